This design comes from an exercise in tuning for small area on the open sky130 flow, not from production work.
At most, simulation tests tie the RTL to the original design; equivalence was not proved.
Order is by start time. A run may have started before the one above it ended, and the first run may already hold edits.
Some runs may be left out. An edit can pass the tests and still lose a function that they never use.
Only the layout flow was run in run 1; the RTL was not checked for function there.

### design/flow/run.sh
#!/bin/bash
# synth_recipe.tcl (not shown) runs the flow's synth.tcl, then flattens the netlist and writes it again
# the make line also repeats each setting of config.mk as NAME=value (left out here)
make -C /OpenROAD-flow-scripts/flow DESIGN_CONFIG=/design/flow/config.mk WORK_HOME=/design/flow/orfs CLKGATE_MAP_FILE= SYNTH_SCRIPT=/design/flow/synth_recipe.tcl finish
### design/flow/config.mk
export PLATFORM = sky130hd
export DESIGN_NAME = xmodem_tx
export DESIGN_NICKNAME = xmodem_tx
export VERILOG_FILES = /design/flow/design.v
export SDC_FILE = /design/flow/constraint.sdc
export NUM_CORES = 4
export LEC_CHECK = 0
export CAP_MARGIN = 20
export CORE_MARGIN = 2
export CORE_UTILIZATION = 40
export SLEW_MARGIN = 20
### design/flow/constraint.sdc
create_clock -name core_clock -period 8.0 [get_ports {clk}]
set_input_delay 1.6000 -clock core_clock [delete_from_list [all_inputs] [get_ports {clk}]]
set_output_delay 1.6000 -clock core_clock [all_outputs]
set_load 0.01 [all_outputs]
### design/flow/design.v
module xt_fifo #(
    parameter W     = 8,
    parameter DEPTH = 4,
    parameter AW    = 2
) (
    input  wire           clk,
    input  wire           rst,
    input  wire [1:0]     push_n,    
    input  wire [W-1:0]   push_d0,
    input  wire [W-1:0]   push_d1,
    input  wire [W-1:0]   push_d2,
    input  wire           pop,
    output wire           empty,
    output wire [AW:0]    count,
    output wire [W-1:0]   head
);
    reg [W-1:0]  mem [0:DEPTH-1];
    reg [AW-1:0] rd_ptr;
    reg [AW-1:0] wr_ptr;
    reg [AW:0]   cnt;
    wire do_pop = pop && (cnt != 0);
    assign empty = (cnt == 0);
    assign count = cnt;
    assign head  = mem[rd_ptr];
    always @(posedge clk) begin
        if (rst) begin
            rd_ptr <= 0;
            wr_ptr <= 0;
            cnt    <= 0;
        end else begin
            if (push_n >= 2'd1) mem[wr_ptr]          <= push_d0;
            if (push_n >= 2'd2) mem[wr_ptr + 1'b1]   <= push_d1;
            if (push_n >= 2'd3) mem[wr_ptr + 2'd2]   <= push_d2;
            wr_ptr <= wr_ptr + push_n;
            if (do_pop) rd_ptr <= rd_ptr + 1'b1;
            cnt <= cnt + push_n - do_pop;
        end
    end
endmodule
module xt_rxring #(
    parameter CAP = 16,
    parameter AW  = 4
) (
    input  wire       clk,
    input  wire       rst,
    input  wire       push,
    input  wire [7:0] push_d,
    input  wire       consume,      
    input  wire       clr_ovf,      
    output wire       nonempty,
    output wire [7:0] head,
    output reg        overflow
);
    reg [7:0]    buf_mem [0:CAP-1];
    reg [AW-1:0] rd_off;
    reg [AW-1:0] wr_off;
    wire [AW-1:0] wr_next = (wr_off == CAP - 1) ? {AW{1'b0}} : wr_off + 1'b1;
    wire [AW-1:0] rd_next = (rd_off == CAP - 1) ? {AW{1'b0}} : rd_off + 1'b1;
    wire          full    = (wr_next == rd_off);
    assign nonempty = (rd_off != wr_off);
    assign head     = buf_mem[rd_off];
    always @(posedge clk) begin
        if (rst) begin
            rd_off   <= 0;
            wr_off   <= 0;
            overflow <= 1'b0;
        end else begin
            if (clr_ovf) overflow <= 1'b0;
            if (push) begin
                if (full) begin
                    overflow <= 1'b1;
                end else begin
                    buf_mem[wr_off] <= push_d;
                    wr_off          <= wr_next;
                end
            end
            if (consume) rd_off <= rd_next;
        end
    end
endmodule
module xmodem_tx #(
    parameter [7:0]  MAX_RETRIES = 8'd10,
    parameter [31:0] ACK_TIMEOUT = 32'd200
) (
    input  wire        clk,
    input  wire        rst,
    input  wire        rx_valid,
    input  wire [7:0]  rx_data,
    output wire        tx_valid,
    output wire [7:0]  tx_data,
    input  wire        tx_pop,
    input  wire        tick,
    input  wire        cmd_valid,
    input  wire [7:0]  cmd_op,
    input  wire [15:0] cmd_arg,
    output reg         rsp_valid,
    output reg  [1:0]  rsp_status,
    output reg  [63:0] rsp_data,
    output wire [9:0]  buf_raddr,
    input  wire [7:0]  buf_rdata,
    output wire        irq
);
    localparam [3:0] S_IDLE = 4'd0, S_AWAIT_MODE = 4'd1, S_WAIT_FRAME = 4'd2,
                     S_SEND_HEADER = 4'd3, S_SEND_SEQ = 4'd4, S_SEND_CSEQ = 4'd5,
                     S_SEND_DATA = 4'd6, S_SEND_CHECKSUM = 4'd7, S_AWAIT_ACK = 4'd8,
                     S_AWAIT_EOT_ACK = 4'd9, S_DONE = 4'd10, S_CANCELLED = 4'd11,
                     S_FAILED = 4'd12;
    localparam [7:0] OP_REG_READ = 8'h01, OP_EV_POP = 8'h03, OP_XT_START = 8'h30,
                     OP_XT_SEND_FRAME = 8'h31, OP_XT_OVER = 8'h32, OP_XT_CANCEL = 8'h33,
                     OP_XT_CLR_OVF = 8'h34;
    localparam [1:0] ST_OK = 2'd0, ST_BUSY = 2'd1, ST_INVALID = 2'd2, ST_EMPTY = 2'd3;
    localparam [7:0] EV_READY = 8'h30, EV_ACKED = 8'h31, EV_DONE = 8'h32,
                     EV_CANCELLED = 8'h33, EV_RETRIES = 8'h34, EV_TIMEOUT = 8'h35;
    localparam [7:0] B_SOH = 8'h01, B_STX = 8'h02, B_EOT = 8'h04, B_ACK = 8'h06,
                     B_NAK = 8'h15, B_CAN = 8'h18, B_SUB = 8'h1A, B_C = 8'h43;
    localparam TXQ_CAP = 4;
    localparam EVQ_CAP = 4;
    reg [3:0]  state;
    reg        mode;
    reg [7:0]  seq;
    reg [10:0] data_len;
    reg        short_f;
    reg [10:0] sent;
    reg        tidx;
    reg [7:0]  retry;
    reg [31:0] total;
    reg [31:0] timer;
    reg [15:0] crc_acc;       
    reg [7:0]  sum_acc;       
    reg        tick_pend;
    wire       ring_nonempty;
    wire [7:0] ring_head;
    wire       rx_overflow;
    wire [2:0] txq_count;
    wire       txq_empty;
    wire [7:0] txq_head;
    wire [2:0]  evq_count;
    wire        evq_empty;
    wire [63:0] evq_head;
    wire [2:0] tx_room = TXQ_CAP - txq_count;
    wire [2:0] ev_room = EVQ_CAP - evq_count;
    wire [10:0] frame_size = mode ? 11'd1024 : 11'd128;
    function [15:0] step_ccitt;
        input [15:0] c;
        input [7:0]  b;
        integer i;
        reg [15:0] x;
        begin
            x = c ^ {b, 8'h00};
            for (i = 0; i < 8; i = i + 1)
                x = x[15] ? ((x << 1) ^ 16'h1021) : (x << 1);
            step_ccitt = x;
        end
    endfunction
    function is_active;
        input [3:0] s;
        is_active = (s >= S_AWAIT_MODE) && (s <= S_AWAIT_EOT_ACK);
    endfunction
    function is_send;
        input [3:0] s;
        is_send = (s >= S_SEND_HEADER) && (s <= S_SEND_CHECKSUM);
    endfunction
    reg [3:0]  n_state;
    reg        n_mode;
    reg [7:0]  n_seq;
    reg [10:0] n_data_len;
    reg        n_short_f;
    reg [10:0] n_sent;
    reg        n_tidx;
    reg [7:0]  n_retry;
    reg [31:0] n_total;
    reg [31:0] n_timer;
    reg [15:0] n_crc_acc;
    reg [7:0]  n_sum_acc;
    reg [1:0]  tx_push_n;
    reg [7:0]  tx_push_b;
    reg        ev_push;
    reg [63:0] ev_rec;
    reg        ev_pop;
    reg        clr_ovf;
    reg        consume;
    reg        tick_done;
    reg        byte_held;
    reg        n_rsp_valid;
    reg [1:0]  n_rsp_status;
    reg [63:0] n_rsp_data;
    reg [7:0]  b;
    reg [7:0]  data_byte;
    wire [31:0] reg_xt_status = {6'd0, txq_empty, tidx, retry, seq, (timer != 32'd0),
                                 rx_overflow, short_f, mode, state};
    wire [31:0] reg_xt_count  = {5'd0, data_len, 5'd0, sent};
    assign buf_raddr = sent[9:0];
    task can_cancel;
        begin
            if (ev_room < 1) byte_held = 1'b1;
            else begin
                ev_push = 1'b1;
                ev_rec  = {48'd0, seq, EV_CANCELLED};
                n_state = S_CANCELLED;
                n_timer = 32'd0;
            end
        end
    endtask
    task exhausted;
        begin
            if (tx_room < 3 || ev_room < 1) byte_held = 1'b1;
            else begin
                tx_push_n = 2'd3;
                tx_push_b = B_CAN;
                ev_push   = 1'b1;
                ev_rec    = {48'd0, seq, EV_RETRIES};
                n_state   = S_FAILED;
                n_timer   = 32'd0;
            end
        end
    endtask
    always @(*) begin
        n_state      = state;
        n_mode       = mode;
        n_seq        = seq;
        n_data_len   = data_len;
        n_short_f    = short_f;
        n_sent       = sent;
        n_tidx       = tidx;
        n_retry      = retry;
        n_total      = total;
        n_timer      = timer;
        n_crc_acc    = crc_acc;
        n_sum_acc    = sum_acc;
        tx_push_n    = 2'd0;
        tx_push_b    = 8'h00;
        ev_push      = 1'b0;
        ev_rec       = 64'd0;
        ev_pop       = 1'b0;
        clr_ovf      = 1'b0;
        consume      = 1'b0;
        tick_done    = 1'b0;
        byte_held    = 1'b0;
        n_rsp_valid  = 1'b0;
        n_rsp_status = ST_OK;
        n_rsp_data   = 64'd0;
        b            = ring_head;
        data_byte    = (sent < data_len) ? buf_rdata : B_SUB;
        if (cmd_valid) begin
            n_rsp_valid = 1'b1;
            case (cmd_op)
                OP_REG_READ: begin
                    case (cmd_arg[7:0])
                        8'h06:   n_rsp_data = {32'd0, reg_xt_status};
                        8'h07:   n_rsp_data = {32'd0, reg_xt_count};
                        8'h08:   n_rsp_data = {32'd0, total};
                        8'h09:   n_rsp_data = {32'd0, timer};
                        default: n_rsp_status = ST_INVALID;
                    endcase
                end
                OP_EV_POP: begin
                    if (cmd_arg[7:0] != 8'd2) n_rsp_status = ST_INVALID;
                    else if (evq_empty)   n_rsp_status = ST_EMPTY;
                    else begin
                        n_rsp_data = evq_head;
                        ev_pop     = 1'b1;
                    end
                end
                OP_XT_START: begin
                    if (is_active(state)) n_rsp_status = ST_BUSY;
                    else begin
                        n_mode     = 1'b0;
                        n_seq      = 8'h01;
                        n_retry    = 8'd0;
                        n_total    = 32'd0;
                        n_data_len = 11'd0;
                        n_short_f  = 1'b0;
                        n_sent     = 11'd0;
                        n_tidx     = 1'b0;
                        n_timer    = 32'd0;
                        n_state    = S_AWAIT_MODE;
                    end
                end
                OP_XT_SEND_FRAME: begin
                    if (!is_active(state))                          n_rsp_status = ST_INVALID;
                    else if (state != S_WAIT_FRAME)                 n_rsp_status = ST_BUSY;
                    else if (cmd_arg == 16'd0 || cmd_arg > {5'd0, frame_size})
                                                                    n_rsp_status = ST_INVALID;
                    else begin
                        n_data_len = cmd_arg[10:0];
                        n_short_f  = (cmd_arg[10:0] < frame_size);
                        n_sent     = 11'd0;
                        n_tidx     = 1'b0;
                        n_retry    = 8'd0;
                        n_state    = S_SEND_HEADER;
                    end
                end
                OP_XT_OVER: begin
                    if (!is_active(state))           n_rsp_status = ST_INVALID;
                    else if (state != S_WAIT_FRAME)  n_rsp_status = ST_BUSY;
                    else if (tx_room < 1)            n_rsp_status = ST_BUSY;
                    else begin
                        tx_push_n = 2'd1;
                        tx_push_b = B_EOT;
                        n_retry   = 8'd0;
                        n_state   = S_AWAIT_EOT_ACK;
                        n_timer   = ACK_TIMEOUT;
                    end
                end
                OP_XT_CANCEL: begin
                    if (!is_active(state))  n_rsp_status = ST_INVALID;
                    else if (tx_room < 3)   n_rsp_status = ST_BUSY;
                    else begin
                        tx_push_n = 2'd3;
                        tx_push_b = B_CAN;
                        n_state   = S_CANCELLED;
                        n_timer   = 32'd0;
                    end
                end
                OP_XT_CLR_OVF: begin
                    clr_ovf = 1'b1;
                end
                default: n_rsp_status = ST_INVALID;
            endcase
        end else if (tick_pend && !(timer == 32'd1 && (tx_room < 3 || ev_room < 1))) begin
            tick_done = 1'b1;
            if (timer == 32'd0) begin
            end else if (timer > 32'd1) begin
                n_timer = timer - 32'd1;
            end else begin
                n_timer   = 32'd0;
                tx_push_n = 2'd3;
                tx_push_b = B_CAN;
                ev_push   = 1'b1;
                ev_rec    = {48'd0, seq, EV_TIMEOUT};
                n_state   = S_FAILED;
            end
        end else begin
            if (ring_nonempty) begin
                case (state)
                    S_AWAIT_MODE: begin
                        if (b == B_C || b == B_NAK) begin
                            if (ev_room < 1) byte_held = 1'b1;
                            else begin
                                n_mode  = (b == B_C);
                                ev_push = 1'b1;
                                ev_rec  = {48'd0, 7'd0, (b == B_C), EV_READY};
                                n_state = S_WAIT_FRAME;
                            end
                        end else if (b == B_CAN) begin
                            can_cancel;
                        end
                    end
                    S_WAIT_FRAME, S_SEND_HEADER, S_SEND_SEQ, S_SEND_CSEQ,
                    S_SEND_DATA, S_SEND_CHECKSUM: begin
                        if (b == B_CAN) can_cancel;
                    end
                    S_AWAIT_ACK: begin
                        case (b)
                            B_ACK: begin
                                if (ev_room < 1 || (short_f && tx_room < 1)) byte_held = 1'b1;
                                else begin
                                    ev_push = 1'b1;
                                    ev_rec  = {24'd0, 7'd0, short_f, 5'd0, data_len, seq, EV_ACKED};
                                    n_total = total + {21'd0, data_len};
                                    n_seq   = seq + 8'd1;
                                    n_retry = 8'd0;
                                    if (short_f) begin
                                        tx_push_n = 2'd1;
                                        tx_push_b = B_EOT;
                                        n_state   = S_AWAIT_EOT_ACK;
                                        n_timer   = ACK_TIMEOUT;
                                    end else begin
                                        n_state   = S_WAIT_FRAME;
                                        n_timer   = 32'd0;
                                    end
                                end
                            end
                            B_NAK: begin
                                if (retry == MAX_RETRIES) exhausted;
                                else begin
                                    n_retry = retry + 8'd1;
                                    n_sent  = 11'd0;
                                    n_tidx  = 1'b0;
                                    n_state = S_SEND_HEADER;
                                    n_timer = 32'd0;
                                end
                            end
                            B_CAN:   can_cancel;
                            default: n_timer = ACK_TIMEOUT;
                        endcase
                    end
                    S_AWAIT_EOT_ACK: begin
                        case (b)
                            B_ACK: begin
                                if (ev_room < 1) byte_held = 1'b1;
                                else begin
                                    ev_push = 1'b1;
                                    ev_rec  = {total, 24'd0, EV_DONE};
                                    n_state = S_DONE;
                                    n_timer = 32'd0;
                                end
                            end
                            B_NAK: begin
                                if (retry == MAX_RETRIES) exhausted;
                                else if (tx_room < 1) byte_held = 1'b1;
                                else begin
                                    n_retry   = retry + 8'd1;
                                    tx_push_n = 2'd1;
                                    tx_push_b = B_EOT;
                                    n_timer   = ACK_TIMEOUT;
                                end
                            end
                            B_CAN:   can_cancel;
                            default: n_timer = ACK_TIMEOUT;
                        endcase
                    end
                    default: ;    
                endcase
                if (byte_held) begin
                    n_state   = state;
                    n_mode    = mode;
                    n_seq     = seq;
                    n_sent    = sent;
                    n_tidx    = tidx;
                    n_retry   = retry;
                    n_total   = total;
                    n_timer   = timer;
                    tx_push_n = 2'd0;
                    ev_push   = 1'b0;
                end else begin
                    consume = 1'b1;
                end
            end
            if (!consume && is_send(state) && tx_room >= 1) begin
                tx_push_n = 2'd1;
                case (state)
                    S_SEND_HEADER: begin
                        tx_push_b = mode ? B_STX : B_SOH;
                        n_state   = S_SEND_SEQ;
                    end
                    S_SEND_SEQ: begin
                        tx_push_b = seq;
                        n_state   = S_SEND_CSEQ;
                    end
                    S_SEND_CSEQ: begin
                        tx_push_b = ~seq;
                        n_sent    = 11'd0;
                        n_crc_acc = 16'h0000;
                        n_sum_acc = 8'h00;
                        n_state   = S_SEND_DATA;
                    end
                    S_SEND_DATA: begin
                        tx_push_b = data_byte;
                        n_sent    = sent + 11'd1;
                        n_crc_acc = step_ccitt(crc_acc, data_byte);
                        n_sum_acc = sum_acc + data_byte;
                        if (sent + 11'd1 == frame_size) begin
                            n_tidx  = 1'b0;
                            n_state = S_SEND_CHECKSUM;
                        end
                    end
                    default: begin    
                        if (!mode) begin
                            tx_push_b = sum_acc;
                            n_state   = S_AWAIT_ACK;
                            n_timer   = ACK_TIMEOUT;
                        end else if (!tidx) begin
                            tx_push_b = crc_acc[15:8];
                            n_tidx    = 1'b1;
                        end else begin
                            tx_push_b = crc_acc[7:0];
                            n_tidx    = 1'b0;
                            n_state   = S_AWAIT_ACK;
                            n_timer   = ACK_TIMEOUT;
                        end
                    end
                endcase
            end
        end
    end
    always @(posedge clk) begin
        if (rst) begin
            state      <= S_IDLE;
            mode       <= 1'b0;
            seq        <= 8'h01;
            data_len   <= 11'd0;
            short_f    <= 1'b0;
            sent       <= 11'd0;
            tidx       <= 1'b0;
            retry      <= 8'd0;
            total      <= 32'd0;
            timer      <= 32'd0;
            crc_acc    <= 16'd0;
            sum_acc    <= 8'd0;
            tick_pend  <= 1'b0;
            rsp_valid  <= 1'b0;
            rsp_status <= ST_OK;
            rsp_data   <= 64'd0;
        end else begin
            state      <= n_state;
            mode       <= n_mode;
            seq        <= n_seq;
            data_len   <= n_data_len;
            short_f    <= n_short_f;
            sent       <= n_sent;
            tidx       <= n_tidx;
            retry      <= n_retry;
            total      <= n_total;
            timer      <= n_timer;
            crc_acc    <= n_crc_acc;
            sum_acc    <= n_sum_acc;
            tick_pend  <= (tick_pend && !tick_done) || tick;
            rsp_valid  <= n_rsp_valid;
            rsp_status <= n_rsp_status;
            rsp_data   <= n_rsp_data;
        end
    end
    xt_rxring #(.CAP(16), .AW(4)) u_ring (
        .clk      (clk),
        .rst      (rst),
        .push     (rx_valid),
        .push_d   (rx_data),
        .consume  (consume),
        .clr_ovf  (clr_ovf),
        .nonempty (ring_nonempty),
        .head     (ring_head),
        .overflow (rx_overflow)
    );
    xt_fifo #(.W(8), .DEPTH(TXQ_CAP), .AW(2)) u_txq (
        .clk     (clk),
        .rst     (rst),
        .push_n  (tx_push_n),
        .push_d0 (tx_push_b),
        .push_d1 (tx_push_b),
        .push_d2 (tx_push_b),
        .pop     (tx_pop),
        .empty   (txq_empty),
        .count   (txq_count),
        .head    (txq_head)
    );
    xt_fifo #(.W(64), .DEPTH(EVQ_CAP), .AW(2)) u_evq (
        .clk     (clk),
        .rst     (rst),
        .push_n  ({1'b0, ev_push}),
        .push_d0 (ev_rec),
        .push_d1 (64'd0),
        .push_d2 (64'd0),
        .pop     (ev_pop),
        .empty   (evq_empty),
        .count   (evq_count),
        .head    (evq_head)
    );
    assign tx_valid = !txq_empty;
    assign tx_data  = txq_head;
    assign irq      = !evq_empty;
endmodule
==> impl_metrics.yaml, run 1 <==
outcome:
  outcome: "timing/DRC/antenna clean"
clocking:
  postCtsSetupRepairBufs: 0
  numCtsBuffers: 68
  cts_tree: "done"
  hold_buffers: 0
  clk_pin_slew_worst_paths_ns: 0.06
  cts_sinks: 612
  cts_max_path_buffers: 3
  htree_levels: 3
  cts-root-buf: "clkbuf_16"
  clkLatencyLatePin_ns: 0.61
  cts_resized: 0
routing:
  drc: 0
  wire_per_inst_um: 22.6
  via_per_inst: 5.76
  firstDrtPassIters: 7
  drt_iter0_markers: 1888
  routed_wl_um: 76900
  vias: 19589
  ant_nets: 0
synthesis:
  postSynthCellCount: 2326
  synth_top_area_share_pct: 41.0
  synthArstFlopShare_pct: 0
  ys_seq_area_share_pct: 57.7
  synth_top_cell_by_area: "edfxtp_1"
  yosys_most_used_dff: "edfxtp_1"
  ys_ff_latch: 612
  synth_area_um2: 27800
  yosys-top-cells-area: "edfxtp_1 41%, dfxtp_1 17%, mux4_2 7.8%, a21oi_1 2.8%, nor2_1 2.7%"
  synth_common_cells: "380 x edfxtp_1, 232 x dfxtp_1, 199 x nor2_1"
  synth_fp_nets: 2429
  synth_most_common_cell: "edfxtp_1"
  syn_avg_cell_area_um2: 12.0
  synth_warnings: 4
  synth_edf_count: 380
  synth_cell_types: 88
setup_path:
  critPathMaxFanout: 31
  r2r-end: "u_evq.mem[3][50]$_DFFE_PP_"
  crit_type: "flop to flop"
  rrSetupSlack_ns: 2.14
  startpoint_type: "flop"
  cp.required_ns: 8.29
  worstSetupEndpointType: "flop"
  reg2reg_depth: 13
  cp.arrival_ns: 6.15
global_route:
  grt_util_all_layers_pct: 21.6
  grt_pass1_wl_um: 118000
  grt_max_degree: 63
  antenna_found_initial: 1
  grt_remaining_overflow: 0
  grt_pass1_vias: 19279
sta:
  setup_tns_ns: 0
  slew_headroom_pct: 25.2
  slew_violations: 0
  finalSetupViolations: 0
  rsz0062_at_grt: "false"
  finalHoldViolCount: 0
  finClkSkew_ns: 0.0222
  max_slew.worst_pin.slew_ns: 1.12
  fmax_ghz: 0.171
  period_needed_ns: 5.86
  period_share_pct: 73.3
die:
  core-area_um2: 68700
  die_y_um: 268
  die_width_um: 268
  dieArea_um2: 71700
  initial_core_util_pct: 40.5
  row_count: 96
  ios: 133
cells_and_area:
  nets: 2521
  reg_top3: "u_evq.mem (220), u_ring.buf_mem (128), rsp_data (64)"
  top_register: "u_evq.mem"
  area_growth_pct: 15.8
  layout-drive-gt1-share_pct: 11.9
  largest_reg_flops: 220
flow_run:
  maxCapViolCount: 0
placed_design:
  gp_congestion: 0.942
  port_buffers: 132
  dp_hpwl_um: 52900
min_path:
  hold_end: "sum_acc[6]$_SDFFE_PP0P_"
  hold_path_class: "flop to flop"
  hold_path_depth: 2
  hp-start: "sum_acc[6]$_SDFFE_PP0P_"
==> final cells by class <==
class | count | area [µm²]
clock inverters | 37 | 355
clock buffers | 86 | 1850
repair buffers | 163 | 1550
well taps | 931 | 1160
multi-input cells | 1504 | 11000
fillers | 6238 | 36500
diodes | 1 | 2.50
flip-flops and latches | 612 | 16100
inverters | 69 | 259
==> per-stage QoR <==
| stage | instances | util, % | worst slack, ns | hold WS [ns] | instance area, µm² |
|---|---|---|---|---|---|
| CTS | 3402 | 46.9 | 1.77 | 0.478 | 32200 |
| detailed placement | 3279 | 43.7 | 1.82 | 0.469 | 30000 |
| global placement | 3279 | 43.7 | 1.94 | 0.460 | 30000 |
| finish | 3403 | 46.9 | 2.14 | 0.481 | 32200 |
| floorplan | 2326 | - | 1.19 | 0.449 | 27800 |
| global route | 3402 | 46.9 | 1.70 | 0.508 | 32200 |
==> layer usage <==
| layer | share of wire (%) | vias to the layer above | GRT usage (%) | wire [µm] |
|---|---|---|---|---|
| met3 | 6.3 | 167 | 4.14 | 4860 |
| met4 | 3.2 | 2 | 7.31 | 2450 |
| met1 | 43 | 9776 | 29.1 | 33000 |
| met2 | 48 | 665 | 35.0 | 36600 |
| met5 | 0.023 | - | 0 | 18 |
| li1 | - | 8979 | - | - |
==> worst max-delay path by stage <==
stage	start	end	slack (ns)	depth (start not counted)
after floorplan	flop	u_evq.mem[1][0]$_DFFE_PP_	1.19	15
after global placement	flop	u_evq.mem[3][50]$_DFFE_PP_	1.94	13
after detailed placement	flop	u_evq.mem[3][49]$_DFFE_PP_	1.82	13
after CTS	flop	u_evq.mem[3][47]$_DFFE_PP_	1.77	13
after global routing	flop	u_evq.mem[3][49]$_DFFE_PP_	1.70	13
final	flop	u_evq.mem[3][50]$_DFFE_PP_	2.14	13
==> cells in the final DEF, fill, tap and decap left out, types with 8 or more instances in the layout <==
cell,n
xnor2_1,50
inv_1,68
a21o_1,11
buf_4,32
nor2b_1,20
a31o_2,17
a21oi_1,154
nor4_1,14
and3_1,57
nand2_1,175
o21bai_1,11
nor2_1,197
o22ai_1,9
dfxtp_1,229
or4_1,11
nand3_1,60
clkbuf_1,11
mux2i_1,14
clkbuf_16,69
a22oi_1,15
a31oi_1,26
a22o_1,15
a311oi_1,20
and4_1,8
xor2_1,37
a222oi_1,27
clkdlybuf4s50_1,131
nor3_1,50
edfxtp_1,380
ha_1,53
clkinv_2,13
o21ai_0,88
or3_1,32
o21a_1,8
nand4_1,17
and2_1,61
nand2b_1,16
mux4_2,96
==> logic make-up after synthesis <==
kind of cell,Yosys count,synth area share (%)
muxes,110,8.27
xor gates and xnor gates,87,2.74
adders and majority gates,60,2.79
DFF,612,57.7
and+or+nand+nor,765,13.8
AOI/OAI and AO/OA,482,11.5
buffers and inverters,210,3.17
==> worst max-delay path, cell delays in order (launching register included) <==
cell and delay (ns):
dfxtp_4 0.73, mux4_2 0.57, a22o_1 0.27, or3b_2 0.49, nor3_1 0.57, nand2_1 0.32, nor3_1 0.36, o21ai_0 0.16
nand2_1 0.11, o21ai_0 0.14, a21o_1 0.33, inv_1 0.16, and4_2 0.91, buf_4 0.38
Power of run 1 is not shown: the default activity estimate is doubtful for this run.
==> inputs of run 2 (changes only) <==
==> design/flow/design.v (replaced) <==
module xt_fifo #(
    parameter W = 8
) (
    input  wire         clk,
    input  wire         rst,
    input  wire [1:0]   push_n,    
    input  wire [W-1:0] push_d,
    input  wire         pop,
    output wire         empty,
    output wire [2:0]   count,
    output wire [W-1:0] head,
    output wire [W-1:0] prev,
    output wire [1:0]   rd_at,
    output wire [4*W-1:0] ents
);
    reg [W-1:0] mem [0:3];
    reg [1:0]   rd_ptr;
    reg [2:0]   cnt;
    wire [1:0] wr_ptr = rd_ptr + cnt[1:0];
    wire [1:0] pv_ptr = rd_ptr - 1'b1;
    wire [1:0] wr_p1  = wr_ptr + 2'd1;
    wire [1:0] wr_p2  = wr_ptr + 2'd2;
    wire       do_pop = pop && (cnt != 0);
    assign empty = (cnt == 0);
    assign count = cnt;
    assign head  = mem[rd_ptr];
    assign prev  = mem[pv_ptr];
    assign rd_at = rd_ptr;
    assign ents  = {mem[3], mem[2], mem[1], mem[0]};
    always @(posedge clk) begin
        if (push_n >= 2'd1) mem[wr_ptr]        <= push_d;
        if (push_n >= 2'd2) mem[wr_p1] <= push_d;
        if (push_n >= 2'd3) mem[wr_p2] <= push_d;
    end
    always @(posedge clk) begin
        if (rst) begin
            rd_ptr <= 0;
            cnt    <= 0;
        end else begin
            if (do_pop) rd_ptr <= rd_ptr + 1'b1;
            cnt <= cnt + push_n - do_pop;
        end
    end
endmodule
module xt_rxring #(
    parameter CAP = 15,
    parameter AW  = 4,
    parameter CW  = 3
) (
    input  wire          clk,
    input  wire          rst,
    input  wire          push,
    input  wire [CW-1:0] push_c,
    input  wire          consume,      
    input  wire          clr_ovf,      
    output wire          nonempty,
    output wire [CW-1:0] head,
    output reg           overflow
);
    reg [CW-1:0] buf_mem [0:CAP-1];
    reg [AW-1:0] rd_off;
    reg [AW-1:0] wr_off;
    reg          full;
    wire [AW-1:0] wr_next = (wr_off == CAP - 1) ? {AW{1'b0}} : wr_off + 1'b1;
    wire [AW-1:0] rd_next = (rd_off == CAP - 1) ? {AW{1'b0}} : rd_off + 1'b1;
    wire          put     = push && !full;
    assign nonempty = (rd_off != wr_off) || full;
    assign head     = buf_mem[rd_off];
    always @(posedge clk) begin
        if (put) buf_mem[wr_off] <= push_c;
    end
    always @(posedge clk) begin
        if (rst) begin
            rd_off   <= 0;
            wr_off   <= 0;
            full     <= 1'b0;
            overflow <= 1'b0;
        end else begin
            if (clr_ovf) overflow <= 1'b0;
            if (push && full) overflow <= 1'b1;
            if (put) wr_off <= wr_next;
            if (consume) rd_off <= rd_next;
            if (consume) full <= 1'b0;
            else if (put && wr_next == rd_off) full <= 1'b1;
        end
    end
endmodule
module xmodem_tx (
    input  wire        clk,
    input  wire        rst,
    input  wire        rx_valid,
    input  wire [7:0]  rx_data,
    output wire        tx_valid,
    output wire [7:0]  tx_data,
    input  wire        tx_pop,
    input  wire        tick,
    input  wire        cmd_valid,
    input  wire [7:0]  cmd_op,
    input  wire [15:0] cmd_arg,
    output reg         rsp_valid,
    output reg  [1:0]  rsp_status,
    output reg  [63:0] rsp_data,
    output wire [9:0]  buf_raddr,
    input  wire [7:0]  buf_rdata,
    output wire        irq
);
    localparam [3:0] S_IDLE = 4'd0, S_AWAIT_MODE = 4'd1, S_WAIT_FRAME = 4'd2,
                     S_SEND_HEADER = 4'd3, S_SEND_SEQ = 4'd4, S_SEND_CSEQ = 4'd5,
                     S_SEND_DATA = 4'd6, S_SEND_CHECKSUM = 4'd7, S_AWAIT_ACK = 4'd8,
                     S_AWAIT_EOT_ACK = 4'd9, S_DONE = 4'd10, S_CANCELLED = 4'd11,
                     S_FAILED = 4'd12;
    localparam [1:0] ST_OK = 2'd0, ST_BUSY = 2'd1, ST_INVALID = 2'd2, ST_EMPTY = 2'd3;
    localparam [2:0] K_READY = 3'd0, K_ACKED = 3'd1, K_CANCELLED = 3'd3,
                     K_RETRIES = 3'd4, K_TIMEOUT = 3'd5;
    localparam [7:0] B_SOH = 8'h01, B_STX = 8'h02, B_EOT = 8'h04, B_ACK = 8'h06,
                     B_NAK = 8'h15, B_CAN = 8'h18, B_SUB = 8'h1A, B_C = 8'h43;
    localparam [7:0] ACK_TIMEOUT = 8'd200;
    localparam [3:0] MAX_RETRIES = 4'd10;
    reg [3:0]  state;
    reg        mode;
    reg [7:0]  seq;
    reg [10:0] data_len;
    reg [10:0] sent;
    reg        tidx;
    reg [3:0]  retry;
    reg [31:0] total;
    reg [7:0]  timer;
    reg [15:0] acc;           
    reg        tick_pend;
    reg [3:0]  rsp_reg;       
    reg [3:0]  rsp_ev;        
    reg        cap_txe;       
    reg        cap_ovf;
    wire short_f = (data_len != 11'd0) &&
                   (mode ? !data_len[10] : (data_len[10:7] == 4'd0));
    wire       ring_nonempty;
    wire [2:0] ring_head;
    wire       rx_overflow;
    wire [2:0]   txq_count;
    wire         txq_empty;
    wire [7:0]   txq_head;
    wire [7:0]   txq_prev;
    wire [1:0]   txq_rd;
    wire [31:0]  txq_ents;
    wire [2:0]   evq_count;
    wire         evq_empty;
    wire [32:0]  evq_head;
    wire [32:0]  evq_prev;
    wire [1:0]   evq_rd;
    wire [131:0] evq_ents;
    wire tx_full = txq_count[2];
    wire tx_lt3  = txq_count[2] | txq_count[1];      
    wire ev_full = evq_count[2];
    wire [2:0] rx_cls = {rx_data == B_CAN,
                         rx_data == B_NAK || rx_data == B_ACK,
                         rx_data == B_C   || rx_data == B_ACK};
    wire h_can = ring_head[2];
    wire h_nak = ring_head[1] & ~ring_head[0];
    wire h_ack = ring_head[1] &  ring_head[0];
    wire h_c   = ~ring_head[1] & ring_head[0];
    function [15:0] crc_byte;
        input [15:0] c;
        input [7:0]  d;
        reg   [7:0]  x;
        begin
            x = c[15:8] ^ d;
            x = x ^ {4'h0, x[7:4]};
            crc_byte = {c[7:0], 8'h00} ^ {x[3:0], 12'h000} ^ {3'b000, x, 5'b00000} ^ {8'h00, x};
        end
    endfunction
    wire st_idle  = (state == S_IDLE);
    wire st_mode  = (state == S_AWAIT_MODE);
    wire st_wait  = (state == S_WAIT_FRAME);
    wire st_hdr   = (state == S_SEND_HEADER);
    wire st_seq   = (state == S_SEND_SEQ);
    wire st_cseq  = (state == S_SEND_CSEQ);
    wire st_data  = (state == S_SEND_DATA);
    wire st_cks   = (state == S_SEND_CHECKSUM);
    wire st_ack   = (state == S_AWAIT_ACK);
    wire st_eot   = (state == S_AWAIT_EOT_ACK);
    wire st_ackish = st_ack | st_eot;
    wire active   = (state >= S_AWAIT_MODE) && (state <= S_AWAIT_EOT_ACK);
    wire in_send  = (state >= S_SEND_HEADER) && (state <= S_SEND_CHECKSUM);
    wire retry_max = (retry == MAX_RETRIES);
    wire timer_one = (timer == 8'd1);
    wire timer_nz  = (timer != 8'd0);
    wire last_data = mode ? (sent[9:0] == 10'h3FF) : (sent[6:0] == 7'h7F);
    wire op_read   = (cmd_op == 8'h01);
    wire op_pop    = (cmd_op == 8'h03);
    wire op_start  = (cmd_op == 8'h30);
    wire op_send   = (cmd_op == 8'h31);
    wire op_over   = (cmd_op == 8'h32);
    wire op_cancel = (cmd_op == 8'h33);
    wire op_clr    = (cmd_op == 8'h34);
    wire arg_bad   = (cmd_arg == 16'd0) ||
                     (mode ? (cmd_arg > 16'd1024) : (cmd_arg > 16'd128));
    wire pop_arg   = (cmd_arg[7:0] == 8'd2);
    wire c_start  = cmd_valid & op_start & ~active;
    wire c_send   = cmd_valid & op_send & st_wait & ~arg_bad;
    wire c_over   = cmd_valid & op_over & st_wait & ~tx_full;
    wire c_cancel = cmd_valid & op_cancel & active & ~tx_lt3;
    wire c_pop    = cmd_valid & op_pop & pop_arg & ~evq_empty;
    wire c_clr    = cmd_valid & op_clr;
    reg [1:0] n_rsp_status;
    always @(*) begin
        n_rsp_status = ST_INVALID;
        if (op_read) begin
            if (cmd_arg[7:0] >= 8'h06 && cmd_arg[7:0] <= 8'h09) n_rsp_status = ST_OK;
        end else if (op_pop) begin
            if (pop_arg) n_rsp_status = evq_empty ? ST_EMPTY : ST_OK;
        end else if (op_start) begin
            n_rsp_status = active ? ST_BUSY : ST_OK;
        end else if (op_send) begin
            if (active) n_rsp_status = !st_wait ? ST_BUSY : (arg_bad ? ST_INVALID : ST_OK);
        end else if (op_over) begin
            if (active) n_rsp_status = (!st_wait || tx_full) ? ST_BUSY : ST_OK;
        end else if (op_cancel) begin
            if (active) n_rsp_status = tx_lt3 ? ST_BUSY : ST_OK;
        end else if (op_clr) begin
            n_rsp_status = ST_OK;
        end
    end
    wire [3:0] n_rsp_reg = {4{cmd_valid & op_read}} &
                           {cmd_arg[7:0] == 8'h09, cmd_arg[7:0] == 8'h08,
                            cmd_arg[7:0] == 8'h07, cmd_arg[7:0] == 8'h06};
    wire [3:0] n_rsp_ev  = {4{c_pop}} & {evq_rd == 2'd3, evq_rd == 2'd2,
                                         evq_rd == 2'd1, evq_rd == 2'd0};
    wire t_go  = ~cmd_valid & tick_pend & ~(timer_one & (tx_lt3 | ev_full));
    wire t_dec = t_go & timer_nz;           
    wire t_exp = t_go & timer_one;
    wire b_go = ~cmd_valid & ~t_go & ring_nonempty;
    wire b_ready = b_go & st_mode & (h_c | h_nak) & ~ev_full;
    wire b_can   = b_go & active & h_can & ~ev_full;
    wire b_ack   = b_go & st_ack & h_ack & ~ev_full & ~(short_f & tx_full);
    wire b_done  = b_go & st_eot & h_ack & ~ev_full;
    wire b_exh   = b_go & st_ackish & h_nak & retry_max & ~tx_lt3 & ~ev_full;
    wire b_nakr  = b_go & st_ack & h_nak & ~retry_max;
    wire b_eotn  = b_go & st_eot & h_nak & ~retry_max & ~tx_full;
    wire b_oth   = b_go & st_ackish & ~h_can & ~h_ack & ~h_nak;
    wire held    = (st_mode & (h_c | h_nak) & ev_full) |
                   (active & h_can & ev_full) |
                   (st_ack & h_ack & (ev_full | (short_f & tx_full))) |
                   (st_eot & h_ack & ev_full) |
                   (st_ackish & h_nak & retry_max & (tx_lt3 | ev_full)) |
                   (st_eot & h_nak & ~retry_max & tx_full);
    wire consume = b_go & ~held;
    wire e_go   = ~cmd_valid & ~t_go & ~consume & in_send & ~tx_full;
    wire e_data = e_go & st_data;
    wire e_cks  = e_go & st_cks;
    wire e_end  = e_cks & (~mode | tidx);   
    wire [7:0] data_byte = (sent < data_len) ? buf_rdata : B_SUB;
    wire [15:0] crc_nx   = crc_byte(acc, data_byte);
    wire [7:0]  sum_nx   = acc[7:0] + data_byte;
    reg [7:0] e_byte;
    always @(*) begin
        case (state[2:0])
            3'd3:    e_byte = {6'd0, mode, ~mode};
            3'd4:    e_byte = seq;
            3'd5:    e_byte = ~seq;
            3'd6:    e_byte = data_byte;
            default: e_byte = (mode & ~tidx) ? acc[15:8] : acc[7:0];
        endcase
    end
    wire push_can = c_cancel | t_exp | b_exh;
    wire push_eot = c_over | (b_ack & short_f) | b_eotn;
    wire [1:0] tx_push_n = push_can ? 2'd3 : {1'b0, push_eot | e_go};
    wire [7:0] tx_push_b = e_go ? e_byte : (push_can ? B_CAN : B_EOT);
    wire ev_push = b_ready | b_can | b_ack | b_done | b_exh | t_exp;
    wire [2:0] ev_kind = b_ack ? K_ACKED : b_can ? K_CANCELLED : b_exh ? K_RETRIES :
                         t_exp ? K_TIMEOUT : K_READY;
    wire [7:0] ev_seq  = b_ready ? {7'd0, h_c} : seq;
    wire [32:0] ev_rec = b_done ? {1'b1, total} :
                         {1'b0, 10'd0, data_len & {11{b_ack}}, ev_seq, ev_kind, short_f & b_ack};
    reg [3:0] n_state;
    always @(*) begin
        n_state = state;
        if (c_start)                 n_state = S_AWAIT_MODE;
        if (c_send | b_nakr)         n_state = S_SEND_HEADER;
        if (c_over)                  n_state = S_AWAIT_EOT_ACK;
        if (c_cancel | b_can)        n_state = S_CANCELLED;
        if (t_exp | b_exh)           n_state = S_FAILED;
        if (b_ready)                 n_state = S_WAIT_FRAME;
        if (b_ack)                   n_state = short_f ? S_AWAIT_EOT_ACK : S_WAIT_FRAME;
        if (b_done)                  n_state = S_DONE;
        if (e_go & (st_hdr | st_seq | st_cseq)) n_state = state + 4'd1;
        if (e_data & last_data)      n_state = S_SEND_CHECKSUM;
        if (e_end)                   n_state = S_AWAIT_ACK;
    end
    wire tmr_load = c_over | b_oth | (b_ack & short_f) | b_eotn | e_end;
    wire tmr_zero = c_cancel | b_can | b_exh | b_done | (b_ack & ~short_f) | b_nakr;
    always @(posedge clk) begin
        if (rst) begin
            state      <= S_IDLE;
            mode       <= 1'b0;
            seq        <= 8'h01;
            data_len   <= 11'd0;
            sent       <= 11'd0;
            tidx       <= 1'b0;
            retry      <= 4'd0;
            total      <= 32'd0;
            timer      <= 8'd0;
            tick_pend  <= 1'b0;
            rsp_valid  <= 1'b0;
        end else begin
            state <= n_state;
            if (c_start)      mode <= 1'b0;
            else if (b_ready) mode <= h_c;
            if (c_start)      seq <= 8'h01;
            else if (b_ack)   seq <= seq + 8'd1;
            if (c_start)      data_len <= 11'd0;
            else if (c_send)  data_len <= cmd_arg[10:0];
            if (c_start | c_send | b_nakr) sent <= 11'd0;
            else if (e_data)  sent <= sent + 11'd1;
            if (c_start)      tidx <= 1'b0;
            else if (e_cks & mode) tidx <= ~tidx;
            if (c_start | b_ack) retry <= 4'd0;
            else if (b_nakr | b_eotn) retry <= retry + 4'd1;
            if (c_start)      total <= 32'd0;
            else if (b_ack)   total <= total + {21'd0, data_len};
            if (tmr_load)      timer <= ACK_TIMEOUT;
            else if (tmr_zero) timer <= 8'd0;
            else if (t_dec)    timer <= timer - 8'd1;
            tick_pend <= (tick_pend & ~t_go) | tick;
            rsp_valid <= cmd_valid;
        end
    end
    always @(posedge clk) begin
        if (e_go & st_cseq) acc <= 16'h0000;
        else if (e_data)    acc <= mode ? crc_nx : {8'h00, sum_nx};
        rsp_status <= n_rsp_status;
        rsp_reg    <= n_rsp_reg;
        rsp_ev     <= n_rsp_ev;
        cap_txe    <= txq_empty;
        cap_ovf    <= rx_overflow;
    end
    assign buf_raddr = sent[9:0];
    reg  [32:0] evo;
    integer     ei;
    always @(*) begin
        evo = 33'd0;
        for (ei = 0; ei < 4; ei = ei + 1)
            if (rsp_ev[ei]) evo = evo | evq_ents[33*ei +: 33];
    end
    wire        ev_any  = |rsp_ev;
    wire        ev_done = evo[32];
    always @(*) begin
        rsp_data = 64'd0;
        if (rsp_reg[0]) rsp_data = rsp_data | {32'd0, 6'd0, cap_txe, tidx, 4'd0, retry, seq,
                                               timer_nz, cap_ovf, short_f, mode, state};
        if (rsp_reg[1]) rsp_data = rsp_data | {32'd0, 5'd0, data_len, 5'd0, sent};
        if (rsp_reg[2]) rsp_data = rsp_data | {32'd0, total};
        if (rsp_reg[3]) rsp_data = rsp_data | {56'd0, timer};
        if (ev_done)    rsp_data = rsp_data | {evo[31:0], 24'd0, 8'h32};
        else if (ev_any)
                        rsp_data = rsp_data | {31'd0, evo[0], 5'd0, evo[22:12], evo[11:4],
                                               5'b00110, evo[3:1]};
    end
    xt_rxring #(.CAP(15), .AW(4), .CW(3)) u_ring (
        .clk      (clk),
        .rst      (rst),
        .push     (rx_valid),
        .push_c   (rx_cls),
        .consume  (consume),
        .clr_ovf  (c_clr),
        .nonempty (ring_nonempty),
        .head     (ring_head),
        .overflow (rx_overflow)
    );
    xt_fifo #(.W(8)) u_txq (
        .clk     (clk),
        .rst     (rst),
        .push_n  (tx_push_n),
        .push_d  (tx_push_b),
        .pop     (tx_pop),
        .empty   (txq_empty),
        .count   (txq_count),
        .head    (txq_head),
        .prev    (txq_prev),
        .rd_at   (txq_rd),
        .ents    (txq_ents)
    );
    xt_fifo #(.W(33)) u_evq (
        .clk     (clk),
        .rst     (rst),
        .push_n  ({1'b0, ev_push}),
        .push_d  (ev_rec),
        .pop     (c_pop),
        .empty   (evq_empty),
        .count   (evq_count),
        .head    (evq_head),
        .prev    (evq_prev),
        .rd_at   (evq_rd),
        .ents    (evq_ents)
    );
    assign tx_valid = !txq_empty;
    assign tx_data  = txq_head;
    assign irq      = !evq_empty;
endmodule
==> design/flow/flow/run.sh (new file) <==
#!/bin/bash
# The standard ORFS layout with three changes:
#  - after the standard synthesis (unchanged), its combinational logic
#    is mapped again by ABC for area (flow/resyn.ys); the registers are left
#    untouched, and the result is proven equal to the standard netlist
#    (flow/equiv.ys) before it replaces it;
#  - the smallest buffer on the ports;
#  - small clock-tree buffers and no CTS dummy loads.
# Each tool writes its full output to a log file here (and ORFS's own logs
# under orfs/logs).
set -euo pipefail
here=$PWD
lib=$FLOW_HOME/platforms/$FLOW_PLATFORM/lib/sky130_fd_sc_hd__tt_025C_1v80.lib
res=$here/orfs/results/$FLOW_PLATFORM/xmodem_tx/base
export BUFFER_PORTS_ARGS="-buffer_cell sky130_fd_sc_hd__buf_1"
export CTS_ARGS="-sink_clustering_enable -repair_clock_nets -sink_clustering_size 10 -sink_clustering_max_diameter 40 -buf_list sky130_fd_sc_hd__clkbuf_4 -dont_use_dummy_load"

bash standard.sh synth > make_synth.log 2>&1
cp "$res/1_2_yosys.v" ref_netlist.v

in=ref_netlist.v
for pass in 1 2 3; do
  sed -e "s|@IN@|$here/$in|; s|@OUT@|$here/resyn_$pass.v|g; s|@LIB@|$lib|g; s|@ABC@|$here/flow/area.abc|" \
    flow/resyn.ys > resyn_$pass.ys
  yosys -s resyn_$pass.ys > yosys_resyn_$pass.log 2>&1
  in=resyn_$pass.v
done
sed -e "s|@REF@|$here/ref_netlist.v|; s|@NEW@|$here/$in|; s|@LIB@|$lib|" flow/equiv.ys > equiv_run.ys
if yosys -s equiv_run.ys > yosys_equiv.log 2>&1; then
  cp "$in" "$res/1_2_yosys.v"
  rm -f "$res/1_synth.odb" "$res/1_synth.sdc"
else
  echo "re-mapped netlist not proven equal; keeping the standard one" > resyn_skipped.txt
fi

bash standard.sh finish > make_finish.log 2>&1
==> design/flow/flow/area.abc (new file) <==
&get -n
&st
&syn2
&dc2
&dch -f
&nf -R 1000 -p
&st
&syn2
&dc2
&dch -f
&nf -R 1000 -p
&st
&syn2
&dc2
&dch -f
&nf -R 1000 -p
&put
topo
stime -c
==> design/flow/flow/equiv.ys (new file) <==
# Prove the re-mapped netlist (@NEW@) equal to the standard one (@REF@),
# registers paired by instance name.
read_liberty -ignore_miss_func -overwrite @LIB@
read_verilog @REF@
rename xmodem_tx gold
read_verilog @NEW@
rename xmodem_tx gate
flatten
opt_clean
equiv_make gold gate eq
hierarchy -top eq
equiv_simple -seq 2
equiv_induct
equiv_status -assert
==> design/flow/flow/resyn.ys (new file) <==
# Re-map the combinational logic of the standard synthesis (@IN@) for
# area. Every register instance is kept as it is (same name, cell and
# connections): the register cells stay black boxes, every other cell is
# replaced by its library function and the logic is mapped again by ABC.
read_liberty -ignore_miss_func -overwrite @LIB@
read_verilog @IN@
hierarchy -top xmodem_tx
blackbox sky130_fd_sc_hd__edfxtp_1 sky130_fd_sc_hd__dfxtp_1
setattr -set keep 1 t:sky130_fd_sc_hd__edfxtp_1 t:sky130_fd_sc_hd__dfxtp_1
flatten
hierarchy -top xmodem_tx
opt -purge
abc -script @ABC@ -liberty @LIB@ -dont_use sky130_fd_sc_hd__lpflow_bleeder_1 -dont_use sky130_fd_sc_hd__lpflow_clkbufkapwr_1 -dont_use sky130_fd_sc_hd__lpflow_clkbufkapwr_16 -dont_use sky130_fd_sc_hd__lpflow_clkbufkapwr_2 -dont_use sky130_fd_sc_hd__lpflow_clkbufkapwr_4 -dont_use sky130_fd_sc_hd__lpflow_clkbufkapwr_8 -dont_use sky130_fd_sc_hd__lpflow_clkinvkapwr_1 -dont_use sky130_fd_sc_hd__lpflow_clkinvkapwr_16 -dont_use sky130_fd_sc_hd__lpflow_clkinvkapwr_2 -dont_use sky130_fd_sc_hd__lpflow_clkinvkapwr_4 -dont_use sky130_fd_sc_hd__lpflow_clkinvkapwr_8 -dont_use sky130_fd_sc_hd__lpflow_decapkapwr_12 -dont_use sky130_fd_sc_hd__lpflow_decapkapwr_3 -dont_use sky130_fd_sc_hd__lpflow_decapkapwr_4 -dont_use sky130_fd_sc_hd__lpflow_decapkapwr_6 -dont_use sky130_fd_sc_hd__lpflow_decapkapwr_8 -dont_use sky130_fd_sc_hd__lpflow_inputiso0n_1 -dont_use sky130_fd_sc_hd__lpflow_inputiso0p_1 -dont_use sky130_fd_sc_hd__lpflow_inputiso1n_1 -dont_use sky130_fd_sc_hd__lpflow_inputiso1p_1 -dont_use sky130_fd_sc_hd__lpflow_inputisolatch_1 -dont_use sky130_fd_sc_hd__lpflow_isobufsrc_1 -dont_use sky130_fd_sc_hd__lpflow_isobufsrc_16 -dont_use sky130_fd_sc_hd__lpflow_isobufsrc_2 -dont_use sky130_fd_sc_hd__lpflow_isobufsrc_4 -dont_use sky130_fd_sc_hd__lpflow_isobufsrc_8 -dont_use sky130_fd_sc_hd__lpflow_isobufsrckapwr_16 -dont_use sky130_fd_sc_hd__lpflow_lsbuf_lh_hl_isowell_tap_1 -dont_use sky130_fd_sc_hd__lpflow_lsbuf_lh_hl_isowell_tap_2 -dont_use sky130_fd_sc_hd__lpflow_lsbuf_lh_hl_isowell_tap_4 -dont_use sky130_fd_sc_hd__lpflow_lsbuf_lh_isowell_4 -dont_use sky130_fd_sc_hd__lpflow_lsbuf_lh_isowell_tap_1 -dont_use sky130_fd_sc_hd__lpflow_lsbuf_lh_isowell_tap_2 -dont_use sky130_fd_sc_hd__lpflow_lsbuf_lh_isowell_tap_4 -dont_use sky130_fd_sc_hd__probe_p_8 -dont_use sky130_fd_sc_hd__probec_p_8 
opt_clean -purge
hilomap -singleton -hicell sky130_fd_sc_hd__conb_1 HI -locell sky130_fd_sc_hd__conb_1 LO
splitnets
insbuf -buf sky130_fd_sc_hd__buf_4 A X
opt_clean -purge
tee -o @OUT@.stat stat -liberty @LIB@
write_verilog -noattr -nohex -nodec @OUT@
==> design/flow/standard.sh (new file) <==
#!/bin/bash
# synth_recipe.tcl (not shown) runs the flow's synth.tcl, then flattens the netlist and writes it again
# the make line also repeats each setting of config.mk as NAME=value (left out here)
make -C /OpenROAD-flow-scripts/flow DESIGN_CONFIG=/design/flow/config.mk WORK_HOME=/design/flow/orfs CLKGATE_MAP_FILE= SYNTH_SCRIPT=/design/flow/synth_recipe.tcl "${@:-finish}"
--- a/design/flow/config.mk
+++ b/design/flow/config.mk
@@ -6,6 +6,6 @@
 export NUM_CORES = 4
 export LEC_CHECK = 0
 export CAP_MARGIN = 20
-export CORE_MARGIN = 2
+export CORE_MARGIN = 5
 export CORE_UTILIZATION = 40
 export SLEW_MARGIN = 20
removed: design/flow/run.sh
==> run 2 against run 1 <==
  * Area after synthesis fell by 45%
  * Flip-flop and latch count fell by 267
  * Still clean on timing, DRC and antenna
  * Worst setup slack got worse by 1.3 ns
  * Critical path type unchanged
  * Non-clock buffer count fell by 7
  * Largest cell class unchanged
==> impl_metrics.yaml, run 2 <==
routing:
  firstDrtPassIters: 6
  via_per_inst: 5.78
  drc: 0
  routed_wl_um: 45000
  wire_per_inst_um: 21.3
  ant_nets: 0
  drt_iter0_markers: 1149
  vias: 12198
sta:
  max_slew.worst_pin.slew_ns: 1.03
  period_share_pct: 89.6
  finClkSkew_ns: 0.112
  whs_ns: 0.336
  finalSetupViolations: 0
  fmax_ghz: 0.140
  slew_violations: 0
  finalHoldViolCount: 0
  slew_headroom_pct: 30.9
  setup_tns_ns: 0
  period_needed_ns: 7.16
  rsz0062_at_grt: "false"
placed_design:
  port_buffers: 132
  dp_hpwl_um: 31300
  placed_area_um2: 16600
  gp_congestion: 0.927
clocking:
  clk_pin_slew_worst_paths_ns: 0.11
  htree_levels: 2
  cts_tree: "done"
  numCtsBuffers: 48
  clkLatencyLatePin_ns: 0.75
  cts_resized: 0
  cts_sinks: 345
  cts-root-buf: "clkbuf_4"
  postCtsSetupRepairBufs: 0
  hold_buffers: 0
  cts_max_path_buffers: 3
min_path:
  hold_path_depth: 0
  hold_path_class: "flop to flop"
  hold_end: "cap_ovf$_DFF_P_"
  hp-start: "u_ring.overflow$_SDFFE_PP0P_"
cells_and_area:
  nets: 1647
  reg_top3: "u_evq.mem (132), u_ring.buf_mem (45)"
  mostFrequentLayoutCells: "209 x edfxtp_1, 159 x nand2_1, 136 x dfxtp_1"
  seqCellArea_um2: 9000
  largest_reg_flops: 132
  multiInputGateArea_um2: 6170
  design_area_um2: 17000
  top_register: "u_evq.mem"
  final_util_pct: 45.0
  layout-drive-gt1-share_pct: 6.19
  num-fill-cells: 3654
  final_common_cell: "edfxtp_1"
  area_growth_pct: 10.8
setup_path:
  worst_path_most_repeated_cell: "and3_1"
  r2r-start: "data_len[0]$_SDFFE_PP0P_"
  reg2reg_depth: 27
  rrSetupSlack_ns: 0.84
  cp.arrival_ns: 7.83
  cp.required_ns: 8.67
  max_stage_delay_ns: 0.41
  crit_slowest_cell: "maj3_1"
  worstSetupEndpointType: "flop"
  critPathMaxFanout: 6
  r2r-end: "total[31]$_SDFFE_PP0N_"
  startpoint_type: "flop"
  crit_type: "flop to flop"
synthesis:
  synth_fp_nets: 1451
  synth_warnings: 4
  syn_avg_cell_area_um2: 10.9
  synth_area_um2: 15300
  postSynthCellCount: 1405
die:
  dieArea_um2: 42300
  row_count: 71
  ios: 133
  die_y_um: 206
  core-area_um2: 37800
  die_width_um: 206
  initial_core_util_pct: 40.6
global_route:
  grt.met2_usage_pct: 36.4
  grt_max_degree: 49
  antenna_found_initial: 1
  grt_pass1_wl_um: 69400
  met1_usage_pct: 27.3
  grt_remaining_overflow: 0
  busiest_layer: "met2"
  grt_util_all_layers_pct: 21.1
  grt_pass1_vias: 11787
  grtUsageMet3_pct: 3.67
flow_run:
  maxCapViolCount: 0
outcome:
  outcome: "timing/DRC/antenna clean"
## run 2: layer usage
metal  routed length (µm)  part of all wire [%]
met3                 2610                   5.8
met4                 1310                   2.9
met1                18900                    42
met2                22200                    49
met5                    0                     0
## run 2: worst max path at each step
stage,from,endpoint,cells past startpoint
after floorplan,data_len[0]$_SDFFE_PP0P_,total[31]$_SDFFE_PP0N_,27
after global placement,data_len[0]$_SDFFE_PP0P_,total[31]$_SDFFE_PP0N_,27
after detailed placement,data_len[0]$_SDFFE_PP0P_,total[31]$_SDFFE_PP0N_,27
after CTS,data_len[0]$_SDFFE_PP0P_,total[31]$_SDFFE_PP0N_,27
after global routing,data_len[0]$_SDFFE_PP0P_,total[31]$_SDFFE_PP0N_,27
final,data_len[0]$_SDFFE_PP0P_,total[31]$_SDFFE_PP0N_,27
## run 2: final cells by class
cell class,instances,share of cell area [%]
Timing Repair Buffer,156,3.98
Inverter,36,0.796
Antenna cell,1,0.0147
Sequential cell,345,53.0
Tap cell,511,3.76
Clock buffer,48,2.12
Multi-Input combinational cell,1014,36.4
## run 2: per-stage QoR
| step | cells | worst slack (ns) |
|---|---|---|
| floorplan | 1405 | 1.43 |
| CTS | 2110 | 0.884 |
| finish | 2111 | 0.836 |
| global placement | 2062 | 1.09 |
| detailed placement | 2062 | 0.918 |
| global route | 2111 | 0.264 |
## run 2: worst max-delay path: cells and delay by family, from the launching register on
family | cells | cell delay, ns
adder cells (fa/ha/maj) | 6 | 2.42
AND/OR/NAND/NOR | 16 | 3.28
AO/OA/AOI/OAI | 5 | 1.00
flip-flops | 1 | 0.37
Power of run 2 is not shown: the default activity estimate is doubtful for this run.
==> inputs of run 3 (changes only) <==
==> design/flow/run.sh (new file) <==
#!/bin/bash
# synth_recipe.tcl (not shown) runs the flow's synth.tcl, then flattens the netlist and writes it again
# the make line also repeats each setting of config.mk as NAME=value (left out here)
make -C /OpenROAD-flow-scripts/flow DESIGN_CONFIG=/design/flow/config.mk WORK_HOME=/design/flow/orfs CLKGATE_MAP_FILE= SYNTH_SCRIPT=/design/flow/synth_recipe.tcl finish
removed: design/flow/flow/run.sh
removed: design/flow/flow/area.abc
removed: design/flow/flow/equiv.ys
removed: design/flow/flow/resyn.ys
removed: design/flow/standard.sh
==> run 3 against run 2 <==
  * Still clean on timing, DRC and antenna
  * Critical endpoint is now u_txq.cnt[1]$_SDFF_PP0_
  * Flip-flop and latch count did not move
  * Clock-buffer cell count rose by 7
  * Highest routed layer unchanged
  * Sequential share of layout area fell by 9.1 points
  * Critical path depth fell by 13
  * Largest cell class unchanged
  * Worst setup slack improved by 1.8 ns
==> impl_metrics.yaml, run 3 <==
outcome:
  outcome: "timing/DRC/antenna clean"
clocking:
  htree_levels: 2
  cts_max_path_buffers: 3
  numCtsBuffers: 39
  clk_pin_slew_worst_paths_ns: 0.06
  cts-root-buf: "clkbuf_16"
  postCtsSetupRepairBufs: 0
  cts_resized: 0
  cts_sinks: 345
  clkLatencyLatePin_ns: 0.53
  hold_buffers: 0
  cts_tree: "done"
cells_and_area:
  layout-drive-gt1-share_pct: 8.65
  area_growth_pct: 18.4
  nets: 1796
  num_antenna_cells: 0
  mostFrequentLayoutCells: "209 x edfxtp_1, 156 x nor2_1, 136 x dfxtp_1"
  reg_top3: "u_evq.mem (132), u_ring.buf_mem (45)"
  num-fill-cells: 4029
  largest_reg_flops: 132
  top_register: "u_evq.mem"
  seqCellArea_um2: 9000
  final_common_cell: "edfxtp_1"
  multiInputGateArea_um2: 7700
setup_path:
  worst_path_most_repeated_cell: "ha_1"
  crit_slowest_cell: "dfxtp_1"
  cp.arrival_ns: 5.75
  crit_type: "flop to flop"
  critPathMaxFanout: 16
  crit_chain: "mux4_2 > mux4_2 > ha_1 > nand2b_1 > o22ai_1 > and3_2 > a311o_4 > o311ai_4 > nor4b_4 > ha_1 > inv_1 > ha_1 > fa_1 > nor2b_1"
  cp.required_ns: 8.40
  rrSetupSlack_ns: 2.66
  worst-path-buf-inv: 1
  max_stage_delay_ns: 0.77
  startpoint_type: "flop"
  critPathTopFamily: "adder cells"
  worstSetupEndpointType: "flop"
die:
  ios: 133
  dieArea_um2: 47500
  row_count: 76
  core-area_um2: 43000
  initial_core_util_pct: 40.3
  die_width_um: 218
  die_y_um: 218
flow_run:
  maxCapViolCount: 0
routing:
  ant_nets: 0
  drt_iter0_markers: 1059
  drc: 0
  routed_wl_um: 49800
  vias: 13169
  via_per_inst: 5.71
  wire_per_inst_um: 21.6
  firstDrtPassIters: 5
placed_design:
  dp_hpwl_um: 35800
  port_buffers: 132
  gp_congestion: 0.945
synthesis:
  synth_edf_count: 209
  synth_cell_types: 95
  synth_most_common_cell: "edfxtp_1"
  postSynthCellCount: 1596
  syn_avg_cell_area_um2: 10.8
  synth_warnings: 4
  synth_top_cell_by_area: "edfxtp_1"
  yosys_most_used_dff: "edfxtp_1"
  synth_fp_nets: 1700
  yosys-top-cells-area: "edfxtp_1 36%, dfxtp_1 16%, ha_1 3.9%, nor2_1 3.4%, xnor2_1 3.1%"
  synth_area_um2: 17300
  synth_common_cells: "209 x edfxtp_1, 158 x nor2_1, 136 x dfxtp_1"
  synthArstFlopShare_pct: 0
  synth_top_area_share_pct: 36.3
  ys_ff_latch: 345
  ys_seq_area_share_pct: 52.0
sta:
  max_slew.worst_pin.slew_ns: 1.08
  fmax_ghz: 0.187
  finalSetupViolations: 0
  rsz0062_at_grt: "false"
  period_needed_ns: 5.34
  period_share_pct: 66.8
  slew_headroom_pct: 27.8
  slew_violations: 0
  finClkSkew_ns: 0.0186
  finalHoldViolCount: 0
  setup_tns_ns: 0
global_route:
  grt_pass1_vias: 12777
  antenna_found_initial: 0
  grt_remaining_overflow: 0
  grt_util_all_layers_pct: 20.5
  grt_max_degree: 45
  grt_pass1_wl_um: 76600
min_path:
  hold_path_class: "flop to flop"
## run 3: kinds of logic after synthesis
logic type / count (synthesis) / share of synthesized area, %
AO/OA/AOI/OAI: 375 / 15.7
XOR/XNOR: 95 / 4.89
adder cells (fa/ha/maj): 58 / 4.37
buffers and inverters: 154 / 3.87
flip-flops: 345 / 52.0
multiplexers: 46 / 4.04
AND/OR/NAND/NOR: 523 / 15.2
## run 3: area by class of cell
| class | count | area share (%) |
|---|---|---|
| Sequential cell | 345 | 43.9 |
| Multi-Input combinational cell | 1097 | 37.6 |
| Timing Repair Buffer | 158 | 7.46 |
| Clock buffer | 55 | 5.41 |
| Tap cell | 585 | 3.57 |
| Clock inverter | 17 | 1.18 |
| Inverter | 51 | 0.934 |
## run 3: worst paths after layout
| kind | cells past startpoint | end | from |
|---|---|---|---|
| worst max-delay path | 14 | u_txq.cnt[1]$_SDFF_PP0_ | flop |
| worst min-delay path | 0 | cap_ovf$_DFF_P_ | u_ring.overflow$_SDFFE_PP0P_ |
| worst max register to register | 14 | u_txq.cnt[1]$_SDFF_PP0_ | flop |
| worst min register to register | 0 | cap_ovf$_DFF_P_ | u_ring.overflow$_SDFFE_PP0P_ |
## run 3: worst register-to-register path: cells and delay by family, from the launching register on
kind                     cells  cell delay, ns
adder cells (fa/ha/maj)      4            1.16
AO/OA/AOI/OAI                3            1.14
multiplexers                 2            1.11
AND/OR/NAND/NOR              4            0.97
flip-flops                   1            0.77
buffers and inverters        1            0.05
## run 3: per-stage QoR
stage                     hold WS, ns  utilization [%]  std cells  setup slack, ns  cell area, µm²
final                           0.358             47.7       2308             2.66           20500
after global routing            0.364             47.7       2308             2.41           20500
after CTS                       0.359             47.7       2308             2.63           20500
after detailed placement        0.347             44.5       2236             2.65           19100
after global placement          0.341             44.5       2235             2.79           19100
after floorplan                 0.332                -       1596             2.51           17300
## run 3: per-layer routing
metal  vias up  global-route usage [%]  part of all wire (%)
li1       6165                       -                     -
met1      6451                    28.3                    43
met2       467                    34.4                    48
met3        86                    2.76                   6.1
met4         0                    4.73                   2.1
met5         -                       0                     0
Power of run 3 is not shown: the default activity estimate is doubtful for this run.
==> inputs of run 4 (changes only) <==
==> design/flow/flow/run.sh (new file) <==
#!/bin/bash
# The standard ORFS layout with three changes:
#  - after the standard synthesis (unchanged), its combinational logic
#    is mapped again by ABC for area (flow/resyn.ys); the registers are left
#    untouched, and the result is proven equal to the standard netlist
#    (flow/equiv.ys) before it replaces it;
#  - the smallest buffer on the ports;
#  - small clock-tree buffers and no CTS dummy loads.
# Each tool writes its full output to a log file here (and ORFS's own logs
# under orfs/logs).
set -euo pipefail
here=$PWD
lib=$FLOW_HOME/platforms/$FLOW_PLATFORM/lib/sky130_fd_sc_hd__tt_025C_1v80.lib
res=$here/orfs/results/$FLOW_PLATFORM/xmodem_tx/base
export BUFFER_PORTS_ARGS="-buffer_cell sky130_fd_sc_hd__buf_1"
export CTS_ARGS="-sink_clustering_enable -repair_clock_nets -sink_clustering_size 10 -sink_clustering_max_diameter 40 -buf_list sky130_fd_sc_hd__clkbuf_4 -dont_use_dummy_load"

bash standard.sh synth > make_synth.log 2>&1
cp "$res/1_2_yosys.v" ref_netlist.v

in=ref_netlist.v
for pass in 1 2 3; do
  sed -e "s|@IN@|$here/$in|; s|@OUT@|$here/resyn_$pass.v|g; s|@LIB@|$lib|g; s|@ABC@|$here/flow/area.abc|" \
    flow/resyn.ys > resyn_$pass.ys
  yosys -s resyn_$pass.ys > yosys_resyn_$pass.log 2>&1
  in=resyn_$pass.v
done
sed -e "s|@REF@|$here/ref_netlist.v|; s|@NEW@|$here/$in|; s|@LIB@|$lib|" flow/equiv.ys > equiv_run.ys
if yosys -s equiv_run.ys > yosys_equiv.log 2>&1; then
  cp "$in" "$res/1_2_yosys.v"
  rm -f "$res/1_synth.odb" "$res/1_synth.sdc"
else
  echo "re-mapped netlist not proven equal; keeping the standard one" > resyn_skipped.txt
fi

bash standard.sh finish > make_finish.log 2>&1
==> design/flow/flow/area.abc (new file) <==
&get -n
&st
&syn2
&dc2
&dch -f
&nf -R 1000 -p
&st
&syn2
&dc2
&dch -f
&nf -R 1000 -p
&st
&syn2
&dc2
&dch -f
&nf -R 1000 -p
&put
topo
stime -c
==> design/flow/flow/equiv.ys (new file) <==
# Prove the re-mapped netlist (@NEW@) equal to the standard one (@REF@),
# registers paired by instance name.
read_liberty -ignore_miss_func -overwrite @LIB@
read_verilog @REF@
rename xmodem_tx gold
read_verilog @NEW@
rename xmodem_tx gate
flatten
opt_clean
equiv_make gold gate eq
hierarchy -top eq
equiv_simple -seq 2
equiv_induct
equiv_status -assert
==> design/flow/flow/resyn.ys: back to that of run 2 <==
==> design/flow/standard.sh (new file) <==
#!/bin/bash
# synth_recipe.tcl (not shown) runs the flow's synth.tcl, then flattens the netlist and writes it again
# the make line also repeats each setting of config.mk as NAME=value (left out here)
make -C /OpenROAD-flow-scripts/flow DESIGN_CONFIG=/design/flow/config.mk WORK_HOME=/design/flow/orfs CLKGATE_MAP_FILE= SYNTH_SCRIPT=/design/flow/synth_recipe.tcl "${@:-finish}"
--- a/design/flow/config.mk
+++ b/design/flow/config.mk
@@ -7,5 +7,5 @@
 export LEC_CHECK = 0
 export CAP_MARGIN = 20
 export CORE_MARGIN = 5
-export CORE_UTILIZATION = 40
+export CORE_UTILIZATION = 65
 export SLEW_MARGIN = 20
removed: design/flow/run.sh
==> run 4 against run 3 <==
  * Maximum frequency fell by 26%
  * Still clean
  * Register-to-register slack got worse by 1.9 ns
  * Via count down 6.2%
  * Worst setup slack got worse by 1.9 ns
==> impl_metrics.yaml, run 4 <==
outcome:
  outcome: "timing/DRC/antenna clean"
die:
  die_y_um: 164
  ios: 133
  row_count: 56
  die_width_um: 164
  dieArea_um2: 26800
  core-area_um2: 23300
  initial_core_util_pct: 65.7
sta:
  setup_tns_ns: 0
  slew_headroom_pct: 27.9
  finalHoldViolCount: 0
  rsz0062_at_grt: "false"
  postLayoutSetupSlackWorst_ns: 0.774
  finalSetupViolations: 0
  period_needed_ns: 7.23
  max_slew.worst_pin.slew_ns: 1.08
  fmax_ghz: 0.138
  period_share_pct: 90.3
  finClkSkew_ns: 0.0567
  slew_violations: 0
placed_design:
  gp_congestion: 0.948
  port_buffers: 132
  place_ws_ns: 0.857
  dp_cells: 1871
  dp_hpwl_um: 27500
setup_path:
  crit_slowest_cell: "maj3_1"
  startpoint: "data_len[0]$_SDFFE_PP0P_"
  reg2reg_depth: 27
  startpoint_type: "flop"
  max_stage_delay_ns: 0.41
  cp.arrival_ns: 7.81
  worstSetupEndpointType: "flop"
  worst_path_most_repeated_cell: "and3_1"
  r2r-start: "data_len[0]$_SDFFE_PP0P_"
  cp.required_ns: 8.58
  critPathMaxFanout: 6
  crit_type: "flop to flop"
global_route:
  grt_util_all_layers_pct: 30.1
  grt_max_degree: 49
  grt_pass1_wl_um: 63100
  grt_remaining_overflow: 0
  antenna_found_initial: 1
  grt_pass1_vias: 11506
routing:
  routed_wl_um: 40600
  drt_iter0_markers: 1426
  ant_nets: 0
  drc: 0
  firstDrtPassIters: 8
  vias: 12359
  via_per_inst: 6.45
  wire_per_inst_um: 21.2
clocking:
  htree_levels: 2
  cts_max_path_buffers: 3
  cts-root-buf: "clkbuf_4"
  hold_buffers: 0
  postCtsSetupRepairBufs: 0
  cts_sinks: 345
  cts_tree: "done"
  clkLatencyLatePin_ns: 0.68
  cts_resized: 0
  clk_pin_slew_worst_paths_ns: 0.10
  numCtsBuffers: 44
synthesis:
  synth_fp_nets: 1451
  synth_area_um2: 15300
  syn_avg_cell_area_um2: 10.9
  synth_warnings: 4
  postSynthCellCount: 1405
cells_and_area:
  nets: 1645
  reg_top3: "u_evq.mem (132), u_ring.buf_mem (45)"
  mostFrequentLayoutCells: "209 x edfxtp_1, 159 x nand2_1, 136 x dfxtp_1"
  top_register: "u_evq.mem"
  final_common_cell: "edfxtp_1"
  instances_no_fill: 1917
  area_growth_pct: 9.12
  largest_reg_flops: 132
  layout-drive-gt1-share_pct: 6.01
min_path:
  hold_path_depth: 0
  hp-start: "u_ring.overflow$_SDFFE_PP0P_"
  hold_path_class: "flop to flop"
flow_run:
  maxCapViolCount: 0
-- run 4: path summary, 6_finish.rpt --
check / end / slack, ns
max: total[31]$_SDFFE_PP0N_ / 0.77
min: cap_ovf$_DFF_P_ / 0.40
max reg2reg: total[31]$_SDFFE_PP0N_ / 0.77
min reg2reg: cap_ovf$_DFF_P_ / 0.40
-- run 4: area by class of cell --
type	instances	area, µm²
antenna	1	2.50
multi-input combinational	1014	6170
inverter	36	135
fill	1809	6600
sequential	345	9000
timing repair buffer	158	691
clock buffer	44	330
tap	319	399
-- run 4: critical path: cells and delay by family, from the launching register on --
| family | cells | cell delay, ns |
|---|---|---|
| simple gates | 16 | 3.31 |
| compound gates | 5 | 1.04 |
| fa+ha+maj | 6 | 2.43 |
| flops | 1 | 0.38 |
-- run 4: layer usage --
metal	wire, µm	part of all wire [%]	vias to the layer above	GRT usage, %
met5	0	0	-	0
met4	1210	3.0	0	9.87
met3	3240	8.0	89	4.44
met2	19500	48	566	49.8
met1	16700	41	5913	41.4
li1	-	-	5791	-
-- run 4: per-stage QoR --
step,instance area (µm²),util (%),hold slack [ns]
final,16700,71.7,0.399
after global routing,16700,71.7,0.427
after CTS,16700,71.6,0.388
after detailed placement,16400,70.2,0.366
after global placement,16400,70.2,0.368
after floorplan,15300,-,0.332
Power of run 4 is not shown: the default activity estimate is doubtful for this run.
==> inputs of run 5 (changes only) <==
--- a/design/flow/config.mk
+++ b/design/flow/config.mk
@@ -5,7 +5,7 @@
 export SDC_FILE = /design/flow/constraint.sdc
 export NUM_CORES = 4
 export LEC_CHECK = 0
-export CAP_MARGIN = 20
+export CAP_MARGIN = 0
 export CORE_MARGIN = 5
 export CORE_UTILIZATION = 65
-export SLEW_MARGIN = 20
+export SLEW_MARGIN = 0
==> run 5 against run 4 <==
  * Register-to-register slack hardly changed
  * Synthesized cell count stayed put
  * Via count is 0.39% lower
  * Flip-flop and latch count stayed put
  * Sequential share of layout area hardly changed
  * Non-clock buffer count is 1 lower
  * Worst setup slack better by 0.0013 ns
  * Cell area hardly changed
  * Hold slack better by 0.0068 ns
  * Die area stayed put
  * Largest cell class unchanged
==> impl_metrics.yaml, run 5 <==
outcome:
  outcome: "timing/DRC/antenna clean"
sta:
  rsz0062_at_grt: "false"
  period_share_pct: 90.3
  finalSetupViolations: 0
  max_slew.worst_pin.slew_ns: 1.10
  finalHoldViolCount: 0
  slew_violations: 0
  setup_tns_ns: 0
  fmax_ghz: 0.138
  period_needed_ns: 7.22
  slew_headroom_pct: 26.1
  whs_ns: 0.406
  finClkSkew_ns: 0.0613
global_route:
  grt_pass1_vias: 11506
  grt_util_all_layers_pct: 30.1
  antenna_found_initial: 1
  grt_remaining_overflow: 0
  grt_pass1_wl_um: 63100
  grt_max_degree: 49
flow_run:
  maxCapViolCount: 0
routing:
  via_per_inst: 6.43
  firstDrtPassIters: 9
  drc: 0
  vias: 12311
  routed_wl_um: 40600
  drt_iter0_markers: 1316
  ant_nets: 0
  wire_per_inst_um: 21.2
synthesis:
  postSynthCellCount: 1405
  synth_warnings: 4
  synth_area_um2: 15300
  syn_avg_cell_area_um2: 10.9
  synth_fp_nets: 1451
cells_and_area:
  largest_reg_flops: 132
  top_register: "u_evq.mem"
  mostFrequentLayoutCells: "209 x edfxtp_1, 159 x nand2_1, 136 x dfxtp_1"
  final_common_cell: "edfxtp_1"
  layout-drive-gt1-share_pct: 5.89
  instances_no_fill: 1916
  design_area_um2: 16700
  area_growth_pct: 9.04
  nets: 1644
  reg_top3: "u_evq.mem (132), u_ring.buf_mem (45)"
clocking:
  clk_pin_slew_worst_paths_ns: 0.10
  cts_resized: 0
  cts-root-buf: "clkbuf_4"
  cts_sinks: 345
  clkLatencyLatePin_ns: 0.68
  postCtsSetupRepairBufs: 0
  numCtsBuffers: 44
  cts_max_path_buffers: 3
  htree_levels: 2
  hold_buffers: 0
  cts_tree: "done"
die:
  die_width_um: 164
  row_count: 56
  core-area_um2: 23300
  die_y_um: 164
  dieArea_um2: 26800
  ios: 133
  initial_core_util_pct: 65.7
setup_path:
  startpoint_type: "flop"
  cp.required_ns: 8.58
  startpoint: "data_len[0]$_SDFFE_PP0P_"
  r2r-start: "data_len[0]$_SDFFE_PP0P_"
  crit_type: "flop to flop"
  critPathMaxFanout: 6
  worstSetupEndpointType: "flop"
  reg2reg_depth: 27
  cp.arrival_ns: 7.81
placed_design:
  dp_hpwl_um: 27500
  port_buffers: 132
  gp_congestion: 0.948
  placed_area_um2: 16400
  dp_cells: 1871
min_path:
  hp-start: "u_ring.overflow$_SDFFE_PP0P_"
  hold_path_depth: 0
  hold_path_class: "flop to flop"
run 5: path summary, 6_finish.rpt:
kind / end / slack [ns]
min: cap_ovf$_DFF_P_ / 0.41
max reg2reg: total[31]$_SDFFE_PP0N_ / 0.78
min reg2reg: cap_ovf$_DFF_P_ / 0.41
max: total[31]$_SDFFE_PP0N_ / 0.78
run 5: cell type report:
type | count | area (µm²)
sequential | 345 | 9000
antenna | 1 | 2.50
timing repair buffer | 157 | 683
multi-input combinational | 1014 | 6170
inverter | 36 | 135
fill | 1808 | 6620
tap | 319 | 399
clock buffer | 44 | 330
run 5: metrics by stage:
step / utilization (%) / setup WS (ns)
final: 71.6 / 0.776
after global routing: 71.6 / 0.199
after CTS: 71.6 / 0.832
after detailed placement: 70.2 / 0.857
after global placement: 70.2 / 1.08
after floorplan: - / 1.43
run 5: per-layer routing:
metal | routed length, µm | vias up | part of all wire (%) | global-route usage (%)
met5 | 0 | - | 0 | 0
met4 | 1100 | 0 | 2.7 | 9.87
met3 | 3460 | 85 | 8.5 | 4.44
met2 | 19500 | 597 | 48 | 49.8
met1 | 16500 | 5834 | 41 | 41.4
li1 | - | 5795 | - | -
run 5: critical path, cell delays in order (launching register included):
cell	delay (ns)
dfxtp_1	0.38
and2_0	0.21
maj3_1	0.41
maj3_1	0.41
maj3_1	0.41
o21ai_0	0.24
a21oi_1	0.14
o21ai_0	0.27
a21oi_1	0.15
maj3_1	0.40
maj3_1	0.40
maj3_1	0.40
o21ai_0	0.25
nor2_1	0.09
and3_1	0.22
and3_1	0.23
and3_1	0.22
and2_0	0.21
and3_1	0.23
and2_0	0.22
and3_1	0.23
and2_0	0.22
and3_1	0.23
and2_0	0.22
and3_1	0.23
and2_0	0.21
and3_1	0.20
nor3_1	0.12
Power of run 5 is not shown: the default activity estimate is doubtful for this run.
==> inputs of run 6 (changes only) <==
--- a/design/flow/design.v
+++ b/design/flow/design.v
@@ -1,36 +1,34 @@
 module xt_fifo #(
     parameter W = 8
 ) (
-    input  wire         clk,
-    input  wire         rst,
-    input  wire [1:0]   push_n,    
-    input  wire [W-1:0] push_d,
-    input  wire         pop,
-    output wire         empty,
-    output wire [2:0]   count,
-    output wire [W-1:0] head,
-    output wire [W-1:0] prev,
-    output wire [1:0]   rd_at,
+    input  wire           clk,
+    input  wire           rst,
+    input  wire [1:0]     push_n,    
+    input  wire [W-1:0]   push_d,
+    input  wire           pop,
+    output wire           empty,
+    output wire [2:0]     count,
+    output reg  [W-1:0]   head,
+    output wire [1:0]     rd_at,
     output wire [4*W-1:0] ents
 );
-    reg [W-1:0] mem [0:3];
-    reg [1:0]   rd_ptr;
-    reg [2:0]   cnt;
+    reg [4*W-1:0] mem;
+    reg [1:0]     rd_ptr;
+    reg [2:0]     cnt;
     wire [1:0] wr_ptr = rd_ptr + cnt[1:0];
-    wire [1:0] pv_ptr = rd_ptr - 1'b1;
-    wire [1:0] wr_p1  = wr_ptr + 2'd1;
-    wire [1:0] wr_p2  = wr_ptr + 2'd2;
     wire       do_pop = pop && (cnt != 0);
     assign empty = (cnt == 0);
     assign count = cnt;
-    assign head  = mem[rd_ptr];
-    assign prev  = mem[pv_ptr];
     assign rd_at = rd_ptr;
-    assign ents  = {mem[3], mem[2], mem[1], mem[0]};
+    assign ents  = mem;
+    integer i;
+    always @(*) head = mem[W*rd_ptr +: W];
+    reg [1:0] off;
     always @(posedge clk) begin
-        if (push_n >= 2'd1) mem[wr_ptr]        <= push_d;
-        if (push_n >= 2'd2) mem[wr_p1] <= push_d;
-        if (push_n >= 2'd3) mem[wr_p2] <= push_d;
+        for (i = 0; i < 4; i = i + 1) begin
+            off = i[1:0] - wr_ptr;
+            if (off < push_n) mem[W*i +: W] <= push_d;
+        end
     end
     always @(posedge clk) begin
         if (rst) begin
@@ -54,20 +52,22 @@
     input  wire          consume,      
     input  wire          clr_ovf,      
     output wire          nonempty,
-    output wire [CW-1:0] head,
+    output reg  [CW-1:0] head,
     output reg           overflow
 );
-    reg [CW-1:0] buf_mem [0:CAP-1];
-    reg [AW-1:0] rd_off;
-    reg [AW-1:0] wr_off;
-    reg          full;
+    reg [CW*CAP-1:0] slots;
+    reg [AW-1:0]     rd_off;
+    reg [AW-1:0]     wr_off;
+    reg              full;
     wire [AW-1:0] wr_next = (wr_off == CAP - 1) ? {AW{1'b0}} : wr_off + 1'b1;
     wire [AW-1:0] rd_next = (rd_off == CAP - 1) ? {AW{1'b0}} : rd_off + 1'b1;
     wire          put     = push && !full;
     assign nonempty = (rd_off != wr_off) || full;
-    assign head     = buf_mem[rd_off];
+    integer i;
+    always @(*) head = slots[CW*rd_off +: CW];
     always @(posedge clk) begin
-        if (put) buf_mem[wr_off] <= push_c;
+        for (i = 0; i < CAP; i = i + 1)
+            if (put && wr_off == i) slots[CW*i +: CW] <= push_c;
     end
     always @(posedge clk) begin
         if (rst) begin
@@ -139,13 +139,11 @@
     wire [2:0]   txq_count;
     wire         txq_empty;
     wire [7:0]   txq_head;
-    wire [7:0]   txq_prev;
     wire [1:0]   txq_rd;
     wire [31:0]  txq_ents;
     wire [2:0]   evq_count;
     wire         evq_empty;
     wire [32:0]  evq_head;
-    wire [32:0]  evq_prev;
     wire [1:0]   evq_rd;
     wire [131:0] evq_ents;
     wire tx_full = txq_count[2];
@@ -375,7 +373,6 @@
         .empty   (txq_empty),
         .count   (txq_count),
         .head    (txq_head),
-        .prev    (txq_prev),
         .rd_at   (txq_rd),
         .ents    (txq_ents)
     );
@@ -388,7 +385,6 @@
         .empty   (evq_empty),
         .count   (evq_count),
         .head    (evq_head),
-        .prev    (evq_prev),
         .rd_at   (evq_rd),
         .ents    (evq_ents)
     );
--- a/design/flow/flow/run.sh
+++ b/design/flow/flow/run.sh
@@ -1,7 +1,8 @@
 #!/bin/bash
 # The standard ORFS layout with three changes:
 #  - after the standard synthesis (unchanged), its combinational logic
-#    is mapped again by ABC for area (flow/resyn.ys); the registers are left
+#    is mapped again by ABC for area (flow/resyn.ys, six passes with
+#    flow/area.abc and flow/area2.abc, the smallest kept); the registers are left
 #    untouched, and the result is proven equal to the standard netlist
 #    (flow/equiv.ys) before it replaces it;
 #  - the smallest buffer on the ports;
@@ -18,13 +19,25 @@
 bash standard.sh synth > make_synth.log 2>&1
 cp "$res/1_2_yosys.v" ref_netlist.v
 
+# six passes, alternating two ABC scripts; the smallest netlist is kept
 in=ref_netlist.v
-for pass in 1 2 3; do
-  sed -e "s|@IN@|$here/$in|; s|@OUT@|$here/resyn_$pass.v|g; s|@LIB@|$lib|g; s|@ABC@|$here/flow/area.abc|" \
+best=
+best_area=
+pass=0
+for abc in area.abc area2.abc area.abc area2.abc area.abc area2.abc; do
+  pass=$((pass + 1))
+  sed -e "s|@IN@|$here/$in|; s|@OUT@|$here/resyn_$pass.v|g; s|@LIB@|$lib|g; s|@ABC@|$here/flow/$abc|; s|@TAG@|$pass|" \
     flow/resyn.ys > resyn_$pass.ys
   yosys -s resyn_$pass.ys > yosys_resyn_$pass.log 2>&1
   in=resyn_$pass.v
+  area=$(awk '/Chip area/ {print $NF}' resyn_$pass.v.stat)
+  if [[ -z "$best" ]] || awk -v a="$area" -v b="$best_area" 'BEGIN { exit !(a < b) }'; then
+    best=resyn_$pass.v
+    best_area=$area
+  fi
 done
+echo "kept $best ($best_area um2)" > resyn_kept.txt
+in=$best
 sed -e "s|@REF@|$here/ref_netlist.v|; s|@NEW@|$here/$in|; s|@LIB@|$lib|" flow/equiv.ys > equiv_run.ys
 if yosys -s equiv_run.ys > yosys_equiv.log 2>&1; then
   cp "$in" "$res/1_2_yosys.v"
==> design/flow/flow/area2.abc (new file) <==
&get -n
&st
&dsdb
&syn2
&dch -f
&nf -R 1000 -p
&st
&syn4
&dch -f
&nf -R 1000 -p
&put
topo
stime -c
==> design/flow/flow/equiv.ys (replaced) <==
# Prove the re-mapped netlist (@NEW@) equal to the standard one (@REF@),
# registers paired by instance name (only the ports and the registers'
# state keep their names, so nothing else is paired).
read_liberty -ignore_miss_func -overwrite @LIB@
read_verilog @REF@
rename xmodem_tx gold
read_verilog @NEW@
rename xmodem_tx gate
flatten
opt_clean
rename -hide w:* i:* o:* %u %d w:*.IQ %d
equiv_make gold gate eq
hierarchy -top eq
equiv_simple
equiv_induct
equiv_status -assert
--- a/design/flow/flow/resyn.ys
+++ b/design/flow/flow/resyn.ys
@@ -16,5 +16,6 @@
 splitnets
 insbuf -buf sky130_fd_sc_hd__buf_4 A X
 opt_clean -purge
+rename -enumerate -pattern rsyn@TAG@_%_
 tee -o @OUT@.stat stat -liberty @LIB@
 write_verilog -noattr -nohex -nodec @OUT@
==> design/flow/config.mk (replaced) <==
export PLATFORM = sky130hd
export DESIGN_NAME = xmodem_tx
export DESIGN_NICKNAME = xmodem_tx
export VERILOG_FILES = /design/flow/design.v
export SDC_FILE = /design/flow/constraint.sdc
export NUM_CORES = 4
export LEC_CHECK = 0
export CAP_MARGIN = 20
export CORE_MARGIN = 5
export CORE_UTILIZATION = 40
export SLEW_MARGIN = 20
==> run 6 against run 5 <==
  * Cell count is 12% higher
  * Cell area is 1.3% higher
  * Highest routed layer unchanged
  * First-iteration DRC count is 6.8% lower
  * Routed wire length is 13% higher
  * Global-route usage is 8.8 points lower
  * Core utilization is 27 points lower
  * Register-to-register slack better by 0.50 ns
  * Maximum frequency is 7.4% higher
  * Critical path depth is 2 higher
  * Clock-buffer cell count is 4 higher
  * Non-clock buffer count is 1 lower
  * Flip-flop and latch count is 6 lower
==> impl_metrics.yaml, run 6 <==
outcome:
  outcome: "timing/DRC/antenna clean"
routing:
  vias: 12559
  routed_wl_um: 45900
  ant_nets: 0
  via_per_inst: 5.87
  firstDrtPassIters: 6
  wire_per_inst_um: 21.5
  drt_iter0_markers: 1227
  drc: 0
cells_and_area:
  mostFrequentLayoutCells: "209 x edfxtp_1, 150 x nand2_1, 132 x buf_1, 132 x nor2_1, 130 x dfxtp_1"
  layout-drive-gt1-share_pct: 5.66
  num-fill-cells: 3680
  area_growth_pct: 11.1
  seqCellArea_um2: 8880
  multiInputGateArea_um2: 6240
  reg_top3: "u_evq.mem (132), u_ring.slots (45)"
  final_common_cell: "edfxtp_1"
  largest_reg_flops: 132
  final_util_pct: 45.0
  instances_no_fill: 2138
  top_register: "u_evq.mem"
  nets: 1673
sta:
  period_share_pct: 84.0
  slew_headroom_pct: 27.3
  fmax_ghz: 0.149
  setup_tns_ns: 0
  finalHoldViolCount: 0
  finClkSkew_ns: 0.0821
  slew_violations: 0
  rsz0062_at_grt: "false"
  postLayoutSetupSlackWorst_ns: 1.28
  max_slew.worst_pin.slew_ns: 1.09
  period_needed_ns: 6.72
  finalSetupViolations: 0
synthesis:
  syn_avg_cell_area_um2: 10.7
  synth_fp_nets: 1477
  synth_warnings: 4
  synth_area_um2: 15300
  postSynthCellCount: 1431
die:
  dieArea_um2: 42100
  ios: 133
  core-area_um2: 37700
  row_count: 71
  initial_core_util_pct: 40.5
  die_width_um: 205
  die_y_um: 205
setup_path:
  max_stage_delay_ns: 0.41
  startpoint_type: "flop"
  worst_path_most_repeated_cell: "and3_1"
  critPathMaxFanout: 6
  cp.arrival_ns: 7.34
  crit_type: "flop to flop"
  crit_slowest_cell: "maj3_1"
  cp.required_ns: 8.62
  worstSetupEndpointType: "flop"
clocking:
  cts-root-buf: "clkbuf_4"
  cts_tree: "done"
  clkLatencyLatePin_ns: 0.73
  htree_levels: 2
  hold_buffers: 0
  postCtsSetupRepairBufs: 0
  cts_sinks: 339
  cts_resized: 0
  numCtsBuffers: 48
  cts_max_path_buffers: 3
  clk_pin_slew_worst_paths_ns: 0.10
min_path:
  hold_path_class: "flop to flop"
placed_design:
  place_ws_ns: 1.40
  port_buffers: 132
  dp_hpwl_um: 31800
  gp_congestion: 0.916
  dp_cells: 2087
global_route:
  grt_pass1_vias: 11870
  grt_remaining_overflow: 0
  grtUsageMet3_pct: 3.45
  met1_usage_pct: 28.8
  grt_pass1_wl_um: 69900
  grt.met2_usage_pct: 35.8
  grt_util_all_layers_pct: 21.3
  grt_max_degree: 39
  antenna_found_initial: 2
  busiest_layer: "met2"
flow_run:
  maxCapViolCount: 0
-- run 6: critical path, delay by kind of cell, from the launching register on --
| kind | cells | cell delay, ns |
|---|---|---|
| AOI/OAI and AO/OA | 2 | 0.27 |
| DFF | 1 | 0.37 |
| adders and majority gates | 6 | 2.40 |
| and+or+nand+nor | 21 | 3.60 |
-- run 6: area by class of cell --
class,count,share of cell area (%)
diodes,2,0.0295
clock buffers,48,2.13
inverters,36,0.798
multi-input cells,1046,36.8
flip-flops and latches,339,52.4
well taps,511,3.77
repair buffers,156,4.02
-- run 6: routing by layer --
metal | share of wire (%) | vias up
li1 | - | 5915
met1 | 42 | 6065
met2 | 48 | 497
met3 | 7.4 | 82
met4 | 2.5 | 0
met5 | 0 | -
-- run 6: metrics by stage --
step / area, µm² / hold slack, ns
2_1_floorplan: 15300 / 0.332
3_3_place_gp: 16600 / 0.349
3_5_place_dp: 16600 / 0.356
4_1_cts: 16900 / 0.370
5_1_grt: 16900 / 0.380
6_report: 16900 / 0.371
-- run 6: final timing paths --
check / end / start / slack (ns) / cells after the start
setup / recovery: total[31]$_SDFFE_PP0N_ / total[0]$_SDFFE_PP0N_ / 1.28 / 29
setup reg to reg: total[31]$_SDFFE_PP0N_ / total[0]$_SDFFE_PP0N_ / 1.28 / 29
hold reg to reg: cap_ovf$_DFF_P_ / u_ring.overflow$_SDFFE_PP0P_ / 0.37 / 0
hold / removal: cap_ovf$_DFF_P_ / u_ring.overflow$_SDFFE_PP0P_ / 0.37 / 0
Power of run 6 is not shown: the default activity estimate is doubtful for this run.
==> inputs of run 7 (changes only) <==
--- a/design/flow/design.v
+++ b/design/flow/design.v
@@ -127,8 +127,9 @@
     reg [7:0]  timer;
     reg [15:0] acc;           
     reg        tick_pend;
-    reg [3:0]  rsp_reg;       
-    reg [3:0]  rsp_ev;        
+    reg        rsp_isreg;     
+    reg        rsp_isev;      
+    reg [1:0]  rsp_idx;
     reg        cap_txe;       
     reg        cap_ovf;
     wire short_f = (data_len != 11'd0) &&
@@ -221,8 +222,6 @@
     wire [3:0] n_rsp_reg = {4{cmd_valid & op_read}} &
                            {cmd_arg[7:0] == 8'h09, cmd_arg[7:0] == 8'h08,
                             cmd_arg[7:0] == 8'h07, cmd_arg[7:0] == 8'h06};
-    wire [3:0] n_rsp_ev  = {4{c_pop}} & {evq_rd == 2'd3, evq_rd == 2'd2,
-                                         evq_rd == 2'd1, evq_rd == 2'd0};
     wire t_go  = ~cmd_valid & tick_pend & ~(timer_one & (tx_lt3 | ev_full));
     wire t_dec = t_go & timer_nz;           
     wire t_exp = t_go & timer_one;
@@ -326,12 +325,15 @@
         if (e_go & st_cseq) acc <= 16'h0000;
         else if (e_data)    acc <= mode ? crc_nx : {8'h00, sum_nx};
         rsp_status <= n_rsp_status;
-        rsp_reg    <= n_rsp_reg;
-        rsp_ev     <= n_rsp_ev;
+        rsp_isreg  <= |n_rsp_reg;
+        rsp_isev   <= c_pop;
+        rsp_idx    <= c_pop ? evq_rd : cmd_arg[1:0] ^ 2'b10;    
         cap_txe    <= txq_empty;
         cap_ovf    <= rx_overflow;
     end
     assign buf_raddr = sent[9:0];
+    wire [3:0]  rsp_reg = {4{rsp_isreg}} & (4'b0001 << rsp_idx);
+    wire [3:0]  rsp_ev  = {4{rsp_isev}} & (4'b0001 << rsp_idx);
     reg  [32:0] evo;
     integer     ei;
     always @(*) begin
==> run 7 against run 6 <==
  * Non-clock buffer count rose by 2
  * Die area decreased by 0.72%
  * Cell count fell by 1.0%
==> impl_metrics.yaml, run 7 <==
sta:
  setup_tns_ns: 0
  period_share_pct: 83.6
  max_slew.worst_pin.slew_ns: 1.08
  slew_headroom_pct: 28.0
  rsz0062_at_grt: "false"
  postLayoutSetupSlackWorst_ns: 1.31
  slew_violations: 0
  period_needed_ns: 6.69
  fmax_ghz: 0.149
  finalSetupViolations: 0
  finalHoldViolCount: 0
  finClkSkew_ns: 0.0870
clocking:
  clk_pin_slew_worst_paths_ns: 0.10
  cts_max_path_buffers: 3
  htree_levels: 2
  hold_buffers: 0
  cts_sinks: 335
  cts_resized: 0
  clkLatencyLatePin_ns: 0.70
  cts_tree: "done"
  numCtsBuffers: 46
  postCtsSetupRepairBufs: 0
  cts-root-buf: "clkbuf_4"
min_path:
  hold_path_class: "flop to flop"
die:
  dieArea_um2: 41800
  row_count: 71
  core-area_um2: 37500
  ios: 133
  die_width_um: 205
  initial_core_util_pct: 40.4
  die_y_um: 205
routing:
  routed_wl_um: 45100
  drc: 0
  via_per_inst: 5.79
  drt_iter0_markers: 1081
  wire_per_inst_um: 21.3
  ant_nets: 0
  vias: 12245
  firstDrtPassIters: 7
synthesis:
  postSynthCellCount: 1410
  synth_area_um2: 15100
  synth_warnings: 4
  syn_avg_cell_area_um2: 10.7
  synth_fp_nets: 1456
cells_and_area:
  final_util_pct: 44.8
  top_register: "u_evq.mem"
  nets: 1652
  final_common_cell: "edfxtp_1"
  area_growth_pct: 11.0
  reg_top3: "u_evq.mem (132), u_ring.slots (45)"
  design_area_um2: 16800
  mostFrequentLayoutCells: "209 x edfxtp_1, 143 x nor2_1, 136 x a21oi_1"
  largest_reg_flops: 132
  layout-drive-gt1-share_pct: 5.80
global_route:
  grt_max_degree: 41
  grt_util_all_layers_pct: 20.9
  grt_pass1_vias: 11538
  grt_pass1_wl_um: 68500
  antenna_found_initial: 1
  grt_remaining_overflow: 0
setup_path:
  worstSetupEndpointType: "flop"
  crit_chain: "nor2b_1 > nand2_1 > and3_1 > o31ai_1 > and3_1 > nand2_1 > or3_1 > nor2_1 > o21ai_0 > nor2_1 > and3_1 > and3_1 > and3_1 > and2_0 > and3_1 > and2_0 > and3_1 > and2_0 > and3_1 > and2_0 > and3_1 > and2_0 > and3_1 > nor3_1"
  crit_type: "flop to flop"
  crit_slowest_cell: "dfxtp_1"
  critPathMaxFanout: 17
  critPathTopFamily: "simple AND/OR/NAND/NOR gates"
  startpoint_type: "flop"
  cp.arrival_ns: 7.22
  max_stage_delay_ns: 0.80
  cp.required_ns: 8.53
  worst_path_most_repeated_cell: "and3_1"
  worst-path-buf-inv: 0
placed_design:
  placed_area_um2: 16500
  port_buffers: 132
  place_ws_ns: 1.38
  dp_hpwl_um: 31800
  gp_congestion: 0.961
outcome:
  outcome: "timing/DRC/antenna clean"
flow_run:
  maxCapViolCount: 0
-- run 7: cell types whose count changed in the layout (fill, tap and decap cells not counted), moves of 7 or more --
cell | before | now
nand2_1 | 150 | 126
a221o_1 | 12 | 1
a31oi_1 | 35 | 12
o21ai_0 | 107 | 100
nand3_1 | 38 | 20
or3_1 | 14 | 5
nor2b_1 | 17 | 29
a21oi_1 | 128 | 136
nor2_1 | 132 | 143
mux2i_1 | 4 | 15
-- run 7: area by class of cell --
class,count,area [µm²]
inverter,41,154
clock buffer,46,345
fill,3606,20700
tap,511,639
multi-input combinational,1024,6170
timing repair buffer,158,691
antenna,1,2.50
sequential,335,8800
-- run 7: final timing paths --
path / endpoint / depth (start not counted) / slack, ns / start
min reg2reg: cap_ovf$_DFF_P_ / 0 / 0.37 / u_ring.overflow$_SDFFE_PP0P_
max reg2reg: total[31]$_SDFFE_PP0N_ / 24 / 1.31 / u_ring.rd_off[1]$_SDFFE_PP0P_
min: cap_ovf$_DFF_P_ / 0 / 0.37 / u_ring.overflow$_SDFFE_PP0P_
max: total[31]$_SDFFE_PP0N_ / 24 / 1.31 / u_ring.rd_off[1]$_SDFFE_PP0P_
-- run 7: through the flow --
step	cells	hold slack (ns)
finish	2116	0.368
global route	2116	0.377
CTS	2115	0.369
detailed placement	2069	0.355
global placement	2069	0.344
floorplan	1410	0.331
-- run 7: routing by layer --
layer,global-route usage [%],wire length [µm]
met1,29.0,19400
met2,34.2,21300
met3,3.02,3070
met4,6.25,1360
met5,0,0
Power of run 7 is not shown: the default activity estimate is doubtful for this run.
==> inputs of run 8 (changes only) <==
--- a/design/flow/design.v
+++ b/design/flow/design.v
@@ -58,11 +58,11 @@
     reg [CW*CAP-1:0] slots;
     reg [AW-1:0]     rd_off;
     reg [AW-1:0]     wr_off;
-    reg              full;
-    wire [AW-1:0] wr_next = (wr_off == CAP - 1) ? {AW{1'b0}} : wr_off + 1'b1;
-    wire [AW-1:0] rd_next = (rd_off == CAP - 1) ? {AW{1'b0}} : rd_off + 1'b1;
+    wire [AW-1:0] wr_next = wr_off + 1'b1;
+    wire [AW-1:0] rd_next = rd_off + 1'b1;
+    wire          full    = (wr_next == rd_off);
     wire          put     = push && !full;
-    assign nonempty = (rd_off != wr_off) || full;
+    assign nonempty = (rd_off != wr_off);
     integer i;
     always @(*) head = slots[CW*rd_off +: CW];
     always @(posedge clk) begin
@@ -73,15 +73,12 @@
         if (rst) begin
             rd_off   <= 0;
             wr_off   <= 0;
-            full     <= 1'b0;
             overflow <= 1'b0;
         end else begin
             if (clr_ovf) overflow <= 1'b0;
             if (push && full) overflow <= 1'b1;
             if (put) wr_off <= wr_next;
             if (consume) rd_off <= rd_next;
-            if (consume) full <= 1'b0;
-            else if (put && wr_next == rd_off) full <= 1'b1;
         end
     end
 endmodule
@@ -355,7 +352,7 @@
                         rsp_data = rsp_data | {31'd0, evo[0], 5'd0, evo[22:12], evo[11:4],
                                                5'b00110, evo[3:1]};
     end
-    xt_rxring #(.CAP(15), .AW(4), .CW(3)) u_ring (
+    xt_rxring #(.CAP(16), .AW(4), .CW(3)) u_ring (
         .clk      (clk),
         .rst      (rst),
         .push     (rx_valid),
==> run 8 against run 7 <==
  * Routed wire length decreased by 1.4%
  * Hold slack got worse by 0.028 ns
  * Non-clock buffer count fell by 1
  * Cell area shrank 0.23%
  * Global-route usage hardly changed
  * Area after synthesis fell by 0.34%
  * Still clean on timing, DRC and antenna
  * Register-to-register slack improved by 0.08 ns
  * Core utilization is 0.10 points lower
  * Critical endpoint unchanged
  * Clock skew grew 0.065 ns
==> impl_metrics.yaml, run 8 <==
global_route:
  antenna_found_initial: 3
  grtUsageMet3_pct: 3.63
  grt_pass1_wl_um: 68400
  grt_remaining_overflow: 0
  grt.met2_usage_pct: 34.7
  grt_util_all_layers_pct: 20.8
  busiest_layer: "met2"
  met1_usage_pct: 28.0
  grt_max_degree: 41
  grt_pass1_vias: 11764
flow_run:
  maxCapViolCount: 0
outcome:
  outcome: "timing/DRC/antenna clean"
clocking:
  numCtsBuffers: 49
  clk_pin_slew_worst_paths_ns: 0.10
  htree_levels: 2
  cts_sinks: 337
  hold_buffers: 0
  cts_tree: "done"
  cts-root-buf: "clkbuf_4"
  cts_resized: 0
  cts_max_path_buffers: 3
  postCtsSetupRepairBufs: 0
  clkLatencyLatePin_ns: 0.78
setup_path:
  crit_slowest_cell: "dfxtp_1"
  startpoint_type: "flop"
  cp.required_ns: 8.65
  worstSetupEndpointType: "flop"
  critPathMaxFanout: 9
  rrSetupSlack_ns: 1.39
  max_stage_delay_ns: 0.41
  worst_path_most_repeated_cell: "and3_1"
  crit_type: "flop to flop"
  cp.arrival_ns: 7.26
cells_and_area:
  top_register: "u_evq.mem"
  mostFrequentLayoutCells: "212 x edfxtp_1, 171 x nand2_1, 152 x nor2_1"
  num-fill-cells: 3637
  final_common_cell: "edfxtp_1"
  reg_top3: "u_evq.mem (132), u_ring.slots (48)"
  layout-drive-gt1-share_pct: 5.28
  nets: 1638
  area_growth_pct: 11.1
  largest_reg_flops: 132
synthesis:
  synth_area_um2: 15100
  postSynthCellCount: 1394
  syn_avg_cell_area_um2: 10.8
  synth_fp_nets: 1440
  synth_warnings: 4
placed_design:
  dp_hpwl_um: 31600
  port_buffers: 132
  gp_congestion: 0.922
routing:
  routed_wl_um: 44500
  via_per_inst: 5.81
  firstDrtPassIters: 8
  ant_nets: 0
  drc: 0
  wire_per_inst_um: 21.2
  drt_iter0_markers: 1235
  vias: 12223
sta:
  slew_headroom_pct: 21.3
  max_slew.worst_pin.slew_ns: 1.17
  finClkSkew_ns: 0.152
  fmax_ghz: 0.151
  finalSetupViolations: 0
  slew_violations: 0
  period_needed_ns: 6.61
  rsz0062_at_grt: "false"
  period_share_pct: 82.6
  setup_tns_ns: 0
  finalHoldViolCount: 0
die:
  core-area_um2: 37500
  die_y_um: 204
  ios: 133
  initial_core_util_pct: 40.2
  dieArea_um2: 41700
  die_width_um: 204
  row_count: 71
min_path:
  hold_path_class: "flop to flop"
run 8: path summary, 6_finish.rpt:
path | startpoint | endpoint | cells after the start
max | data_len[0]$_SDFFE_PP0P_ | total[31]$_SDFFE_PP0N_ | 29
max reg2reg | data_len[0]$_SDFFE_PP0P_ | total[31]$_SDFFE_PP0N_ | 29
min reg2reg | u_ring.overflow$_SDFFE_PP0P_ | cap_ovf$_DFF_P_ | 0
min | u_ring.overflow$_SDFFE_PP0P_ | cap_ovf$_DFF_P_ | 0
run 8: layer usage:
layer	share of wire, %	wire length (µm)
met3	7.3	3230
met5	0.045	20
met1	43	18900
met2	47	21100
met4	2.8	1250
run 8: worst max-delay path: cells and delay by family (launching register included):
family | cells | cell delay, ns
flip-flops | 1 | 0.41
AO/OA/AOI/OAI | 8 | 1.38
XOR/XNOR | 1 | 0.15
adder cells (fa/ha/maj) | 4 | 1.61
AND/OR/NAND/NOR | 16 | 2.91
run 8: layout make-up:
class                   count  area (µm²)  share of cell area, %
well taps                 511         639                   3.81
clock buffers              49         368                   2.19
diodes                      1        2.50                 0.0149
flip-flops and latches    337        8870                   52.9
multi-input cells        1028        6130                   36.6
repair buffers            157         683                   4.08
inverters                  19        71.3                  0.426
run 8: through the flow:
| step | utilization, % | setup WS, ns | hold slack [ns] | instances | cell area (µm²) |
|---|---|---|---|---|---|
| after floorplan | - | 1.86 | 0.330 | 1394 | 15100 |
| after global placement | 43.7 | 1.48 | 0.356 | 2052 | 16400 |
| after detailed placement | 43.7 | 1.31 | 0.368 | 2052 | 16400 |
| after CTS | 44.7 | 1.45 | 0.343 | 2101 | 16800 |
| after global routing | 44.7 | 0.757 | 0.348 | 2102 | 16800 |
| final | 44.7 | 1.39 | 0.340 | 2102 | 16800 |
Power of run 8 is not shown: the default activity estimate is doubtful for this run.
==> inputs of run 9 (changes only) <==
--- a/design/flow/design.v
+++ b/design/flow/design.v
@@ -58,11 +58,11 @@
     reg [CW*CAP-1:0] slots;
     reg [AW-1:0]     rd_off;
     reg [AW-1:0]     wr_off;
-    wire [AW-1:0] wr_next = wr_off + 1'b1;
-    wire [AW-1:0] rd_next = rd_off + 1'b1;
-    wire          full    = (wr_next == rd_off);
+    reg              full;
+    wire [AW-1:0] wr_next = (wr_off == CAP - 1) ? {AW{1'b0}} : wr_off + 1'b1;
+    wire [AW-1:0] rd_next = (rd_off == CAP - 1) ? {AW{1'b0}} : rd_off + 1'b1;
     wire          put     = push && !full;
-    assign nonempty = (rd_off != wr_off);
+    assign nonempty = (rd_off != wr_off) || full;
     integer i;
     always @(*) head = slots[CW*rd_off +: CW];
     always @(posedge clk) begin
@@ -73,12 +73,15 @@
         if (rst) begin
             rd_off   <= 0;
             wr_off   <= 0;
+            full     <= 1'b0;
             overflow <= 1'b0;
         end else begin
             if (clr_ovf) overflow <= 1'b0;
             if (push && full) overflow <= 1'b1;
             if (put) wr_off <= wr_next;
             if (consume) rd_off <= rd_next;
+            if (consume) full <= 1'b0;
+            else if (put && wr_next == rd_off) full <= 1'b1;
         end
     end
 endmodule
@@ -352,7 +355,7 @@
                         rsp_data = rsp_data | {31'd0, evo[0], 5'd0, evo[22:12], evo[11:4],
                                                5'b00110, evo[3:1]};
     end
-    xt_rxring #(.CAP(16), .AW(4), .CW(3)) u_ring (
+    xt_rxring #(.CAP(15), .AW(4), .CW(3)) u_ring (
         .clk      (clk),
         .rst      (rst),
         .push     (rx_valid),
--- a/design/flow/config.mk
+++ b/design/flow/config.mk
@@ -8,4 +8,5 @@
 export CAP_MARGIN = 20
 export CORE_MARGIN = 5
 export CORE_UTILIZATION = 40
+export GPL_TIMING_DRIVEN = 0
 export SLEW_MARGIN = 20
==> run 9 against run 8 <==
  * Sequential share of layout area shrank 1.6 points
  * Worst setup slack got worse by 0.82 ns
  * Hold slack improved by 0.032 ns
  * Highest routed layer unchanged
  * Still clean on timing, DRC and antenna
==> impl_metrics.yaml, run 9 <==
routing:
  via_per_inst: 5.82
  wire_per_inst_um: 21.4
  firstDrtPassIters: 8
  vias: 12430
  ant_nets: 0
  drc: 0
  drt_iter0_markers: 1229
  routed_wl_um: 45700
setup_path:
  cp.required_ns: 8.65
  crit_type: "flop to flop"
  worstSetupEndpointType: "flop"
  r2r-end: "total[31]$_SDFFE_PP0N_"
  rrSetupSlack_ns: 0.57
  r2r-start: "u_ring.rd_off[1]$_SDFFE_PP0P_"
  startpoint_type: "flop"
  max_stage_delay_ns: 0.77
  critPathMaxFanout: 17
  cp.arrival_ns: 8.08
  worst_path_most_repeated_cell: "and3_1"
  reg2reg_depth: 25
  crit_slowest_cell: "nor2b_1"
cells_and_area:
  design_area_um2: 17100
  final_common_cell: "edfxtp_1"
  layout-drive-gt1-share_pct: 7.21
  nets: 1671
  area_growth_pct: 13.3
  num-fill-cells: 3650
  mostFrequentLayoutCells: "209 x edfxtp_1, 142 x nor2_1, 136 x a21oi_1"
  top_register: "u_evq.mem"
  reg_top3: "u_evq.mem (132), u_ring.slots (45)"
  largest_reg_flops: 132
die:
  die_y_um: 205
  row_count: 71
  ios: 133
  dieArea_um2: 41800
  core-area_um2: 37500
  die_width_um: 205
  initial_core_util_pct: 40.4
sta:
  finalHoldViolCount: 0
  rsz0062_at_grt: "false"
  slew_headroom_pct: 30.5
  max_slew.worst_pin.slew_ns: 1.03
  finalSetupViolations: 0
  whs_ns: 0.372
  fmax_ghz: 0.135
  slew_violations: 0
  period_needed_ns: 7.43
  period_share_pct: 92.9
  finClkSkew_ns: 0.116
clocking:
  cts_tree: "done"
  clkLatencyLatePin_ns: 0.75
  hold_buffers: 0
  postCtsSetupRepairBufs: 0
  clk_pin_slew_worst_paths_ns: 0.08
  htree_levels: 2
  cts_sinks: 335
  cts_resized: 0
  cts_max_path_buffers: 3
  cts-root-buf: "clkbuf_4"
  numCtsBuffers: 47
synthesis:
  synth_warnings: 4
  synth_fp_nets: 1456
  syn_avg_cell_area_um2: 10.7
  postSynthCellCount: 1410
  synth_area_um2: 15100
min_path:
  hold_path_class: "flop to flop"
  hold_end: "cap_ovf$_DFF_P_"
  hold_path_depth: 0
  hp-start: "u_ring.overflow$_SDFFE_PP0P_"
global_route:
  antenna_found_initial: 2
  grt_pass1_wl_um: 69400
  grt_pass1_vias: 11786
  grt_remaining_overflow: 0
  grt_util_all_layers_pct: 21.2
  grt_max_degree: 31
placed_design:
  port_buffers: 132
  dp_hpwl_um: 33300
  placed_area_um2: 16800
  gp_congestion: 0.933
outcome:
  outcome: "timing/DRC/antenna clean"
flow_run:
  maxCapViolCount: 0
==> run 9: routing by layer <==
layer | GRT usage [%] | up-vias | wire length, µm
met1 | 28.7 | 6061 | 19500
met5 | 0 | - | 13
li1 | - | 5835 | -
met2 | 35.4 | 450 | 22000
met4 | 6.20 | 2 | 1110
met3 | 3.67 | 82 | 3000
==> run 9: worst max path at each step <==
| stage | startpoint | to | slack [ns] | depth (start not counted) |
|---|---|---|---|---|
| global route | u_ring.rd_off[1]$_SDFFE_PP0P_ | total[31]$_SDFFE_PP0N_ | 0.08 | 25 |
| floorplan | u_ring.rd_off[1]$_SDFFE_PP0P_ | u_evq.mem[0]$_DFFE_PN_ | 0.54 | 11 |
| detailed placement | u_ring.rd_off[1]$_SDFFE_PP0P_ | total[31]$_SDFFE_PP0N_ | 0.78 | 25 |
| finish | u_ring.rd_off[1]$_SDFFE_PP0P_ | total[31]$_SDFFE_PP0N_ | 0.57 | 25 |
| CTS | u_ring.rd_off[1]$_SDFFE_PP0P_ | total[31]$_SDFFE_PP0N_ | 0.76 | 25 |
| global placement | u_ring.rd_off[1]$_SDFFE_PP0P_ | u_evq.mem[12]$_DFFE_PN_ | -4.78 | 11 |
==> run 9: final cells by class <==
| cell class | count | area [µm²] | share of cell area, % |
|---|---|---|---|
| Buffer | 10 | 75.1 | 0.438 |
| Timing Repair Buffer | 166 | 900 | 5.25 |
| Sequential cell | 335 | 8800 | 51.3 |
| Tap cell | 511 | 639 | 3.73 |
| Antenna cell | 2 | 5.00 | 0.0292 |
| Inverter | 41 | 154 | 0.897 |
| Clock buffer | 47 | 353 | 2.06 |
| Multi-Input combinational cell | 1024 | 6220 | 36.3 |
==> run 9: through the flow <==
| stage | setup TNS, ns | util [%] | worst slack (ns) | instances |
|---|---|---|---|---|
| floorplan | 0 | - | 0.538 | 1410 |
| global placement | -677.28 | 43.4 | -4.78 | 2053 |
| detailed placement | 0 | 44.8 | 0.779 | 2087 |
| CTS | 0 | 45.7 | 0.763 | 2134 |
| global route | 0 | 45.7 | 0.0773 | 2136 |
| finish | 0 | 45.7 | 0.571 | 2136 |
==> run 9: worst max-delay path: cells and delay by family (launching register included) <==
kind                   cells  cell delay, ns
DFF                        1            0.56
and+or+nand+nor           20            5.52
AOI/OAI and AO/OA          4            1.09
buffers and inverters      1            0.21
Power of run 9 is not shown: the default activity estimate is doubtful for this run.

==> re-timing with driven ports <==
The flow's constraints put no driver on any port. The routed layouts listed below were extracted and timed again, unchanged, in two steps.
Step 1 sets driving cells, clkbuf_16 on the clock port and buf_2 on the other inputs (assumed; they add their load-dependent delay and slew).
Step 2 adds t to the input delays and takes it off the output delays; t is the mean of the earliest and latest rising clock arrival at the registers after step 1. Input paths then give back, and output paths get back, about the clock's delay inside the block.
Three values: ideal ports, drivers, drivers and shift; two values: the first two.
run | shift t [ns] | setup WS [ns] | cell pins on the clock port's net
run 1 | 0.665 | 2.137 / 2.137 / 2.137 | 1
run 2 | 0.735 | 0.836 / 0.836 / 0.836 | 1
run 3 | 0.578 | 2.657 / 2.657 / 2.657 | 1
run 4 | 0.697 | 0.774 / 0.774 / 0.774 | 1
run 5 | 0.702 | 0.776 / 0.776 / 0.776 | 1
run 6 | 0.731 | 1.276 / 1.276 / 1.276 | 1
run 7 | 0.708 | 1.308 / 1.308 / 1.308 | 1
run 8 | 0.746 | 1.389 / 1.389 / 1.249 | 1
run 9 | 0.736 | 0.571 / 0.571 / 0.571 | 1
After both steps setup and hold are still met in every run listed. For run 8, which loses most, drivers alone change the setup slack by 0.000 ns; drivers and shift together by -0.140 ns.
